Source: an optimization exercise on an open RTL-to-GDS flow (aim: small area, a short achievable clock period and few clock cycles). Production flows keep margins and buffers that such runs may drop.
In this exercise RTL edits were held to simulation tests only and were not proved equivalent to the original.
Order is by start time. A run may have started before the one above it ended, and the first run may already hold edits.
Not every run is shown, and edits may drop behaviour that the tests do not exercise.

==> design.v <==
module drcore (
    input  wire        clk,
    input  wire        rst,
    input  wire        h_req,
    input  wire        h_we,
    input  wire [3:0]  h_reg,
    input  wire [35:0] h_wdata,
    output reg         h_ack,
    output reg  [35:0] h_rdata,
    output wire        m_req,
    output wire [35:0] m_addr,
    input  wire        m_gnt,
    input  wire        m_rvalid,
    input  wire [7:0]  m_rdata,
    output reg         s_valid,
    output reg         s_kind,
    output reg  [15:0] s_x,
    output reg  [15:0] s_y,
    output reg  [31:0] s_r,
    output reg  [31:0] s_g,
    output reg  [31:0] s_b,
    output reg  [31:0] s_a
);
    localparam [31:0] ONE  = 32'h3F80_0000;
    localparam [31:0] ZERO = 32'h0000_0000;
    localparam [31:0] RG16_ALPHA = ONE;
    localparam R_CMD = 4'd0, R_STATUS = 4'd1, R_WIDTH = 4'd2, R_HEIGHT = 4'd3,
               R_BUFLEN = 4'd4, R_CUR_BYTE = 4'd5, R_CUR_BIT = 4'd6, R_STEP = 4'd7,
               R_BPP = 4'd8, R_PIX = 4'd9, R_COLOR_R = 4'd10, R_COLOR_G = 4'd11,
               R_COLOR_B = 4'd12, R_COLOR_A = 4'd13;
    localparam [3:0] S_IDLE      = 4'd0,
                     S_ACK       = 4'd1,
                     S_SCAN_NEXT = 4'd2,
                     S_FETCH_REQ = 4'd3,
                     S_FETCH_WAIT= 4'd4,
                     S_NORM_START= 4'd5,
                     S_NORM_DIV  = 4'd6,
                     S_NORM_ROUND= 4'd7,
                     S_NEXT_CH   = 4'd8,
                     S_ASSEMBLE  = 4'd9;
    reg         oob;
    reg  [15:0] width, height;
    reg  [35:0] buflen, cur_byte, step;
    reg  [2:0]  cur_bit;
    reg  [7:0]  bpp;
    reg  [31:0] pix;
    reg  [31:0] color_r, color_g, color_b, color_a;
    reg  [3:0]   state;
    reg          scanning;       
    reg  [4:0]   dfmt;           
    reg  [31:0]  npix;           
    reg  [15:0]  px, py;         
    reg  [135:0] win;            
    reg  [4:0]   fb_cnt;         
    reg  [4:0]   nbytes;         
    reg  [1:0]   ch;             
    reg  [31:0]  chan0, chan1, chan2, chan3;
    reg  [4:0]   nk;             
    reg  [16:0]  rem;            
    reg  [23:0]  quo;            
    reg  [4:0]   it;             
    wire [2:0] op       = h_wdata[7:5];
    wire [4:0] cmd_fmt  = h_wdata[4:0];
    reg  [7:0] cmd_bits;
    always @* begin
        case (cmd_fmt)
            5'd0:  cmd_bits = 8'd1;
            5'd1:  cmd_bits = 8'd2;
            5'd2:  cmd_bits = 8'd4;
            5'd3:  cmd_bits = 8'd8;
            5'd4:  cmd_bits = 8'd16;
            5'd5:  cmd_bits = 8'd16;
            5'd6:  cmd_bits = 8'd32;
            5'd7:  cmd_bits = 8'd8;
            5'd8:  cmd_bits = 8'd16;
            5'd9:  cmd_bits = 8'd16;
            5'd10: cmd_bits = 8'd32;
            5'd11: cmd_bits = 8'd24;
            5'd12: cmd_bits = 8'd48;
            5'd13: cmd_bits = 8'd32;
            5'd14: cmd_bits = 8'd64;
            5'd15: cmd_bits = 8'd128;
            default: cmd_bits = 8'd0;
        endcase
    end
    reg  [7:0] d_bits;
    always @* begin
        case (dfmt)
            5'd0:  d_bits = 8'd1;
            5'd1:  d_bits = 8'd2;
            5'd2:  d_bits = 8'd4;
            5'd3:  d_bits = 8'd8;
            5'd4:  d_bits = 8'd16;
            5'd5:  d_bits = 8'd16;
            5'd6:  d_bits = 8'd32;
            5'd7:  d_bits = 8'd8;
            5'd8:  d_bits = 8'd16;
            5'd9:  d_bits = 8'd16;
            5'd10: d_bits = 8'd32;
            5'd11: d_bits = 8'd24;
            5'd12: d_bits = 8'd48;
            5'd13: d_bits = 8'd32;
            5'd14: d_bits = 8'd64;
            5'd15: d_bits = 8'd128;
            default: d_bits = 8'd0;
        endcase
    end
    reg  [2:0] d_nch;
    reg  [5:0] d_sw;
    always @* begin
        case (dfmt)
            5'd0:  begin d_nch = 3'd1; d_sw = 6'd1;  end
            5'd1:  begin d_nch = 3'd1; d_sw = 6'd2;  end
            5'd2:  begin d_nch = 3'd1; d_sw = 6'd4;  end
            5'd3:  begin d_nch = 3'd1; d_sw = 6'd8;  end
            5'd4:  begin d_nch = 3'd1; d_sw = 6'd16; end
            5'd5:  begin d_nch = 3'd2; d_sw = 6'd8;  end
            5'd6:  begin d_nch = 3'd2; d_sw = 6'd16; end
            5'd7:  begin d_nch = 3'd1; d_sw = 6'd8;  end
            5'd8:  begin d_nch = 3'd1; d_sw = 6'd16; end
            5'd9:  begin d_nch = 3'd2; d_sw = 6'd8;  end
            5'd10: begin d_nch = 3'd2; d_sw = 6'd16; end
            5'd11: begin d_nch = 3'd3; d_sw = 6'd8;  end
            5'd12: begin d_nch = 3'd3; d_sw = 6'd16; end
            5'd13: begin d_nch = 3'd4; d_sw = 6'd8;  end
            5'd14: begin d_nch = 3'd4; d_sw = 6'd16; end
            5'd15: begin d_nch = 3'd4; d_sw = 6'd32; end
            default: begin d_nch = 3'd0; d_sw = 6'd0; end
        endcase
    end
    wire [8:0]  dec_span   = {6'd0, cur_bit} + {1'b0, cmd_bits} + 9'd7;
    wire [4:0]  dec_nb     = dec_span[7:3];
    wire        dec_oob    = ({1'b0, cur_byte} + {32'd0, dec_nb}) > {1'b0, buflen};
    wire [31:0] scan_n     = width * height;
    wire [39:0] scan_nbits = scan_n * cmd_bits;
    wire [39:0] scan_need  = (scan_nbits + 40'd7) >> 3;
    wire        scan_oob   = scan_need > {4'd0, buflen};
    wire [36:0] adv_t      = {34'd0, cur_bit} + {1'b0, step};
    wire [8:0]  pix_span   = {6'd0, cur_bit} + {1'b0, d_bits} + 9'd7;
    wire [8:0]  pix_t      = {6'd0, cur_bit} + {1'b0, d_bits};
    assign m_req  = (state == S_FETCH_REQ);
    assign m_addr = cur_byte + {31'd0, fb_cnt};
    wire [7:0]   samp_off = {1'b0, cur_bit} + ch * d_sw;
    wire [135:0] win_sh   = win >> samp_off;
    reg  [31:0]  samp;
    reg  [16:0]  dvs;        
    always @* begin
        case (d_sw)
            6'd1:    begin samp = {31'd0, win_sh[0]};     dvs = 17'd1;     end
            6'd2:    begin samp = {30'd0, win_sh[1:0]};   dvs = 17'd3;     end
            6'd4:    begin samp = {28'd0, win_sh[3:0]};   dvs = 17'd15;    end
            6'd8:    begin samp = {24'd0, win_sh[7:0]};   dvs = 17'd255;   end
            6'd16:   begin samp = {16'd0, win_sh[15:0]};  dvs = 17'd65535; end
            default: begin samp = win_sh[31:0];           dvs = 17'd1;     end
        endcase
    end
    reg [4:0]  k_min;
    reg [32:0] v_sh;
    integer    i;
    always @* begin
        k_min = 5'd0;
        for (i = 16; i >= 0; i = i - 1) begin
            v_sh = {1'b0, samp} << i;
            if (v_sh >= {16'd0, dvs})
                k_min = i[4:0];
        end
    end
    wire [32:0] v_k = {1'b0, samp} << k_min;
    wire [17:0] rem2     = {rem, 1'b0};
    wire        rem_ge   = rem2 >= {1'b0, dvs};
    wire [17:0] rem_next = rem_ge ? rem2 - {1'b0, dvs} : rem2;
    wire [24:0] quo_rnd  = {1'b0, quo} + {24'd0, (rem2 > {1'b0, dvs})};
    wire [7:0]  exp_f    = 8'd127 - {3'd0, nk};
    reg [31:0] out_r, out_g, out_b, out_a;
    always @* begin
        case (dfmt)
            5'd0, 5'd1, 5'd2, 5'd3, 5'd4:
                begin out_r = chan0; out_g = chan0; out_b = chan0; out_a = ONE;   end
            5'd5, 5'd6:
                begin out_r = chan0; out_g = chan0; out_b = chan0; out_a = chan1; end
            5'd7, 5'd8:
                begin out_r = chan0; out_g = ZERO;  out_b = ZERO;  out_a = ONE;   end
            5'd9:
                begin out_r = chan0; out_g = chan1; out_b = ZERO;  out_a = ONE;   end
            5'd10:
                begin out_r = chan0; out_g = chan1; out_b = ZERO;  out_a = RG16_ALPHA; end
            5'd11, 5'd12:
                begin out_r = chan0; out_g = chan1; out_b = chan2; out_a = ONE;   end
            5'd13, 5'd14, 5'd15:
                begin out_r = chan0; out_g = chan1; out_b = chan2; out_a = chan3; end
            default:
                begin out_r = ZERO;  out_g = ZERO;  out_b = ZERO;  out_a = ZERO;  end
        endcase
    end
    always @(posedge clk) begin
        if (rst) begin
            state    <= S_IDLE;
            h_ack    <= 1'b0;
            h_rdata  <= 36'd0;
            s_valid  <= 1'b0;
            s_kind   <= 1'b0;
            s_x      <= 16'd0;
            s_y      <= 16'd0;
            s_r      <= ZERO;
            s_g      <= ZERO;
            s_b      <= ZERO;
            s_a      <= ZERO;
            oob      <= 1'b0;
            width    <= 16'd0;
            height   <= 16'd0;
            buflen   <= 36'd0;
            cur_byte <= 36'd0;
            cur_bit  <= 3'd0;
            step     <= 36'd0;
            bpp      <= 8'd0;
            pix      <= 32'd0;
            color_r  <= ZERO;
            color_g  <= ZERO;
            color_b  <= ZERO;
            color_a  <= ZERO;
            scanning <= 1'b0;
            dfmt     <= 5'd0;
            npix     <= 32'd0;
            px       <= 16'd0;
            py       <= 16'd0;
            win      <= 136'd0;
            fb_cnt   <= 5'd0;
            nbytes   <= 5'd0;
            ch       <= 2'd0;
            chan0    <= ZERO;
            chan1    <= ZERO;
            chan2    <= ZERO;
            chan3    <= ZERO;
            nk       <= 5'd0;
            rem      <= 17'd0;
            quo      <= 24'd0;
            it       <= 5'd0;
        end else begin
            h_ack   <= 1'b0;
            s_valid <= 1'b0;
            case (state)
                S_IDLE: if (h_req) begin
                    if (!h_we) begin
                        case (h_reg)
                            R_STATUS:   h_rdata <= {35'd0, oob};
                            R_WIDTH:    h_rdata <= {20'd0, width};
                            R_HEIGHT:   h_rdata <= {20'd0, height};
                            R_BUFLEN:   h_rdata <= buflen;
                            R_CUR_BYTE: h_rdata <= cur_byte;
                            R_CUR_BIT:  h_rdata <= {33'd0, cur_bit};
                            R_STEP:     h_rdata <= step;
                            R_BPP:      h_rdata <= {28'd0, bpp};
                            R_PIX:      h_rdata <= {4'd0, pix};
                            R_COLOR_R:  h_rdata <= {4'd0, color_r};
                            R_COLOR_G:  h_rdata <= {4'd0, color_g};
                            R_COLOR_B:  h_rdata <= {4'd0, color_b};
                            R_COLOR_A:  h_rdata <= {4'd0, color_a};
                            default:    h_rdata <= 36'd0;
                        endcase
                        h_ack <= 1'b1;
                        state <= S_ACK;
                    end else begin
                        h_ack <= 1'b1;
                        state <= S_ACK;
                        case (h_reg)
                            R_WIDTH:    width    <= h_wdata[15:0];
                            R_HEIGHT:   height   <= h_wdata[15:0];
                            R_BUFLEN:   buflen   <= h_wdata;
                            R_CUR_BYTE: cur_byte <= h_wdata;
                            R_CUR_BIT:  cur_bit  <= h_wdata[2:0];
                            R_STEP:     step     <= h_wdata;
                            R_CMD: begin
                                case (op)
                                    3'b001: bpp <= cmd_bits;               
                                    3'b010: begin                          
                                        if (cmd_bits == 8'd0) begin
                                            color_r <= ZERO;
                                            color_g <= ZERO;
                                            color_b <= ZERO;
                                            color_a <= ZERO;
                                        end else if (dec_oob) begin
                                            oob <= 1'b1;
                                        end else begin
                                            h_ack    <= 1'b0;
                                            scanning <= 1'b0;
                                            dfmt     <= cmd_fmt;
                                            fb_cnt   <= 5'd0;
                                            nbytes   <= dec_nb;
                                            win      <= 136'd0;
                                            state    <= S_FETCH_REQ;
                                        end
                                    end
                                    3'b011: if (cmd_fmt == 5'd0) begin     
                                        cur_bit  <= adv_t[2:0];
                                        cur_byte <= cur_byte + adv_t[36:3];
                                    end
                                    3'b100: begin                          
                                        if (scan_oob) begin
                                            oob <= 1'b1;
                                        end else begin
                                            h_ack    <= 1'b0;
                                            scanning <= 1'b1;
                                            dfmt     <= cmd_fmt;
                                            npix     <= scan_n;
                                            cur_byte <= 36'd0;
                                            cur_bit  <= 3'd0;
                                            pix      <= 32'd0;
                                            px       <= 16'd0;
                                            py       <= 16'd0;
                                            state    <= S_SCAN_NEXT;
                                        end
                                    end
                                    default: ;                             
                                endcase
                            end
                            default: ;                                     
                        endcase
                    end
                end
                S_ACK: state <= S_IDLE;
                S_SCAN_NEXT: begin
                    if (pix == npix) begin
                        s_valid  <= 1'b1;
                        s_kind   <= 1'b1;
                        s_x      <= 16'd0;
                        s_y      <= 16'd0;
                        s_r      <= ZERO;
                        s_g      <= ZERO;
                        s_b      <= ZERO;
                        s_a      <= ZERO;
                        scanning <= 1'b0;
                        h_ack    <= 1'b1;
                        state    <= S_ACK;
                    end else if (d_bits == 8'd0) begin
                        chan0 <= ZERO;
                        chan1 <= ZERO;
                        chan2 <= ZERO;
                        chan3 <= ZERO;
                        state <= S_ASSEMBLE;
                    end else begin
                        fb_cnt <= 5'd0;
                        nbytes <= pix_span[7:3];
                        win    <= 136'd0;
                        state  <= S_FETCH_REQ;
                    end
                end
                S_FETCH_REQ: if (m_gnt) state <= S_FETCH_WAIT;
                S_FETCH_WAIT: if (m_rvalid) begin
                    win[fb_cnt*8 +: 8] <= m_rdata;
                    fb_cnt <= fb_cnt + 5'd1;
                    if (fb_cnt + 5'd1 == nbytes) begin
                        ch    <= 2'd0;
                        state <= S_NORM_START;
                    end else begin
                        state <= S_FETCH_REQ;
                    end
                end
                S_NORM_START: begin
                    if (d_sw == 6'd32) begin
                        case (ch)
                            2'd0: chan0 <= samp;
                            2'd1: chan1 <= samp;
                            2'd2: chan2 <= samp;
                            default: chan3 <= samp;
                        endcase
                        state <= S_NEXT_CH;
                    end else if (samp == 32'd0) begin
                        case (ch)
                            2'd0: chan0 <= ZERO;
                            2'd1: chan1 <= ZERO;
                            2'd2: chan2 <= ZERO;
                            default: chan3 <= ZERO;
                        endcase
                        state <= S_NEXT_CH;
                    end else begin
                        nk    <= k_min;
                        rem   <= v_k[16:0] - dvs;
                        quo   <= 24'd1;
                        it    <= 5'd23;
                        state <= S_NORM_DIV;
                    end
                end
                S_NORM_DIV: begin
                    rem <= rem_next[16:0];
                    quo <= {quo[22:0], rem_ge};
                    it  <= it - 5'd1;
                    if (it == 5'd1)
                        state <= S_NORM_ROUND;
                end
                S_NORM_ROUND: begin
                    case (ch)
                        2'd0: chan0 <= {1'b0, exp_f, quo_rnd[22:0]};
                        2'd1: chan1 <= {1'b0, exp_f, quo_rnd[22:0]};
                        2'd2: chan2 <= {1'b0, exp_f, quo_rnd[22:0]};
                        default: chan3 <= {1'b0, exp_f, quo_rnd[22:0]};
                    endcase
                    state <= S_NEXT_CH;
                end
                S_NEXT_CH: begin
                    if ({1'b0, ch} + 3'd1 < d_nch) begin
                        ch    <= ch + 2'd1;
                        state <= S_NORM_START;
                    end else begin
                        state <= S_ASSEMBLE;
                    end
                end
                S_ASSEMBLE: begin
                    if (scanning) begin
                        s_valid  <= 1'b1;
                        s_kind   <= 1'b0;
                        s_x      <= px;
                        s_y      <= py;
                        s_r      <= out_r;
                        s_g      <= out_g;
                        s_b      <= out_b;
                        s_a      <= out_a;
                        cur_bit  <= pix_t[2:0];
                        cur_byte <= cur_byte + {30'd0, pix_t[8:3]};
                        pix      <= pix + 32'd1;
                        if (px == width - 16'd1) begin
                            px <= 16'd0;
                            py <= py + 16'd1;
                        end else begin
                            px <= px + 16'd1;
                        end
                        state    <= S_SCAN_NEXT;
                    end else begin
                        color_r <= out_r;
                        color_g <= out_g;
                        color_b <= out_b;
                        color_a <= out_a;
                        h_ack   <= 1'b1;
                        state   <= S_ACK;
                    end
                end
                default: state <= S_IDLE;
            endcase
        end
    end
endmodule
==> run.sh <==
#!/bin/bash
# synth_recipe.tcl (not shown) runs the flow's synth.tcl, then flattens the netlist and writes it again
# the make line also repeats each setting of config.mk as NAME=value (left out here)
make -C /OpenROAD-flow-scripts/flow DESIGN_CONFIG=/design/flow/config.mk WORK_HOME=/design/flow/orfs CLKGATE_MAP_FILE= SYNTH_SCRIPT=/design/flow/synth_recipe.tcl finish
==> config.mk <==
export PLATFORM = sky130hd
export DESIGN_NAME = drcore
export DESIGN_NICKNAME = drcore
export VERILOG_FILES = /design/flow/design.v
export SDC_FILE = /design/flow/constraint.sdc
export NUM_CORES = 4
export LEC_CHECK = 0
export CAP_MARGIN = 20
export CORE_MARGIN = 2
export CORE_UTILIZATION = 40
export SLEW_MARGIN = 20
==> constraint.sdc <==
create_clock -name core_clock -period 16.0 [get_ports {clk}]
set_input_delay 3.2000 -clock core_clock [delete_from_list [all_inputs] [get_ports {clk}]]
set_output_delay 3.2000 -clock core_clock [all_outputs]
set_load 0.01 [all_outputs]
==> results of run 1 <==
-- worst min-delay path: cells and delay by family (launching register included) --
| kind | cells | cell delay, ps |
|---|---|---|
| simple gates | 1 | 50 |
| compound gates | 1 | 50 |
| flops | 1 | 310 |
-- sequential cells by signal, summed over array words and instances (netlist names), 36 cells and up, named ones only --
register,cells
step,36
cur_byte,36
win,136
buflen,36
h_rdata,36
-- Yosys cell counts, drive strengths merged (11+ instances only) --
cell type,instances,area (um^2)
a221oi,72,637
or3,47,294
nand3b,14,118
nor3,213,1070
nand2,962,3610
inv,575,2160
nand2b,49,307
a211oi,66,495
clkbuf,520,1950
a2111oi,11,105
and2,180,1130
or2,52,325
nor4,63,407
and3,59,369
xnor2,200,1750
a211o,12,105
mux2,108,1220
a21boi,16,120
a21oi,629,3160
mux2i,232,2320
o21a,42,315
xor2,161,1410
ha,385,4820
fa,384,7690
o21bai,24,180
nand3,200,1000
a22oi,362,2720
o22ai,23,158
a22o,44,385
a21o,88,661
mux4,154,3470
o211ai,27,208
o21ai,251,1260
nor2,1362,5110
o31ai,20,150
a31oi,130,820
nand4,61,382
nor2b,53,332
buf,98,533
a222oi,16,160
dfxtp,924,18500
and4,15,131
-- worst max-delay path by stage --
stage              from         to  slack [ps]  cells after the start
6_report       width[6]  flip-flop         880                     54
5_1_grt        width[3]  flip-flop           8                     58
4_1_cts        width[4]  flip-flop         490                     58
3_5_place_dp   width[4]  flip-flop         530                     58
3_3_place_gp   width[4]  flip-flop         770                     55
2_1_floorplan  width[0]  flip-flop        1940                     64
-- kinds of logic (layout without fill, tap and decap cells) --
kind of cell	after synthesis	in the layout	share of synthesized area, %
and+or+nand+nor	3370	3370	20.4
adders and majority gates	769	769	17.1
buffers and inverters	1194	1228	6.34
muxes	494	494	9.56
other	1	15	0.00511
xor gates and xnor gates	361	361	4.31
AOI/OAI and AO/OA	1933	1933	17.1
DFF	924	924	25.2
-- routing by layer --
layer	share of wire, %	vias to the layer above	global-route usage, %
met5	0.012	-	0
met4	7.0	6	19.6
met3	7.9	754	4.63
met1	40	34400	41.1
li1	-	31300	-
met2	45	3527	50.0
-- through the flow --
step | area, um^2 | util, % | hold WS, ps
2_1_floorplan | 73300 | - | 436
3_3_place_gp | 78400 | 42.9 | 440
3_5_place_dp | 78400 | 42.9 | 445
4_1_cts | 82100 | 44.9 | 456
5_1_grt | 82100 | 45.0 | 472
6_report | 82100 | 45.0 | 451
-- final cells by class --
type                    instances  area, um^2
clock buffers                 125        2700
diodes                         14        35.0
inverters                     576        2160
multi-input cells            6928       50500
clock inverters                62         941
fillers                     18100      101000
flip-flops and latches        924       18500
well taps                    2385        2980
repair buffers                465        4290
==> impl_metrics.toml, run 1 <==
[status]
status = "complete, no violations"

[synth]
synth_edf_count = 0
syn_nets = 9869
yosysSeqAreaShare_pct = 25.2
synth_warnings = 1
ys_types = 102
synth-seq-cells = 924
synthCells = 9046
netlist_area_um2 = 73300
async_flop_share_pct = 0
synthFlopType = "dfxtp_1"
avgSynthCellArea_um2 = 8.11

[sta]
tns_ps = 0
report.final.slew_viol_count = 0
clock_skew_ps = 70.1
period_share_pct = 94.5
final_hold_viol_count = 0
rsz0062_at_grt = "false"
finalSetupViolations = 0
maxSlewHeadroom_pct = 10.7
max_freq_mhz = 66.1
min_period_ps = 15120
layout_setup_ws_ps = 877
worst_pin_slew_ps = 1310

[critical_path]
cp_common_cell = "fa_1"
crit_family = "adder cells"
worst-path-buf-inv = 9
reg2reg_depth = 54
crit_fanout = 12
crit_type = "reg -> reg"
rr_startpoint = "width[6]"
critPathMaxStageDelay_ps = 690
worstPathRequired_ps = 16630
critPathLaunchType = "flip-flop"
cpMaxStageDelayCell = "dfxtp_1"
end_kind = "flip-flop"
rrSetupSlack_ps = 880
arrival_ps = 15750

[routing]
vias = 70000
routed_wl_um = 306000
drc = 0
ant_nets = 0
firstDrtPassIters = 9
drt_iter0_markers = 8074
wl_per_cell_um = 26.7
via_per_inst = 6.10

[floorplan]
initial_core_util_pct = 40.1
rows = 157
io_pins = 290
dieArea_um2 = 187000
die_w_um = 432
die_h_um = 432
core_um2 = 183000

[cells_and_area]
area_delta_synth_final_pct = 12.0
final_cells = 11500
layout_commonest_cell = "nor2_1"
drive_gt1_share_pct = 8.45
final_cell_mix = "nor2_1, nand2_1, dfxtp_1"
nNetsFinal = 9817

[clock_network]
cts_buffer_depth = 3
clk_pin_slew_ps = 60
htree_levels = 3
clockRootBuffer = "clkbuf_16"
clk_latency_ps = 770
cts_resized = 0
cts_made_buffers = 99
post_cts_buffers = 0
cts.sinks = 924
holdBufCountCts = 0
cts_tree = "built"

[min_path]
min_to = "h_rdata[0]"
hold_class = "reg -> reg"
holdPathStages = 2
hp-start = "h_rdata[0]"

[placed_design]
routabilityCongestion = 1.03
dp.final_hpwl_um = 234000
pre_cts_ws_ps = 527
dpl.cell_count = 11300
io_buffers = 289

[flow_run]
drv_cap = 0

[global_routing]
grt-ovfl-total = 0
grt_max_degree = 194
grt_usage_pct = 31.8
antenna_found_initial = 18
grt_pass1_vias = 66600
grt_pass1_wl_um = 446000
Testbench counts, summed over its fixed seeds: cycles 424,560.
Power of run 1 is not shown: the default activity estimate is doubtful for this run.
==> run 2: changes to the inputs <==
==> design.v (replaced) <==
module drcore (
    input  wire        clk,
    input  wire        rst,
    input  wire        h_req,
    input  wire        h_we,
    input  wire [3:0]  h_reg,
    input  wire [35:0] h_wdata,
    output reg         h_ack,
    output reg  [35:0] h_rdata,
    output reg         m_req,
    output wire [35:0] m_addr,
    input  wire        m_gnt,
    input  wire        m_rvalid,
    input  wire [7:0]  m_rdata,
    output reg         s_valid,
    output reg         s_kind,
    output reg  [15:0] s_x,
    output reg  [15:0] s_y,
    output reg  [31:0] s_r,
    output reg  [31:0] s_g,
    output reg  [31:0] s_b,
    output reg  [31:0] s_a
);
    localparam [31:0] ONE  = 32'h3F80_0000;
    localparam [31:0] ZERO = 32'h0000_0000;
    localparam R_CMD = 4'd0, R_STATUS = 4'd1, R_WIDTH = 4'd2, R_HEIGHT = 4'd3,
               R_BUFLEN = 4'd4, R_CUR_BYTE = 4'd5, R_CUR_BIT = 4'd6, R_STEP = 4'd7,
               R_BPP = 4'd8, R_PIX = 4'd9, R_COLOR_R = 4'd10, R_COLOR_G = 4'd11,
               R_COLOR_B = 4'd12, R_COLOR_A = 4'd13;
    localparam [2:0] S_IDLE = 3'd0, S_SCHK = 3'd1, S_DCHK = 3'd2, S_RUN = 3'd3,
                     S_PRES = 3'd4;
    reg         oob;
    reg  [15:0] width, height;
    reg  [35:0] buflen, cur_byte, step;
    reg  [2:0]  cur_bit;
    reg  [7:0]  bpp;
    reg  [31:0] pix;
    reg  [31:0] color_r, color_g, color_b, color_a;
    reg  [2:0]  state;
    reg         scanning;
    reg  [4:0]  dfmt;
    reg         copy_col;        
    reg  [31:0] macc;
    reg  [2:0]  mcnt;
    reg  [35:0] pbyte;           
    reg  [2:0]  pbit;            
    reg  [4:0]  rq_left;         
    assign m_addr = pbyte;
    reg         rv1;
    reg  [7:0]  rd1, rd0;
    reg         first_b;         
    reg         shiftm;          
    reg  [2:0]  boff;            
    reg         hp;              
    reg  [7:0]  alp;             
    reg  [1:0]  ach, abi;        
    reg         bv;
    reg  [15:0] bs;
    reg  [1:0]  bch, bbi;
    reg         blast;
    reg         firstpix;
    function [7:0] bits_of(input [4:0] f);
        case (f)
            5'd0:  bits_of = 8'd1;
            5'd1:  bits_of = 8'd2;
            5'd2:  bits_of = 8'd4;
            5'd3:  bits_of = 8'd8;
            5'd4:  bits_of = 8'd16;
            5'd5:  bits_of = 8'd16;
            5'd6:  bits_of = 8'd32;
            5'd7:  bits_of = 8'd8;
            5'd8:  bits_of = 8'd16;
            5'd9:  bits_of = 8'd16;
            5'd10: bits_of = 8'd32;
            5'd11: bits_of = 8'd24;
            5'd12: bits_of = 8'd48;
            5'd13: bits_of = 8'd32;
            5'd14: bits_of = 8'd64;
            5'd15: bits_of = 8'd128;
            default: bits_of = 8'd0;
        endcase
    endfunction
    wire [7:0] d_bits = bits_of(dfmt);
    wire       d_unk  = dfmt[4];
    reg  [1:0] d_nch1;       
    reg  [5:0] d_sw;
    always @* begin
        case (dfmt[3:0])
            4'd0:  begin d_nch1 = 2'd0; d_sw = 6'd1;  end
            4'd1:  begin d_nch1 = 2'd0; d_sw = 6'd2;  end
            4'd2:  begin d_nch1 = 2'd0; d_sw = 6'd4;  end
            4'd3:  begin d_nch1 = 2'd0; d_sw = 6'd8;  end
            4'd4:  begin d_nch1 = 2'd0; d_sw = 6'd16; end
            4'd5:  begin d_nch1 = 2'd1; d_sw = 6'd8;  end
            4'd6:  begin d_nch1 = 2'd1; d_sw = 6'd16; end
            4'd7:  begin d_nch1 = 2'd0; d_sw = 6'd8;  end
            4'd8:  begin d_nch1 = 2'd0; d_sw = 6'd16; end
            4'd9:  begin d_nch1 = 2'd1; d_sw = 6'd8;  end
            4'd10: begin d_nch1 = 2'd1; d_sw = 6'd16; end
            4'd11: begin d_nch1 = 2'd2; d_sw = 6'd8;  end
            4'd12: begin d_nch1 = 2'd2; d_sw = 6'd16; end
            4'd13: begin d_nch1 = 2'd3; d_sw = 6'd8;  end
            4'd14: begin d_nch1 = 2'd3; d_sw = 6'd16; end
            default: begin d_nch1 = 2'd3; d_sw = 6'd32; end
        endcase
        if (dfmt[4]) begin d_nch1 = 2'd0; d_sw = 6'd8; end
    end
    wire d_narrow = d_sw[0] | d_sw[1] | d_sw[2];
    wire d_grey   = ~d_unk & (dfmt[3:0] <= 4'd6);                   
    wire d_ga     = ~d_unk & ((dfmt[3:0] == 4'd5) | (dfmt[3:0] == 4'd6));  
    wire [8:0]  dec_span = {6'd0, cur_bit} + {1'b0, d_bits} + 9'd7;
    wire [4:0]  dec_nb   = dec_span[7:3];
    wire [36:0] dec_end  = {1'b0, cur_byte} + {32'd0, dec_nb};
    wire        dec_oob  = dec_end > {1'b0, buflen};
    wire [4:0]  dec_na   = d_narrow ? 5'd1 : d_bits[7:3];
    wire [33:0] n3      = {2'b0, macc} + {1'b0, macc, 1'b0};
    wire        b3      = (d_bits == 8'd24) | (d_bits == 8'd48);
    wire [33:0] nb_base = b3 ? n3 : {2'b0, macc};
    reg  [39:0] scan_pos;
    always @* begin
        case (d_bits)
            8'd1:   scan_pos = {6'd0, nb_base};
            8'd2:   scan_pos = {5'd0, nb_base, 1'b0};
            8'd4:   scan_pos = {4'd0, nb_base, 2'b0};
            8'd8, 8'd24:  scan_pos = {3'd0, nb_base, 3'b0};
            8'd16, 8'd48: scan_pos = {2'd0, nb_base, 4'b0};
            8'd32:  scan_pos = {1'd0, nb_base, 5'b0};
            8'd64:  scan_pos = {nb_base, 6'b0};
            8'd128: scan_pos = {nb_base[32:0], 7'b0};
            default: scan_pos = 40'd0;
        endcase
    end
    wire scan_oob = scan_pos > {1'b0, buflen, 3'b000};
    wire [2:0]  fstep  = d_narrow ? d_bits[2:0] : 3'd0;
    wire [3:0]  pbit_n = {1'b0, pbit} + {1'b0, fstep};
    wire        pinc   = (d_narrow & scanning) ? pbit_n[3] : 1'b1;
    wire [35:0] pbyte_n = pbyte + {35'd0, pinc};
    wire        f_last = scanning ? ({pbyte_n, pbit_n[2:0]} == {cur_byte, cur_bit})
                                  : (rq_left == 5'd1);
    wire [15:0] pair  = {rd1, rd0};
    wire [15:0] pair_sh = pair >> cur_bit;
    wire [7:0]  al    = shiftm ? pair_sh[7:0] : rd1;
    wire        alv   = rv1 & ~(shiftm & first_b);
    wire [7:0]  al_sh = al >> boff;
    reg  [15:0] a_samp;
    always @* begin
        case (d_sw)
            6'd1:    a_samp = {15'd0, al_sh[0]};
            6'd2:    a_samp = {14'd0, al_sh[1:0]};
            6'd4:    a_samp = {12'd0, al_sh[3:0]};
            6'd16:   a_samp = {al, alp};
            default: a_samp = {8'd0, al};
        endcase
    end
    wire inj    = scanning & d_unk;            
    wire a_emit = inj | (alv & ~(d_sw[4] & ~hp));
    wire a_last = d_sw[5] ? (ach == 2'd3) & (abi == 2'd3) : (ach == d_nch1);
    reg  [15:0] rep;
    always @* begin
        case (d_sw)
            6'd1:    rep = {16{bs[0]}};
            6'd2:    rep = {8{bs[1:0]}};
            6'd4:    rep = {4{bs[3:0]}};
            6'd8:    rep = {2{bs[7:0]}};
            default: rep = bs;
        endcase
    end
    reg [15:0] r0, r1, r2, r3;
    reg [3:0]  lz;
    always @* begin
        lz[3] = (rep[15:8] == 8'd0);
        r0 = lz[3] ? {rep[7:0], rep[15:8]} : rep;
        lz[2] = (r0[15:12] == 4'd0);
        r1 = lz[2] ? {r0[11:0], r0[15:12]} : r0;
        lz[1] = (r1[15:14] == 2'd0);
        r2 = lz[1] ? {r1[13:0], r1[15:14]} : r1;
        lz[0] = ~r2[15];
        r3 = lz[0] ? {r2[14:0], r2[15]} : r2;
    end
    wire [7:0]  n_exp  = 8'd126 - {4'd0, lz};
    wire [30:0] n_sum  = {n_exp, r3[14:0], r3[15:8]} + {30'd0, r3[7]};
    wire [31:0] nv     = (d_unk | (rep == 16'd0)) ? ZERO : {1'b0, n_sum};
    wire        x_wrap = firstpix | (s_x == width - 16'd1);
    wire [15:0] cx     = firstpix ? 16'd0 : (x_wrap ? 16'd0 : s_x + 16'd1);
    wire [15:0] cy     = firstpix ? 16'd0 : (x_wrap ? s_y + 16'd1 : s_y);
    wire        c_end  = (cx == width - 16'd1) & (cy == height - 16'd1);
    wire       idle_req = (state == S_IDLE) & h_req & ~h_ack;
    wire [2:0] op       = h_wdata[7:5];
    wire [4:0] cmd_fmt  = h_wdata[4:0];
    wire [36:0] adv_t   = {34'd0, cur_bit} + {1'b0, step};
    wire       running  = (state == S_RUN);
    always @(posedge clk) begin
        if (rst) begin
            state    <= S_IDLE;
            h_ack    <= 1'b0;
            h_rdata  <= 36'd0;
            m_req    <= 1'b0;
            s_valid  <= 1'b0;
            s_kind   <= 1'b0;
            s_x      <= 16'd0;
            s_y      <= 16'd0;
            s_r      <= ZERO;
            s_g      <= ZERO;
            s_b      <= ZERO;
            s_a      <= ZERO;
            oob      <= 1'b0;
            width    <= 16'd0;
            height   <= 16'd0;
            buflen   <= 36'd0;
            cur_byte <= 36'd0;
            cur_bit  <= 3'd0;
            step     <= 36'd0;
            bpp      <= 8'd0;
            pix      <= 32'd0;
            color_r  <= ZERO;
            color_g  <= ZERO;
            color_b  <= ZERO;
            color_a  <= ZERO;
            scanning <= 1'b0;
            dfmt     <= 5'd0;
            copy_col <= 1'b0;
            macc     <= 32'd0;
            mcnt     <= 3'd0;
            pbyte    <= 36'd0;
            pbit     <= 3'd0;
            rq_left  <= 5'd0;
            rv1      <= 1'b0;
            rd1      <= 8'd0;
            rd0      <= 8'd0;
            first_b  <= 1'b0;
            shiftm   <= 1'b0;
            boff     <= 3'd0;
            hp       <= 1'b0;
            alp      <= 8'd0;
            ach      <= 2'd0;
            abi      <= 2'd0;
            bv       <= 1'b0;
            bs       <= 16'd0;
            bch      <= 2'd0;
            bbi      <= 2'd0;
            blast    <= 1'b0;
            firstpix <= 1'b0;
        end else begin
            h_ack   <= 1'b0;
            s_valid <= 1'b0;
            if (copy_col) begin
                color_r  <= s_r;
                color_g  <= s_g;
                color_b  <= s_b;
                color_a  <= s_a;
                copy_col <= 1'b0;
            end
            if (mcnt != 3'd0) begin
                macc <= {{4'd0, macc[31:16]} + width * macc[3:0], macc[15:4]};
                mcnt <= mcnt - 3'd1;
            end
            case (state)
                S_IDLE: if (h_req & ~h_ack) begin
                    if (!h_we) begin
                        case (h_reg)
                            R_STATUS:   h_rdata <= {35'd0, oob};
                            R_WIDTH:    h_rdata <= {20'd0, width};
                            R_HEIGHT:   h_rdata <= {20'd0, height};
                            R_BUFLEN:   h_rdata <= buflen;
                            R_CUR_BYTE: h_rdata <= cur_byte;
                            R_CUR_BIT:  h_rdata <= {33'd0, cur_bit};
                            R_STEP:     h_rdata <= step;
                            R_BPP:      h_rdata <= {28'd0, bpp};
                            R_PIX:      h_rdata <= {4'd0, pix};
                            R_COLOR_R:  h_rdata <= {4'd0, color_r};
                            R_COLOR_G:  h_rdata <= {4'd0, color_g};
                            R_COLOR_B:  h_rdata <= {4'd0, color_b};
                            R_COLOR_A:  h_rdata <= {4'd0, color_a};
                            default:    h_rdata <= 36'd0;
                        endcase
                        h_ack <= 1'b1;
                    end else begin
                        h_ack <= 1'b1;
                        case (h_reg)
                            R_WIDTH: begin
                                width <= h_wdata[15:0];
                                macc  <= {16'd0, height};
                                mcnt  <= 3'd4;
                            end
                            R_HEIGHT: begin
                                height <= h_wdata[15:0];
                                macc   <= {16'd0, h_wdata[15:0]};
                                mcnt   <= 3'd4;
                            end
                            R_BUFLEN:   buflen   <= h_wdata;
                            R_CUR_BYTE: cur_byte <= h_wdata;
                            R_CUR_BIT:  cur_bit  <= h_wdata[2:0];
                            R_STEP:     step     <= h_wdata;
                            R_CMD: begin
                                case (op)
                                    3'b001: bpp <= bits_of(cmd_fmt);        
                                    3'b010: begin                           
                                        if (cmd_fmt[4]) begin
                                            s_r <= ZERO;
                                            s_g <= ZERO;
                                            s_b <= ZERO;
                                            s_a <= ZERO;
                                            copy_col <= 1'b1;
                                        end else begin
                                            h_ack <= 1'b0;
                                            dfmt  <= cmd_fmt;
                                            state <= S_DCHK;
                                        end
                                    end
                                    3'b011: if (cmd_fmt == 5'd0) begin      
                                        cur_bit  <= adv_t[2:0];
                                        cur_byte <= cur_byte + adv_t[36:3];
                                    end
                                    3'b100: begin                           
                                        h_ack <= 1'b0;
                                        dfmt  <= cmd_fmt;
                                        state <= S_SCHK;
                                    end
                                    default: ;
                                endcase
                            end
                            default: ;
                        endcase
                    end
                end
                S_DCHK: begin
                    if (dec_oob) begin
                        oob   <= 1'b1;
                        h_ack <= 1'b1;
                        state <= S_IDLE;
                    end else begin
                        scanning <= 1'b0;
                        pbyte    <= cur_byte;
                        pbit     <= 3'd0;
                        rq_left  <= dec_nb;
                        m_req    <= 1'b1;
                        shiftm   <= (dec_nb != dec_na);
                        boff     <= (dec_nb != dec_na) ? 3'd0 : cur_bit;
                        state    <= S_RUN;
                    end
                end
                S_SCHK: if (mcnt == 3'd0) begin
                    if (scan_oob) begin
                        oob   <= 1'b1;
                        h_ack <= 1'b1;
                        state <= S_IDLE;
                    end else begin
                        pix      <= macc;
                        cur_byte <= scan_pos[38:3];
                        cur_bit  <= scan_pos[2:0];
                        scanning <= 1'b1;
                        pbyte    <= 36'd0;
                        pbit     <= 3'd0;
                        shiftm   <= 1'b0;
                        boff     <= 3'd0;
                        firstpix <= 1'b1;
                        m_req    <= ~d_unk & (macc != 32'd0);
                        state    <= (macc == 32'd0) ? S_PRES : S_RUN;
                    end
                end
                S_PRES: begin
                    s_valid  <= 1'b1;
                    s_kind   <= 1'b1;
                    s_x      <= 16'd0;
                    s_y      <= 16'd0;
                    s_r      <= ZERO;
                    s_g      <= ZERO;
                    s_b      <= ZERO;
                    s_a      <= ZERO;
                    scanning <= 1'b0;
                    h_ack    <= 1'b1;
                    state    <= S_IDLE;
                end
                default: ;
            endcase
            if (running & m_req & m_gnt) begin
                pbyte   <= pbyte_n;
                pbit    <= pbit_n[2:0];
                rq_left <= rq_left - 5'd1;
                m_req   <= ~f_last;
            end
            rv1 <= running & m_rvalid;
            rd1 <= m_rdata;
            if (state != S_RUN) begin
                first_b <= 1'b1;
                hp      <= 1'b0;
                ach     <= 2'd0;
                abi     <= 2'd0;
                bv      <= 1'b0;
            end else begin
                if (rv1) begin
                    rd0     <= rd1;
                    first_b <= 1'b0;
                end
                if (alv) begin
                    boff <= boff + d_sw[2:0];
                    hp   <= ~hp;
                    if (!hp) alp <= al;
                end
                bv <= a_emit;
                if (a_emit) begin
                    bs    <= inj ? 16'd0 : a_samp;
                    bch   <= ach;
                    bbi   <= abi;
                    blast <= a_last;
                    if (d_sw[5]) begin
                        abi <= abi + 2'd1;
                        if (abi == 2'd3) ach <= ach + 2'd1;
                    end else begin
                        ach <= (ach == d_nch1) ? 2'd0 : ach + 2'd1;
                    end
                end
            end
            if (running & bv) begin
                if (d_sw[5]) begin
                    case (bch)
                        2'd0: s_r[bbi*8 +: 8] <= bs[7:0];
                        2'd1: s_g[bbi*8 +: 8] <= bs[7:0];
                        2'd2: s_b[bbi*8 +: 8] <= bs[7:0];
                        default: s_a[bbi*8 +: 8] <= bs[7:0];
                    endcase
                end else begin
                    case (bch)
                        2'd0: begin
                            s_r <= nv;
                            s_g <= d_grey | d_unk ? nv : ZERO;
                            s_b <= d_grey | d_unk ? nv : ZERO;
                            s_a <= d_unk ? ZERO : ONE;
                        end
                        2'd1: if (d_ga) s_a <= nv; else s_g <= nv;
                        2'd2: s_b <= nv;
                        default: s_a <= nv;
                    endcase
                end
                if (blast) begin
                    if (scanning) begin
                        s_valid  <= 1'b1;
                        s_kind   <= 1'b0;
                        s_x      <= cx;
                        s_y      <= cy;
                        firstpix <= 1'b0;
                        if (c_end) state <= S_PRES;
                    end else begin
                        copy_col <= 1'b1;
                        h_ack    <= 1'b1;
                        state    <= S_IDLE;
                    end
                end
            end
        end
    end
endmodule
==> run 2 against run 1 <==
Net effect:
- register-to-register slack improved by 5800 ps
- cell count fell by 31%
- synthesized area fell by 35%
- flip-flop and latch count fell by 253
- sequential share of layout area rose by 2.0 points
- worst hold slack improved by 13 ps
- final area fell by 33%
- die area fell by 35%
- critical path type unchanged
- largest cell class unchanged
==> impl_metrics.toml, run 2 <==
[status]
status = "complete, no violations"

[clock_network]
cts_made_buffers = 84
htree_levels = 3
clk_latency_ps = 710
clk_pin_slew_ps = 60
holdBufCountCts = 0
cts_buffer_depth = 3
post_cts_buffers = 0
clockRootBuffer = "clkbuf_16"
cts_tree = "built"
cts_resized = 0
cts.sinks = 671

[synth]
muxShareOfSynthArea_pct = 5.04
synth-adder-area-share_pct = 7.87
yosysTopAreaCell = "dfxtp_1"
ys_types = 101
synthFlopType = "dfxtp_1"
synth_top_area_share_pct = 28.1
async_flop_share_pct = 0
synth-simple-area-share_pct = 20.4
synth_xor_area_share_pct = 6.21
synth_comb_area_leader = "compound AO/OA/AOI/OAI gates"
yosysSeqAreaShare_pct = 28.1
synth_edf_count = 0
synth.most_common_cell = "nand2_1"
netlist_top_cells_area = "dfxtp_1, a21oi_1, nand2_1"
synth-seq-cells = 671
netlist_area_um2 = 47800
synth_common_cells = "nand2_1, nor2_1, dfxtp_1"
synthCells = 6262
synth_warnings = 1
synth-compound-area-share_pct = 26.8
avgSynthCellArea_um2 = 7.63
syn_nets = 6587

[routing]
ant_nets = 0
via_per_inst = 6.52
drt_iter0_markers = 6714
drc = 0
routed_wl_um = 224000
wl_per_cell_um = 28.4
firstDrtPassIters = 6
vias = 51400

[placed_design]
dpl.cell_count = 7724
routabilityCongestion = 0.981
io_buffers = 289
dp.final_hpwl_um = 165000

[min_path]
holdPathStages = 2
hp-start = "rd0[1]"
hold_class = "reg -> reg"
min_to = "rd0[1]"

[flow_run]
drv_cap = 0

[cells_and_area]
nFillCells = 11800
final_cell_mix = "nand2_1, nor2_1, dfxtp_1"
nNetsFinal = 6600
final_cells = 7882
fin_util_pct = 46.4
area_delta_synth_final_pct = 14.8
drive_gt1_share_pct = 5.82
layout_commonest_cell = "nand2_1"
multi_input_area_um2 = 31900
seqCellArea_um2 = 13400

[critical_path]
cpMaxStageDelayCell = "a211o_1"
arrival_ps = 9960
critPathLaunchType = "flip-flop"
cp_common_cell = "a21o_1"
crit_family = "compound AO/OA/AOI/OAI gates"
r2r-end = "pbyte[22]"
rrSetupSlack_ps = 6630
end_kind = "flip-flop"
worst-path-buf-inv = 4
rr_startpoint = "dfmt[4]"
critPathMaxStageDelay_ps = 830
crit_type = "reg -> reg"
crit_fanout = 26
worstPathRequired_ps = 16590
reg2reg_depth = 33

[global_routing]
grt_pass1_wl_um = 323000
grt_pass1_vias = 46800
grt_usage_pct = 35.2
grt-ovfl-total = 0
antenna_found_initial = 11
grt_max_degree = 151

[sta]
clock_skew_ps = 36.5
final_hold_viol_count = 0
min_period_ps = 9370
rsz0062_at_grt = "false"
report.final.slew_viol_count = 0
tns_ps = 0
max_freq_mhz = 107
period_share_pct = 58.6
finalSetupViolations = 0
worst_pin_slew_ps = 1220
maxSlewHeadroom_pct = 18.2

[floorplan]
rows = 126
core_um2 = 118000
die_w_um = 350
dieArea_um2 = 122000
io_pins = 290
initial_core_util_pct = 40.4
die_h_um = 350
[run 2: changes by cell type after synthesis, sizes merged, moves of 72 or more]
| cell | before | now |
|---|---|---|
| nand3 | 200 | 128 |
| mux2 | 108 | 10 |
| inv | 575 | 212 |
| nor2 | 1362 | 686 |
| ha | 385 | 222 |
| clkbuf | 520 | 432 |
| fa | 384 | 49 |
| dfxtp | 924 | 671 |
| nand2 | 962 | 741 |
| and2 | 180 | 58 |
| mux4 | 154 | 8 |
| a22oi | 362 | 132 |
[run 2: area by class of cell]
class | instances | share of cell area [%]
Timing Repair Buffer | 411 | 6.98
Clock inverter | 31 | 0.856
Tap cell | 1536 | 3.50
Clock buffer | 121 | 4.47
Multi-Input combinational cell | 4893 | 58.2
Sequential cell | 671 | 24.5
Antenna cell | 5 | 0.0228
Inverter | 214 | 1.46
[run 2: layer usage]
layer | vias to the layer above | part of all wire (%) | GRT usage (%)
met5 | - | 0.040 | 0
met4 | 8 | 6.6 | 20.4
met3 | 667 | 11 | 7.74
met2 | 3238 | 41 | 51.3
met1 | 24700 | 41 | 47.5
li1 | 22800 | - | -
[run 2: kinds of logic after synthesis]
group / Yosys count
adder cells (fa/ha/maj): 271
AND/OR/NAND/NOR: 2152
multiplexers: 229
AO/OA/AOI/OAI: 1918
XOR/XNOR: 323
buffers and inverters: 698
flip-flops: 671
[run 2: how the worst max path moves through the flow]
stage	startpoint	endpoint	cells past startpoint
2_1_floorplan	cur_bit[1]	pbit[0]	36
3_3_place_gp	dfmt[4]	pbyte[20]	33
3_5_place_dp	dfmt[4]	pbyte[12]	33
4_1_cts	dfmt[4]	pbyte[22]	33
5_1_grt	dfmt[4]	pbyte[24]	33
6_report	dfmt[4]	pbyte[22]	33
[run 2: worst reg2reg max path: cells and delay by family, from the launching register on]
kind	cells	cell delay (ps)
buffers and inverters	4	1050
adders and majority gates	4	1110
xor gates and xnor gates	2	340
DFF	1	310
and+or+nand+nor	7	2600
AOI/OAI and AO/OA	16	3830
[run 2: stage by stage]
stage / setup WS (ps) / hold slack (ps) / area [um^2]
floorplan: 8470 / 432 / 47800
global placement: 6990 / 442 / 51900
detailed placement: 6850 / 455 / 51900
CTS: 6810 / 462 / 54800
global route: 5940 / 483 / 54800
finish: 6630 / 464 / 54800
Testbench counts for the RTL of run 2, summed over its fixed seeds: cycles 34,136.
Power of run 2 is not shown: the default activity estimate is doubtful for this run.
==> run 3: changes to the inputs <==
==> design.v (replaced) <==
module drcore (
    input  wire        clk,
    input  wire        rst,
    input  wire        h_req,
    input  wire        h_we,
    input  wire [3:0]  h_reg,
    input  wire [35:0] h_wdata,
    output reg         h_ack,
    output reg  [35:0] h_rdata,
    output reg         m_req,
    output wire [35:0] m_addr,
    input  wire        m_gnt,
    input  wire        m_rvalid,
    input  wire [7:0]  m_rdata,
    output reg         s_valid,
    output reg         s_kind,
    output reg  [15:0] s_x,
    output reg  [15:0] s_y,
    output reg  [31:0] s_r,
    output reg  [31:0] s_g,
    output reg  [31:0] s_b,
    output reg  [31:0] s_a
);
    localparam [31:0] ONE  = 32'h3F80_0000;
    localparam [31:0] ZERO = 32'h0000_0000;
    localparam R_CMD = 4'd0, R_STATUS = 4'd1, R_WIDTH = 4'd2, R_HEIGHT = 4'd3,
               R_BUFLEN = 4'd4, R_CUR_BYTE = 4'd5, R_CUR_BIT = 4'd6, R_STEP = 4'd7,
               R_BPP = 4'd8, R_PIX = 4'd9, R_COLOR_R = 4'd10, R_COLOR_G = 4'd11,
               R_COLOR_B = 4'd12, R_COLOR_A = 4'd13;
    localparam [2:0] S_IDLE = 3'd0, S_SCHK1 = 3'd1, S_SCHK2 = 3'd2, S_DCHK1 = 3'd3,
                     S_DCHK2 = 3'd4, S_RUN = 3'd5, S_PRES = 3'd6;
    reg         oob;
    reg  [15:0] width, height;
    reg  [35:0] buflen, cur_byte, step;
    reg  [2:0]  cur_bit;
    reg  [7:0]  bpp;
    reg  [31:0] pix;
    reg  [31:0] color_r, color_g, color_b, color_a;
    reg  [2:0]  state;
    reg         scanning;
    reg         copy_col;        
    reg  [4:0]  dfmt;
    reg  [5:0]  d_sw;            
    reg  [1:0]  d_nch1;          
    reg         d_unk;           
    reg         d_grey;          
    reg         d_ga;            
    reg  [2:0]  mcnt;
    reg         mvalid;
    wire [31:0] macc = s_r;
    wire [35:0] pbyte = h_rdata;
    reg  [2:0]  pbit;            
    reg  [4:0]  rq_left;         
    assign m_addr = pbyte;
    reg         rv1;
    reg  [7:0]  rd1, rd0;
    reg         first_b;         
    reg         shiftm;          
    reg  [2:0]  boff;            
    reg         hp;              
    reg  [7:0]  alp;             
    reg  [1:0]  ach, abi;        
    reg         bv;
    reg  [15:0] bs;
    reg  [1:0]  bch, bbi;
    reg         blast;
    reg         cv;
    reg  [15:0] cr;              
    reg  [3:0]  clz;
    reg         cnz;             
    reg  [1:0]  cch, cbi;
    reg         clast;
    reg         firstpix;
    reg         xl, yl;          
    function [7:0] bits_of(input [4:0] f);
        case (f)
            5'd0:  bits_of = 8'd1;
            5'd1:  bits_of = 8'd2;
            5'd2:  bits_of = 8'd4;
            5'd3:  bits_of = 8'd8;
            5'd4:  bits_of = 8'd16;
            5'd5:  bits_of = 8'd16;
            5'd6:  bits_of = 8'd32;
            5'd7:  bits_of = 8'd8;
            5'd8:  bits_of = 8'd16;
            5'd9:  bits_of = 8'd16;
            5'd10: bits_of = 8'd32;
            5'd11: bits_of = 8'd24;
            5'd12: bits_of = 8'd48;
            5'd13: bits_of = 8'd32;
            5'd14: bits_of = 8'd64;
            5'd15: bits_of = 8'd128;
            default: bits_of = 8'd0;
        endcase
    endfunction
    wire [4:0] cmd_fmt = h_wdata[4:0];
    reg  [1:0] c_nch1;
    reg  [5:0] c_sw;
    always @* begin
        case (cmd_fmt[3:0])
            4'd0:  begin c_nch1 = 2'd0; c_sw = 6'b000001; end
            4'd1:  begin c_nch1 = 2'd0; c_sw = 6'b000010; end
            4'd2:  begin c_nch1 = 2'd0; c_sw = 6'b000100; end
            4'd3:  begin c_nch1 = 2'd0; c_sw = 6'b001000; end
            4'd4:  begin c_nch1 = 2'd0; c_sw = 6'b010000; end
            4'd5:  begin c_nch1 = 2'd1; c_sw = 6'b001000; end
            4'd6:  begin c_nch1 = 2'd1; c_sw = 6'b010000; end
            4'd7:  begin c_nch1 = 2'd0; c_sw = 6'b001000; end
            4'd8:  begin c_nch1 = 2'd0; c_sw = 6'b010000; end
            4'd9:  begin c_nch1 = 2'd1; c_sw = 6'b001000; end
            4'd10: begin c_nch1 = 2'd1; c_sw = 6'b010000; end
            4'd11: begin c_nch1 = 2'd2; c_sw = 6'b001000; end
            4'd12: begin c_nch1 = 2'd2; c_sw = 6'b010000; end
            4'd13: begin c_nch1 = 2'd3; c_sw = 6'b001000; end
            4'd14: begin c_nch1 = 2'd3; c_sw = 6'b010000; end
            default: begin c_nch1 = 2'd3; c_sw = 6'b100000; end
        endcase
        if (cmd_fmt[4]) begin c_nch1 = 2'd0; c_sw = 6'b001000; end
    end
    wire [7:0] d_bits   = bits_of(dfmt);
    wire       d_narrow = d_sw[0] | d_sw[1] | d_sw[2];
    wire [2:0] d_sw3    = {d_sw[2], d_sw[1], d_sw[0]};    
    wire [8:0]  dec_span = {6'd0, cur_bit} + {1'b0, d_bits} + 9'd7;
    wire [4:0]  dec_nb   = dec_span[7:3];
    wire [4:0]  dec_na   = d_narrow ? 5'd1 : d_bits[7:3];
    wire        dchk1    = (state == S_DCHK1);
    wire [3:0]  adv_lo   = {1'b0, cur_bit} + {1'b0, step[2:0]};
    wire [32:0] add_b    = dchk1 ? {28'd0, dec_nb} : step[35:3];
    wire [36:0] cb_sum   = {1'b0, cur_byte} + {4'd0, add_b} + {36'd0, ~dchk1 & adv_lo[3]};
    wire        dec_oob  = {pbit[0], h_rdata} > {1'b0, buflen};
    wire [33:0] n3      = {2'b0, macc} + {1'b0, macc, 1'b0};
    wire        b3      = (dfmt == 5'd11) | (dfmt == 5'd12);
    wire [33:0] nb_base = b3 ? n3 : {2'b0, macc};
    reg  [38:0] scan_pos;
    always @* begin
        case (d_bits)
            8'd1:   scan_pos = {5'd0, nb_base};
            8'd2:   scan_pos = {4'd0, nb_base, 1'b0};
            8'd4:   scan_pos = {3'd0, nb_base, 2'b0};
            8'd8, 8'd24:  scan_pos = {2'd0, nb_base, 3'b0};
            8'd16, 8'd48: scan_pos = {1'd0, nb_base, 4'b0};
            8'd32:  scan_pos = {nb_base, 5'b0};
            8'd64:  scan_pos = {nb_base[32:0], 6'b0};
            8'd128: scan_pos = {nb_base[31:0], 7'b0};
            default: scan_pos = 39'd0;
        endcase
    end
    wire [38:0] end_pos  = {h_rdata, pbit};
    wire        scan_oob = end_pos > {buflen, 3'b000};
    wire [38:0] last_pos = end_pos - (d_narrow ? {36'd0, d_sw3} : 39'd8);
    wire [3:0]  pbit_n  = {1'b0, pbit} + {1'b0, d_sw3};
    wire        pinc    = (d_narrow & scanning) ? pbit_n[3] : 1'b1;
    wire [35:0] pbyte_n = pbyte + {35'd0, pinc};
    wire        f_last  = scanning ? ({pbyte, pbit} == {cur_byte, cur_bit})
                                   : (rq_left == 5'd1);
    wire [15:0] pair    = {rd1, rd0};
    wire [15:0] pair_sh = pair >> cur_bit;
    wire [7:0]  al      = shiftm ? pair_sh[7:0] : rd1;
    wire        alv     = rv1 & ~(shiftm & first_b);
    wire [7:0]  al_sh   = al >> boff;
    wire [15:0] a_samp = ({16{d_sw[0]}} & {15'd0, al_sh[0]})
                       | ({16{d_sw[1]}} & {14'd0, al_sh[1:0]})
                       | ({16{d_sw[2]}} & {12'd0, al_sh[3:0]})
                       | ({16{d_sw[4]}} & {al, alp})
                       | ({16{d_sw[3] | d_sw[5]}} & {8'd0, al});
    wire inj    = scanning & d_unk;            
    wire a_emit = inj | (alv & ~(d_sw[4] & ~hp));
    wire a_last = d_sw[5] ? (ach == 2'd3) & (abi == 2'd3) : (ach == d_nch1);
    wire [15:0] rep = ({16{d_sw[0]}} & {16{bs[0]}})
                    | ({16{d_sw[1]}} & {8{bs[1:0]}})
                    | ({16{d_sw[2]}} & {4{bs[3:0]}})
                    | ({16{d_sw[3]}} & {2{bs[7:0]}})
                    | ({16{d_sw[4]}} & bs);
    reg [15:0] r0, r1, r2, r3;
    reg [3:0]  lz;
    always @* begin
        lz[3] = (rep[15:8] == 8'd0);
        r0 = lz[3] ? {rep[7:0], rep[15:8]} : rep;
        lz[2] = (r0[15:12] == 4'd0);
        r1 = lz[2] ? {r0[11:0], r0[15:12]} : r0;
        lz[1] = (r1[15:14] == 2'd0);
        r2 = lz[1] ? {r1[13:0], r1[15:14]} : r1;
        lz[0] = ~r2[15];
        r3 = lz[0] ? {r2[14:0], r2[15]} : r2;
    end
    wire [7:0]  n_exp  = 8'd126 - {4'd0, clz};
    wire [30:0] n_sum  = {n_exp, cr[14:0], cr[15:8]} + {30'd0, cr[7]};
    wire [31:0] nv     = cnz ? {1'b0, n_sum} : ZERO;
    wire        x_wrap = firstpix | xl;
    wire [15:0] cx     = x_wrap ? 16'd0 : s_x + 16'd1;
    wire [15:0] cy     = firstpix ? 16'd0 : (xl ? s_y + 16'd1 : s_y);
    wire        cxl    = (cx == width - 16'd1);
    wire        cyl    = firstpix ? (height == 16'd1) : (xl ? (s_y + 16'd2 == height) : yl);
    wire       idle_req = (state == S_IDLE) & h_req & ~h_ack;
    wire       do_read  = idle_req & ~h_we;
    wire       do_write = idle_req & h_we;
    wire [2:0] op       = h_wdata[7:5];
    wire       do_cmd   = do_write & (h_reg == R_CMD);
    wire       do_dec0  = do_cmd & (op == 3'b010) & cmd_fmt[4];    
    wire       do_wh    = do_write & ((h_reg == R_WIDTH) | (h_reg == R_HEIGHT));
    wire       running  = (state == S_RUN);
    wire       schk1    = (state == S_SCHK1);
    wire       schk2    = (state == S_SCHK2);
    wire       dchk2    = (state == S_DCHK2);
    wire       mstart   = do_wh | (schk1 & ~mvalid & (mcnt == 3'd0));
    wire       fetch    = running & m_req & m_gnt;
    wire       pwrite   = running & cv;
    wire       present  = (state == S_PRES);
    always @(posedge clk) begin
        if (rst) begin
            state    <= S_IDLE;
            h_ack    <= 1'b0;
            m_req    <= 1'b0;
            s_valid  <= 1'b0;
            oob      <= 1'b0;
            width    <= 16'd0;
            height   <= 16'd0;
            buflen   <= 36'd0;
            cur_byte <= 36'd0;
            cur_bit  <= 3'd0;
            step     <= 36'd0;
            bpp      <= 8'd0;
            pix      <= 32'd0;
            color_r  <= ZERO;
            color_g  <= ZERO;
            color_b  <= ZERO;
            color_a  <= ZERO;
            scanning <= 1'b0;
            copy_col <= 1'b0;
            mcnt     <= 3'd0;
            mvalid   <= 1'b0;
            rv1      <= 1'b0;
            first_b  <= 1'b0;
            bv       <= 1'b0;
            cv       <= 1'b0;
            firstpix <= 1'b0;
        end else begin
            h_ack   <= 1'b0;
            s_valid <= 1'b0;
            if (copy_col) begin
                color_r  <= s_r;
                color_g  <= s_g;
                color_b  <= s_b;
                color_a  <= s_a;
                copy_col <= 1'b0;
            end
            if (mcnt != 3'd0) begin
                mcnt <= mcnt - 3'd1;
                if (mcnt == 3'd1) mvalid <= 1'b1;
            end
            if (mstart) begin
                mcnt   <= 3'd4;
                mvalid <= 1'b0;
            end
            case (state)
                S_IDLE: if (idle_req) begin
                    h_ack <= 1'b1;
                    if (h_we) begin
                        case (h_reg)
                            R_WIDTH:    width    <= h_wdata[15:0];
                            R_HEIGHT:   height   <= h_wdata[15:0];
                            R_BUFLEN:   buflen   <= h_wdata;
                            R_CUR_BYTE: cur_byte <= h_wdata;
                            R_CUR_BIT:  cur_bit  <= h_wdata[2:0];
                            R_STEP:     step     <= h_wdata;
                            R_CMD: begin
                                case (op)
                                    3'b001: bpp <= bits_of(cmd_fmt);        
                                    3'b010: begin                           
                                        if (cmd_fmt[4]) begin
                                            copy_col <= 1'b1;
                                            mvalid   <= 1'b0;
                                            mcnt     <= 3'd0;
                                        end else begin
                                            h_ack <= 1'b0;
                                            state <= S_DCHK1;
                                        end
                                    end
                                    3'b011: if (cmd_fmt == 5'd0) begin      
                                        cur_bit  <= adv_lo[2:0];
                                        cur_byte <= cb_sum[35:0];
                                    end
                                    3'b100: begin                           
                                        h_ack <= 1'b0;
                                        state <= S_SCHK1;
                                    end
                                    default: ;
                                endcase
                            end
                            default: ;
                        endcase
                    end
                end
                S_DCHK1: state <= S_DCHK2;
                S_DCHK2: begin
                    if (dec_oob) begin
                        oob   <= 1'b1;
                        h_ack <= 1'b1;
                        state <= S_IDLE;
                    end else begin
                        scanning <= 1'b0;
                        m_req    <= 1'b1;
                        state    <= S_RUN;
                    end
                end
                S_SCHK1: if (mvalid) state <= S_SCHK2;
                S_SCHK2: begin
                    if (scan_oob) begin
                        oob   <= 1'b1;
                        h_ack <= 1'b1;
                        state <= S_IDLE;
                    end else begin
                        pix      <= macc;
                        cur_byte <= last_pos[38:3];
                        cur_bit  <= last_pos[2:0];
                        scanning <= 1'b1;
                        firstpix <= 1'b1;
                        m_req    <= ~d_unk & (macc != 32'd0);
                        state    <= (macc == 32'd0) ? S_PRES : S_RUN;
                    end
                end
                S_PRES: begin
                    s_valid  <= 1'b1;
                    scanning <= 1'b0;
                    mvalid   <= 1'b0;
                    mcnt     <= 3'd0;
                    h_ack    <= 1'b1;
                    cur_byte <= pbyte;
                    cur_bit  <= pbit;
                    state    <= S_IDLE;
                end
                default: ;
            endcase
            if (fetch) m_req <= ~f_last;
            rv1 <= running & m_rvalid;
            if (!running) begin
                first_b <= 1'b1;
                bv      <= 1'b0;
                cv      <= 1'b0;
            end else begin
                if (rv1) first_b <= 1'b0;
                bv <= a_emit;
                cv <= bv;
            end
            if (pwrite) begin
                mvalid <= 1'b0;
                mcnt   <= 3'd0;
                if (clast) begin
                    if (scanning) begin
                        s_valid  <= 1'b1;
                        firstpix <= 1'b0;
                        if (cxl & cyl) state <= S_PRES;
                    end else begin
                        copy_col <= 1'b1;
                        h_ack    <= 1'b1;
                        state    <= S_IDLE;
                    end
                end
            end
        end
    end
    always @(posedge clk) begin
        if (do_read) begin
            case (h_reg)
                R_STATUS:   h_rdata <= {35'd0, oob};
                R_WIDTH:    h_rdata <= {20'd0, width};
                R_HEIGHT:   h_rdata <= {20'd0, height};
                R_BUFLEN:   h_rdata <= buflen;
                R_CUR_BYTE: h_rdata <= cur_byte;
                R_CUR_BIT:  h_rdata <= {33'd0, cur_bit};
                R_STEP:     h_rdata <= step;
                R_BPP:      h_rdata <= {28'd0, bpp};
                R_PIX:      h_rdata <= {4'd0, pix};
                R_COLOR_R:  h_rdata <= {4'd0, color_r};
                R_COLOR_G:  h_rdata <= {4'd0, color_g};
                R_COLOR_B:  h_rdata <= {4'd0, color_b};
                R_COLOR_A:  h_rdata <= {4'd0, color_a};
                default:    h_rdata <= 36'd0;
            endcase
        end
        if (idle_req) begin
            dfmt   <= cmd_fmt;
            d_sw   <= c_sw;
            d_nch1 <= c_nch1;
            d_unk  <= cmd_fmt[4];
            d_grey <= ~cmd_fmt[4] & (cmd_fmt[3:0] <= 4'd6);
            d_ga   <= ~cmd_fmt[4] & ((cmd_fmt[3:0] == 4'd5) | (cmd_fmt[3:0] == 4'd6));
        end
        if (dchk1) begin
            {pbit[0], h_rdata} <= cb_sum;
            rq_left <= dec_nb;
            shiftm  <= (dec_nb != dec_na);
            boff    <= (dec_nb != dec_na) ? 3'd0 : cur_bit;
        end
        if (dchk2) begin
            h_rdata <= cur_byte;
            pbit    <= 3'd0;
        end
        if (schk1)
            {h_rdata, pbit} <= scan_pos;
        if (schk2) begin
            h_rdata <= 36'd0;
            pbit    <= 3'd0;
            shiftm  <= 1'b0;
            boff    <= 3'd0;
        end
        if (fetch) begin
            h_rdata <= pbyte_n;
            pbit    <= pbit_n[2:0];
            rq_left <= rq_left - 5'd1;
        end
        if (mcnt != 3'd0)
            s_r <= {{4'd0, s_r[31:16]} + width * s_r[3:0], s_r[15:4]};
        if (mstart)
            s_r <= {16'd0, (do_write & (h_reg == R_HEIGHT)) ? h_wdata[15:0] : height};
        rd1 <= m_rdata;
        if (!running) begin
            hp  <= 1'b0;
            ach <= 2'd0;
            abi <= 2'd0;
        end else begin
            if (rv1) rd0 <= rd1;
            if (alv) begin
                boff <= boff + d_sw3;
                hp   <= ~hp;
                if (!hp) alp <= al;
            end
            if (a_emit) begin
                bs    <= inj ? 16'd0 : a_samp;
                bch   <= ach;
                bbi   <= abi;
                blast <= a_last;
                if (d_sw[5]) begin
                    abi <= abi + 2'd1;
                    if (abi == 2'd3) ach <= ach + 2'd1;
                end else begin
                    ach <= (ach == d_nch1) ? 2'd0 : ach + 2'd1;
                end
            end
        end
        if (bv) begin
            cr    <= d_sw[5] ? bs : r3;
            clz   <= lz;
            cnz   <= (rep != 16'd0);
            cch   <= bch;
            cbi   <= bbi;
            clast <= blast;
        end
        if (do_dec0) begin
            s_r <= ZERO;
            s_g <= ZERO;
            s_b <= ZERO;
            s_a <= ZERO;
        end
        if (present) begin
            s_kind <= 1'b1;
            s_x    <= 16'd0;
            s_y    <= 16'd0;
            s_r    <= ZERO;
            s_g    <= ZERO;
            s_b    <= ZERO;
            s_a    <= ZERO;
        end
        if (pwrite) begin
            if (d_sw[5]) begin
                case (cch)
                    2'd0: s_r[cbi*8 +: 8] <= cr[7:0];
                    2'd1: s_g[cbi*8 +: 8] <= cr[7:0];
                    2'd2: s_b[cbi*8 +: 8] <= cr[7:0];
                    default: s_a[cbi*8 +: 8] <= cr[7:0];
                endcase
            end else begin
                case (cch)
                    2'd0: begin
                        s_r <= nv;
                        s_g <= d_grey | d_unk ? nv : ZERO;
                        s_b <= d_grey | d_unk ? nv : ZERO;
                        s_a <= d_unk ? ZERO : ONE;
                    end
                    2'd1: if (d_ga) s_a <= nv; else s_g <= nv;
                    2'd2: s_b <= nv;
                    default: s_a <= nv;
                endcase
            end
            if (clast & scanning) begin
                s_kind <= 1'b0;
                s_x    <= cx;
                s_y    <= cy;
                xl     <= cxl;
                yl     <= cyl;
            end
        end
    end
endmodule
==> flow/run.sh (new file) <==
#!/bin/bash
set -uo pipefail
bash standard.sh SETUP_SLACK_MARGIN=11 finish > standard_flow.log 2>&1
rc=$?
tail -n 40 standard_flow.log
exit $rc
==> standard.sh (new file) <==
#!/bin/bash
# synth_recipe.tcl (not shown) runs the flow's synth.tcl, then flattens the netlist and writes it again
# the make line also repeats each setting of config.mk as NAME=value (left out here)
make -C /OpenROAD-flow-scripts/flow DESIGN_CONFIG=/design/flow/config.mk WORK_HOME=/design/flow/orfs CLKGATE_MAP_FILE= SYNTH_SCRIPT=/design/flow/synth_recipe.tcl "${@:-finish}"
removed: run.sh
==> run 3 against run 2 <==
Net effect:
- maximum frequency increased by 84%
- highest routed layer unchanged
- flip-flop and latch count shrank 32
- synthesized cell count fell by 7.9%
==> impl_metrics.toml, run 3 <==
[status]
status = "complete, no violations"

[sta]
worst_pin_slew_ps = 1350
maxSlewHeadroom_pct = 10.3
rsz0062_at_grt = "true"
tns_ps = 0
min_period_ps = 5110
report.final.slew_viol_count = 0
finalSetupViolations = 0
period_share_pct = 31.9
holdWs_ps = 430
final_hold_viol_count = 0
clock_skew_ps = 42.2
max_freq_mhz = 196

[clock_network]
cts_buffer_depth = 3
clockRootBuffer = "clkbuf_16"
cts.sinks = 639
holdBufCountCts = 0
cts_made_buffers = 78
clk_latency_ps = 690
htree_levels = 3
cts_tree = "built"
clk_pin_slew_ps = 60

[synth]
synth-seq-cells = 639
synth.most_common_cell = "nand2_1"
synthFlopType = "dfxtp_1"
async_flop_share_pct = 0
synth_top_area_share_pct = 21.8
synth_warnings = 1
netlist_top_cells_area = "dfxtp_1, edfxtp_1, nand2_1"
synth_common_cells = "nand2_1, nor2_1, dfxtp_1"
avgSynthCellArea_um2 = 7.93
synthCells = 5769
yosysTopAreaCell = "dfxtp_1"
syn_nets = 6059
netlist_area_um2 = 45800
yosysSeqAreaShare_pct = 31.0
ys_types = 101
synth_edf_count = 140

[routing]
ant_nets = 0
wl_per_cell_um = 32.1
vias = 49600
routed_wl_um = 242000
firstDrtPassIters = 13
drt_iter0_markers = 7720
drc = 0
via_per_inst = 6.57

[critical_path]
critPathMaxStageDelay_ps = 330
cp_common_cell = "o21ai_0"
crit_type = "in -> reg"
crit_fanout = 21
cpMaxStageDelayCell = "a221oi_2"
worstPathRequired_ps = 16360
arrival_ps = 5460
crit_path_cell_trace = "buf_6 > buf_12 > and4b_4 > buf_6 > a22o_1 > a221oi_2 > nand4_1 > nand2_1 > o21ai_0 > a22oi_1 > o211ai_1 > o21ai_0 > o21ai_0"
critPathLaunchType = "input pin"
end_kind = "flip-flop"

[cells_and_area]
drive_gt1_share_pct = 12.2
nNetsFinal = 6243
final_cell_mix = "nand2_1, nor2_1, dfxtp_1"
layout_commonest_cell = "nand2_1"
area_delta_synth_final_pct = 21.2
nFillCells = 11100

[min_path]
hold_class = "reg -> reg"

[global_routing]
grt.met1_usage_pct = 50.6
grt-busiest-layer = "met2"
grt_usage_pct = 39.6
grt_pass1_vias = 44900
grt_pass1_wl_um = 337000
use_met2_pct = 57.7
grt_util_met3_pct = 11.2
grt_max_degree = 113
antenna_found_initial = 12
grt-ovfl-total = 0

[placed_design]
routabilityCongestion = 1.03
io_buffers = 289
dp.final_hpwl_um = 174000

[floorplan]
die_w_um = 342
dieArea_um2 = 117000
initial_core_util_pct = 40.2
core_um2 = 114000
io_pins = 290
rows = 124
die_h_um = 342

[flow_run]
drv_cap = 0
==> run 3: cell types whose count changed after synthesis, sizes merged, moves of 60 or more <==
cell / before / now
dfxtp: 671 / 499
nor2: 686 / 580
buf: 52 / 112
edfxtp: 0 / 140
a21oi: 592 / 374
xnor2: 200 / 123
==> run 3: cell type report <==
| cell class | instances | area (um^2) | share of cell area [%] |
|---|---|---|---|
| Antenna cell | 13 | 32.5 | 0.0586 |
| Sequential cell | 639 | 14300 | 25.8 |
| Clock inverter | 45 | 552 | 0.995 |
| Clock buffer | 99 | 2170 | 3.92 |
| Inverter | 223 | 875 | 1.58 |
| Timing Repair Buffer | 600 | 5840 | 10.5 |
| Tap cell | 1512 | 1890 | 3.41 |
| Multi-Input combinational cell | 4411 | 29800 | 53.7 |
==> run 3: stage by stage <==
stage	utilization, %	cells	setup WS, ps	cell area (um^2)
5_1_grt	48.7	7533	10770	55500
3_5_place_dp	43.7	7222	8350	49800
4_1_cts	47.8	7482	10860	54400
6_report	48.7	7542	10890	55500
3_3_place_gp	43.7	7222	8470	49800
2_1_floorplan	-	5769	10970	46000
==> run 3: metal layers <==
layer / part of all wire, % / up-vias
li1: - / 21300
met1: 38 / 23800
met2: 41 / 3566
met3: 13 / 826
met4: 8.7 / 8
met5: 0.022 / -
==> run 3: path summary, 6_finish.rpt <==
check | startpoint | end | slack, ps | cells after the start
max reg2reg | d_unk | h_rdata[28] | 10900 | 24
min | blast | clast | 430 | 0
min reg2reg | blast | clast | 430 | 0
max | h_reg[1] | h_rdata[11] | 10890 | 13
==> run 3: kinds of logic (layout without fill, tap and decap cells) <==
| group | Yosys count | in the layout | synth area share (%) |
|---|---|---|---|
| flops | 639 | 639 | 31.0 |
| mux | 256 | 256 | 5.81 |
| buf+inv | 723 | 967 | 6.61 |
| simple gates | 2039 | 2043 | 20.4 |
| xor+xnor | 258 | 258 | 4.94 |
| other cells | 0 | 13 | 0 |
| compound gates | 1618 | 1618 | 24.0 |
| fa+ha+maj | 236 | 236 | 7.27 |
==> run 3: critical path: cells and delay by family <==
kind	cells	cell delay [ps]
simple gates	3	550
compound gates	7	1200
buf+inv	3	480
==> run 3: timing repair <==
action	4_1_cts	5_1_grt
gates resized for setup	296	146
setup buffers	108	42
cloned	8	5
pin swaps	37	53
endpoints found under the setup margin	460	198
Testbench counts for the RTL of run 3, summed over its fixed seeds: cycles 34,584.
Power of run 3 is not shown: the default activity estimate is doubtful for this run.
==> run 4: changes to the inputs <==
--- a/design.v
+++ b/design.v
@@ -39,6 +39,7 @@
     reg  [2:0]  state;
     reg         scanning;
     reg         copy_col;        
+    reg         bval, pval, cval;
     reg  [4:0]  dfmt;
     reg  [5:0]  d_sw;            
     reg  [1:0]  d_nch1;          
@@ -51,27 +52,30 @@
     wire [35:0] pbyte = h_rdata;
     reg  [2:0]  pbit;            
     reg  [4:0]  rq_left;         
+    reg         covf;
     assign m_addr = pbyte;
-    reg         rv1;
-    reg  [7:0]  rd1, rd0;
+    reg  [7:0]  rd0;
     reg         first_b;         
     reg         shiftm;          
     reg  [2:0]  boff;            
     reg         hp;              
     reg  [7:0]  alp;             
-    reg  [1:0]  ach, abi;        
+    reg  [1:0]  ach;             
+    reg         abi;             
     reg         bv;
     reg  [15:0] bs;
-    reg  [1:0]  bch, bbi;
+    reg  [1:0]  bch;
+    reg         bbi;
     reg         blast;
     reg         cv;
     reg  [15:0] cr;              
     reg  [3:0]  clz;
     reg         cnz;             
-    reg  [1:0]  cch, cbi;
+    reg  [1:0]  cch;
+    reg         cbi;
+    reg  [15:0] w16;             
     reg         clast;
     reg         firstpix;
-    reg         xl, yl;          
     function [7:0] bits_of(input [4:0] f);
         case (f)
             5'd0:  bits_of = 8'd1;
@@ -120,17 +124,22 @@
     wire [7:0] d_bits   = bits_of(dfmt);
     wire       d_narrow = d_sw[0] | d_sw[1] | d_sw[2];
     wire [2:0] d_sw3    = {d_sw[2], d_sw[1], d_sw[0]};    
-    wire [8:0]  dec_span = {6'd0, cur_bit} + {1'b0, d_bits} + 9'd7;
-    wire [4:0]  dec_nb   = dec_span[7:3];
+    wire [7:0]  cmd_bits = bits_of(cmd_fmt);
+    wire [8:0]  dec_span = {6'd0, cur_bit} + {1'b0, cmd_bits} + 9'd7;
+    wire [4:0]  dec_nb   = rq_left;
     wire [4:0]  dec_na   = d_narrow ? 5'd1 : d_bits[7:3];
     wire        dchk1    = (state == S_DCHK1);
+    wire        schk1    = (state == S_SCHK1);
+    wire        running  = (state == S_RUN);
+    wire        b3       = (dfmt == 5'd11) | (dfmt == 5'd12);
     wire [3:0]  adv_lo   = {1'b0, cur_bit} + {1'b0, step[2:0]};
-    wire [32:0] add_b    = dchk1 ? {28'd0, dec_nb} : step[35:3];
-    wire [36:0] cb_sum   = {1'b0, cur_byte} + {4'd0, add_b} + {36'd0, ~dchk1 & adv_lo[3]};
-    wire        dec_oob  = {pbit[0], h_rdata} > {1'b0, buflen};
-    wire [33:0] n3      = {2'b0, macc} + {1'b0, macc, 1'b0};
-    wire        b3      = (dfmt == 5'd11) | (dfmt == 5'd12);
-    wire [33:0] nb_base = b3 ? n3 : {2'b0, macc};
+    wire [35:0] add_a    = running ? h_rdata : schk1 ? {4'd0, macc} : cur_byte;
+    wire [33:0] add_b    = running ? 34'd0
+                         : schk1   ? (b3 ? {1'b0, macc, 1'b0} : 34'd0)
+                         : dchk1   ? {29'd0, dec_nb} : {1'b0, step[35:3]};
+    wire        add_c    = running ? pinc : ~dchk1 & ~schk1 & adv_lo[3];
+    wire [36:0] cb_sum   = {1'b0, add_a} + {3'd0, add_b} + {36'd0, add_c};
+    wire [33:0] nb_base  = cb_sum[33:0];
     reg  [38:0] scan_pos;
     always @* begin
         case (d_bits)
@@ -145,14 +154,14 @@
             default: scan_pos = 39'd0;
         endcase
     end
-    wire [38:0] end_pos  = {h_rdata, pbit};
-    wire        scan_oob = end_pos > {buflen, 3'b000};
-    wire [38:0] last_pos = end_pos - (d_narrow ? {36'd0, d_sw3} : 39'd8);
+    wire        chk_oob  = covf | ({h_rdata, pbit} > {buflen, 3'b000});
     wire [3:0]  pbit_n  = {1'b0, pbit} + {1'b0, d_sw3};
     wire        pinc    = (d_narrow & scanning) ? pbit_n[3] : 1'b1;
-    wire [35:0] pbyte_n = pbyte + {35'd0, pinc};
-    wire        f_last  = scanning ? ({pbyte, pbit} == {cur_byte, cur_bit})
+    wire [35:0] pbyte_n = cb_sum[35:0];
+    wire        f_last  = scanning ? ({pbyte_n, pbit_n[2:0]} == {cur_byte, cur_bit})
                                    : (rq_left == 5'd1);
+    wire        rv1     = running & m_rvalid;
+    wire [7:0]  rd1     = m_rdata;
     wire [15:0] pair    = {rd1, rd0};
     wire [15:0] pair_sh = pair >> cur_bit;
     wire [7:0]  al      = shiftm ? pair_sh[7:0] : rd1;
@@ -161,11 +170,11 @@
     wire [15:0] a_samp = ({16{d_sw[0]}} & {15'd0, al_sh[0]})
                        | ({16{d_sw[1]}} & {14'd0, al_sh[1:0]})
                        | ({16{d_sw[2]}} & {12'd0, al_sh[3:0]})
-                       | ({16{d_sw[4]}} & {al, alp})
-                       | ({16{d_sw[3] | d_sw[5]}} & {8'd0, al});
+                       | ({16{d_sw[4] | d_sw[5]}} & {al, alp})
+                       | ({16{d_sw[3]}} & {8'd0, al});
     wire inj    = scanning & d_unk;            
-    wire a_emit = inj | (alv & ~(d_sw[4] & ~hp));
-    wire a_last = d_sw[5] ? (ach == 2'd3) & (abi == 2'd3) : (ach == d_nch1);
+    wire a_emit = inj | (alv & ~((d_sw[4] | d_sw[5]) & ~hp));
+    wire a_last = (ach == d_nch1) & (abi | ~d_sw[5]);
     wire [15:0] rep = ({16{d_sw[0]}} & {16{bs[0]}})
                     | ({16{d_sw[1]}} & {8{bs[1:0]}})
                     | ({16{d_sw[2]}} & {4{bs[3:0]}})
@@ -185,12 +194,14 @@
     end
     wire [7:0]  n_exp  = 8'd126 - {4'd0, clz};
     wire [30:0] n_sum  = {n_exp, cr[14:0], cr[15:8]} + {30'd0, cr[7]};
-    wire [31:0] nv     = cnz ? {1'b0, n_sum} : ZERO;
+    wire [31:0] nv     = d_sw[5] ? {cr, w16} : cnz ? {1'b0, n_sum} : ZERO;
+    wire [15:0] xinc   = s_x + 16'd1;
+    wire [15:0] yinc   = s_y + 16'd1;
+    wire        xl     = (xinc == width);
     wire        x_wrap = firstpix | xl;
-    wire [15:0] cx     = x_wrap ? 16'd0 : s_x + 16'd1;
-    wire [15:0] cy     = firstpix ? 16'd0 : (xl ? s_y + 16'd1 : s_y);
-    wire        cxl    = (cx == width - 16'd1);
-    wire        cyl    = firstpix ? (height == 16'd1) : (xl ? (s_y + 16'd2 == height) : yl);
+    wire [15:0] cx     = x_wrap ? 16'd0 : xinc;
+    wire [15:0] cy     = firstpix ? 16'd0 : (xl ? yinc : s_y);
+    wire        done_now = running & scanning & ~firstpix & xl & (yinc == height);
     wire       idle_req = (state == S_IDLE) & h_req & ~h_ack;
     wire       do_read  = idle_req & ~h_we;
     wire       do_write = idle_req & h_we;
@@ -198,14 +209,12 @@
     wire       do_cmd   = do_write & (h_reg == R_CMD);
     wire       do_dec0  = do_cmd & (op == 3'b010) & cmd_fmt[4];    
     wire       do_wh    = do_write & ((h_reg == R_WIDTH) | (h_reg == R_HEIGHT));
-    wire       running  = (state == S_RUN);
-    wire       schk1    = (state == S_SCHK1);
     wire       schk2    = (state == S_SCHK2);
     wire       dchk2    = (state == S_DCHK2);
     wire       mstart   = do_wh | (schk1 & ~mvalid & (mcnt == 3'd0));
     wire       fetch    = running & m_req & m_gnt;
-    wire       pwrite   = running & cv;
-    wire       present  = (state == S_PRES);
+    wire       pwrite   = running & cv & ~done_now;
+    wire       present  = (state == S_PRES) | done_now;
     always @(posedge clk) begin
         if (rst) begin
             state    <= S_IDLE;
@@ -219,17 +228,13 @@
             cur_byte <= 36'd0;
             cur_bit  <= 3'd0;
             step     <= 36'd0;
-            bpp      <= 8'd0;
-            pix      <= 32'd0;
-            color_r  <= ZERO;
-            color_g  <= ZERO;
-            color_b  <= ZERO;
-            color_a  <= ZERO;
+            bval     <= 1'b0;
+            pval     <= 1'b0;
+            cval     <= 1'b0;
             scanning <= 1'b0;
             copy_col <= 1'b0;
             mcnt     <= 3'd0;
             mvalid   <= 1'b0;
-            rv1      <= 1'b0;
             first_b  <= 1'b0;
             bv       <= 1'b0;
             cv       <= 1'b0;
@@ -238,10 +243,7 @@
             h_ack   <= 1'b0;
             s_valid <= 1'b0;
             if (copy_col) begin
-                color_r  <= s_r;
-                color_g  <= s_g;
-                color_b  <= s_b;
-                color_a  <= s_a;
+                cval     <= 1'b1;
                 copy_col <= 1'b0;
             end
             if (mcnt != 3'd0) begin
@@ -265,7 +267,7 @@
                             R_STEP:     step     <= h_wdata;
                             R_CMD: begin
                                 case (op)
-                                    3'b001: bpp <= bits_of(cmd_fmt);        
+                                    3'b001: bval <= 1'b1;                   
                                     3'b010: begin                           
                                         if (cmd_fmt[4]) begin
                                             copy_col <= 1'b1;
@@ -293,7 +295,7 @@
                 end
                 S_DCHK1: state <= S_DCHK2;
                 S_DCHK2: begin
-                    if (dec_oob) begin
+                    if (chk_oob) begin
                         oob   <= 1'b1;
                         h_ack <= 1'b1;
                         state <= S_IDLE;
@@ -305,34 +307,31 @@
                 end
                 S_SCHK1: if (mvalid) state <= S_SCHK2;
                 S_SCHK2: begin
-                    if (scan_oob) begin
+                    if (chk_oob) begin
                         oob   <= 1'b1;
                         h_ack <= 1'b1;
                         state <= S_IDLE;
                     end else begin
-                        pix      <= macc;
-                        cur_byte <= last_pos[38:3];
-                        cur_bit  <= last_pos[2:0];
+                        pval     <= 1'b1;
+                        cur_byte <= h_rdata;
+                        cur_bit  <= pbit;
                         scanning <= 1'b1;
                         firstpix <= 1'b1;
                         m_req    <= ~d_unk & (macc != 32'd0);
                         state    <= (macc == 32'd0) ? S_PRES : S_RUN;
                     end
                 end
-                S_PRES: begin
+                S_PRES, S_RUN: if (present) begin
                     s_valid  <= 1'b1;
                     scanning <= 1'b0;
                     mvalid   <= 1'b0;
                     mcnt     <= 3'd0;
                     h_ack    <= 1'b1;
-                    cur_byte <= pbyte;
-                    cur_bit  <= pbit;
                     state    <= S_IDLE;
                 end
                 default: ;
             endcase
             if (fetch) m_req <= ~f_last;
-            rv1 <= running & m_rvalid;
             if (!running) begin
                 first_b <= 1'b1;
                 bv      <= 1'b0;
@@ -349,7 +348,6 @@
                     if (scanning) begin
                         s_valid  <= 1'b1;
                         firstpix <= 1'b0;
-                        if (cxl & cyl) state <= S_PRES;
                     end else begin
                         copy_col <= 1'b1;
                         h_ack    <= 1'b1;
@@ -360,25 +358,16 @@
         end
     end
     always @(posedge clk) begin
-        if (do_read) begin
-            case (h_reg)
-                R_STATUS:   h_rdata <= {35'd0, oob};
-                R_WIDTH:    h_rdata <= {20'd0, width};
-                R_HEIGHT:   h_rdata <= {20'd0, height};
-                R_BUFLEN:   h_rdata <= buflen;
-                R_CUR_BYTE: h_rdata <= cur_byte;
-                R_CUR_BIT:  h_rdata <= {33'd0, cur_bit};
-                R_STEP:     h_rdata <= step;
-                R_BPP:      h_rdata <= {28'd0, bpp};
-                R_PIX:      h_rdata <= {4'd0, pix};
-                R_COLOR_R:  h_rdata <= {4'd0, color_r};
-                R_COLOR_G:  h_rdata <= {4'd0, color_g};
-                R_COLOR_B:  h_rdata <= {4'd0, color_b};
-                R_COLOR_A:  h_rdata <= {4'd0, color_a};
-                default:    h_rdata <= 36'd0;
-            endcase
+        if (copy_col) begin
+            color_r <= s_r;
+            color_g <= s_g;
+            color_b <= s_b;
+            color_a <= s_a;
         end
+        if (do_cmd & (op == 3'b001)) bpp <= cmd_bits;
+        if (schk2 & ~chk_oob) pix <= macc;
         if (idle_req) begin
+            rq_left <= dec_span[7:3];
             dfmt   <= cmd_fmt;
             d_sw   <= c_sw;
             d_nch1 <= c_nch1;
@@ -387,8 +376,8 @@
             d_ga   <= ~cmd_fmt[4] & ((cmd_fmt[3:0] == 4'd5) | (cmd_fmt[3:0] == 4'd6));
         end
         if (dchk1) begin
-            {pbit[0], h_rdata} <= cb_sum;
-            rq_left <= dec_nb;
+            {covf, h_rdata} <= cb_sum;
+            pbit    <= 3'd0;
             shiftm  <= (dec_nb != dec_na);
             boff    <= (dec_nb != dec_na) ? 3'd0 : cur_bit;
         end
@@ -396,8 +385,10 @@
             h_rdata <= cur_byte;
             pbit    <= 3'd0;
         end
-        if (schk1)
+        if (schk1) begin
             {h_rdata, pbit} <= scan_pos;
+            covf <= 1'b0;
+        end
         if (schk2) begin
             h_rdata <= 36'd0;
             pbit    <= 3'd0;
@@ -413,11 +404,10 @@
             s_r <= {{4'd0, s_r[31:16]} + width * s_r[3:0], s_r[15:4]};
         if (mstart)
             s_r <= {16'd0, (do_write & (h_reg == R_HEIGHT)) ? h_wdata[15:0] : height};
-        rd1 <= m_rdata;
         if (!running) begin
             hp  <= 1'b0;
             ach <= 2'd0;
-            abi <= 2'd0;
+            abi <= 1'b0;
         end else begin
             if (rv1) rd0 <= rd1;
             if (alv) begin
@@ -431,8 +421,8 @@
                 bbi   <= abi;
                 blast <= a_last;
                 if (d_sw[5]) begin
-                    abi <= abi + 2'd1;
-                    if (abi == 2'd3) ach <= ach + 2'd1;
+                    abi <= ~abi;
+                    if (abi) ach <= ach + 2'd1;
                 end else begin
                     ach <= (ach == d_nch1) ? 2'd0 : ach + 2'd1;
                 end
@@ -462,13 +452,8 @@
             s_a    <= ZERO;
         end
         if (pwrite) begin
-            if (d_sw[5]) begin
-                case (cch)
-                    2'd0: s_r[cbi*8 +: 8] <= cr[7:0];
-                    2'd1: s_g[cbi*8 +: 8] <= cr[7:0];
-                    2'd2: s_b[cbi*8 +: 8] <= cr[7:0];
-                    default: s_a[cbi*8 +: 8] <= cr[7:0];
-                endcase
+            if (d_sw[5] & ~cbi) begin
+                w16 <= cr;
             end else begin
                 case (cch)
                     2'd0: begin
@@ -486,9 +471,25 @@
                 s_kind <= 1'b0;
                 s_x    <= cx;
                 s_y    <= cy;
-                xl     <= cxl;
-                yl     <= cyl;
             end
         end
+        if (do_read) begin
+            case (h_reg)
+                R_STATUS:   h_rdata <= {35'd0, oob};
+                R_WIDTH:    h_rdata <= {20'd0, width};
+                R_HEIGHT:   h_rdata <= {20'd0, height};
+                R_BUFLEN:   h_rdata <= buflen;
+                R_CUR_BYTE: h_rdata <= cur_byte;
+                R_CUR_BIT:  h_rdata <= {33'd0, cur_bit};
+                R_STEP:     h_rdata <= step;
+                R_BPP:      h_rdata <= {28'd0, bpp & {8{bval}}};
+                R_PIX:      h_rdata <= {4'd0, pix & {32{pval}}};
+                R_COLOR_R:  h_rdata <= {4'd0, color_r & {32{cval}}};
+                R_COLOR_G:  h_rdata <= {4'd0, color_g & {32{cval}}};
+                R_COLOR_B:  h_rdata <= {4'd0, color_b & {32{cval}}};
+                R_COLOR_A:  h_rdata <= {4'd0, color_a & {32{cval}}};
+                default:    h_rdata <= 36'd0;
+            endcase
+        end
     end
 endmodule
==> run 4 against run 3 <==
Net effect:
- clock skew increased by 4.2 ps
- via count decreased by 19%
- die area decreased by 11%
- global-route usage decreased by 5.1 points
- critical path type is now reg -> reg
==> impl_metrics.toml, run 4 <==
[status]
status = "complete, no violations"

[synth]
syn_nets = 4875
avgSynthCellArea_um2 = 8.71
synth-seq-cells = 645
netlist_top_cells_area = "edfxtp_1, dfxtp_1, nand2_1"
synth_top_area_share_pct = 23.7
synth.most_common_cell = "nand2_1"
synth_common_cells = "nand2_1, a21oi_1, dfxtp_1"
netlist_area_um2 = 40500
synthCells = 4650
async_flop_share_pct = 0
ys_types = 96
synth_warnings = 1
synthFlopType = "dfxtp_1"
synth_edf_count = 320
yosysTopAreaCell = "edfxtp_1"
yosysSeqAreaShare_pct = 39.8

[placed_design]
io_buffers = 289
dp.final_hpwl_um = 131000
routabilityCongestion = 1.03

[sta]
final_hold_viol_count = 0
clock_skew_ps = 46.4
worst_pin_slew_ps = 1240
max_freq_mhz = 197
tns_ps = 0
period_share_pct = 31.7
report.final.slew_viol_count = 0
rsz0062_at_grt = "true"
finalSetupViolations = 0
maxSlewHeadroom_pct = 16.3
min_period_ps = 5080

[global_routing]
grt-ovfl-total = 0
antenna_found_initial = 11
grt_usage_pct = 34.5
grt_pass1_wl_um = 262000
grt_max_degree = 86
grt_pass1_vias = 36600

[floorplan]
initial_core_util_pct = 40.4
die_w_um = 322
io_pins = 290
rows = 116
die_h_um = 322
dieArea_um2 = 104000
core_um2 = 100000

[cells_and_area]
nNetsFinal = 5110
drive_gt1_share_pct = 13.3
final_cell_mix = "nand2_1, a21oi_1, edfxtp_1"
layout_commonest_cell = "nand2_1"
area_delta_synth_final_pct = 23.1

[critical_path]
reg2reg_depth = 17
crit_type = "reg -> reg"
rrSetupSlack_ps = 10920
critPathLaunchType = "flip-flop"
arrival_ps = 5600
r2r-end = "m_req"
end_kind = "flip-flop"
crit_fanout = 11
rr_startpoint = "d_sw[2]"
worstPathRequired_ps = 16530

[flow_run]
drv_cap = 0

[clock_network]
cts.sinks = 645
cts_tree = "built"
cts_buffer_depth = 3
clk_latency_ps = 670
holdBufCountCts = 0
htree_levels = 3
cts_made_buffers = 73
clk_pin_slew_ps = 60
clockRootBuffer = "clkbuf_16"

[routing]
ant_nets = 0
firstDrtPassIters = 10
drc = 0
via_per_inst = 6.40
vias = 40400
routed_wl_um = 187000
wl_per_cell_um = 29.6
drt_iter0_markers = 5922

[min_path]
hold_class = "reg -> reg"
holdPathStages = 0
min_to = "cch[0]"
hp-start = "bch[0]"
run 4: worst max-delay path by stage:
stage                     startpoint           to  slack [ps]  cells past startpoint
final                        d_sw[2]        m_req       10920                     17
after global routing        state[0]  h_rdata[26]       10880                     22
after CTS                   state[2]        m_req       10820                     16
after detailed placement       h_req      s_a[28]        9150                      9
after global placement         h_req      s_a[24]        9190                      9
after floorplan                h_req   h_rdata[0]       10410                      4
run 4: per-stage QoR:
| step | util (%) | setup slack, ps | hold WS (ps) | std cells | instance area [um^2] |
|---|---|---|---|---|---|
| detailed placement | 44.6 | 9150 | 406 | 6033 | 44700 |
| CTS | 48.8 | 10820 | 422 | 6261 | 48900 |
| global route | 49.7 | 10880 | 438 | 6302 | 49900 |
| global placement | 44.6 | 9190 | 404 | 6033 | 44700 |
| finish | 49.7 | 10920 | 424 | 6303 | 49900 |
| floorplan | - | 10410 | 400 | 4650 | 40800 |
run 4: logic make-up after synthesis:
| group | after synthesis | share of synthesized area, % |
|---|---|---|
| and+or+nand+nor | 1553 | 18.1 |
| AOI/OAI and AO/OA | 1386 | 22.6 |
| DFF | 645 | 39.8 |
| buffers and inverters | 585 | 5.91 |
| adders and majority gates | 171 | 6.17 |
| xor gates and xnor gates | 165 | 3.67 |
| muxes | 145 | 3.79 |
run 4: final cells by class:
| type | instances | area (um^2) |
|---|---|---|
| Fill cell | 9461 | 50400 |
| Clock inverter | 43 | 544 |
| Antenna cell | 1 | 2.50 |
| Timing Repair Buffer | 550 | 5460 |
| Clock buffer | 92 | 2030 |
| Tap cell | 1357 | 1700 |
| Multi-Input combinational cell | 3424 | 23200 |
| Sequential cell | 645 | 16200 |
| Inverter | 191 | 732 |
run 4: layer usage:
layer	global-route usage [%]	vias up	routed length (um)
li1	-	17600	-
met1	42.7	19400	67900
met2	53.2	2704	82000
met3	9.91	633	23000
met4	20.9	8	13600
met5	0	-	53
run 4: timing repair:
item | in CTS | in global routing
setup buffers | 83 | 33
cloned | 10 | 8
pin swaps | 44 | 38
resized for setup | 257 | 131
setup endpoints to repair | 495 | 253
run 4: worst max-delay path, cell delays in order (launching register included):
cell and delay, ps:
edfxtp_1 500, or3_1 430, nand4_1 140, a211o_1 150, o311ai_2 130, fa_2 400
fa_2 370, xor2_1 180, buf_4 190, xnor2_1 130, or4_4 580, a311oi_4 280
nand4_1 120, or4_1 390, or4_1 430, nor4_1 240, and4_1 220, a31oi_1 80
Testbench counts for the RTL of run 4, summed over its fixed seeds: cycles 34,360.
Power of run 4 is not shown: the default activity estimate is doubtful for this run.
==> run 5: changes to the inputs <==
--- a/design.v
+++ b/design.v
@@ -133,12 +133,15 @@
     wire        running  = (state == S_RUN);
     wire        b3       = (dfmt == 5'd11) | (dfmt == 5'd12);
     wire [3:0]  adv_lo   = {1'b0, cur_bit} + {1'b0, step[2:0]};
-    wire [35:0] add_a    = running ? h_rdata : schk1 ? {4'd0, macc} : cur_byte;
-    wire [33:0] add_b    = running ? 34'd0
-                         : schk1   ? (b3 ? {1'b0, macc, 1'b0} : 34'd0)
-                         : dchk1   ? {29'd0, dec_nb} : {1'b0, step[35:3]};
-    wire        add_c    = running ? pinc : ~dchk1 & ~schk1 & adv_lo[3];
-    wire [36:0] cb_sum   = {1'b0, add_a} + {3'd0, add_b} + {36'd0, add_c};
+    wire        schk2    = (state == S_SCHK2);
+    wire [3:0]  end_lo   = {1'b0, pbit} - {1'b0, d_sw3};
+    wire [35:0] add_a    = (running | schk2) ? h_rdata : schk1 ? {4'd0, macc} : cur_byte;
+    wire [35:0] add_b    = schk2   ? {36{1'b1}}
+                         : running ? 36'd0
+                         : schk1   ? (b3 ? {3'd0, macc, 1'b0} : 36'd0)
+                         : dchk1   ? {31'd0, dec_nb} : {3'd0, step[35:3]};
+    wire        add_c    = running ? pinc : schk2 ? (d_narrow & ~end_lo[3]) : ~dchk1 & ~schk1 & adv_lo[3];
+    wire [36:0] cb_sum   = {1'b0, add_a} + {1'b0, add_b} + {36'd0, add_c};
     wire [33:0] nb_base  = cb_sum[33:0];
     reg  [38:0] scan_pos;
     always @* begin
@@ -158,7 +161,7 @@
     wire [3:0]  pbit_n  = {1'b0, pbit} + {1'b0, d_sw3};
     wire        pinc    = (d_narrow & scanning) ? pbit_n[3] : 1'b1;
     wire [35:0] pbyte_n = cb_sum[35:0];
-    wire        f_last  = scanning ? ({pbyte_n, pbit_n[2:0]} == {cur_byte, cur_bit})
+    wire        f_last  = scanning ? ({pbyte, pbit} == {cur_byte, cur_bit})
                                    : (rq_left == 5'd1);
     wire        rv1     = running & m_rvalid;
     wire [7:0]  rd1     = m_rdata;
@@ -209,7 +212,6 @@
     wire       do_cmd   = do_write & (h_reg == R_CMD);
     wire       do_dec0  = do_cmd & (op == 3'b010) & cmd_fmt[4];    
     wire       do_wh    = do_write & ((h_reg == R_WIDTH) | (h_reg == R_HEIGHT));
-    wire       schk2    = (state == S_SCHK2);
     wire       dchk2    = (state == S_DCHK2);
     wire       mstart   = do_wh | (schk1 & ~mvalid & (mcnt == 3'd0));
     wire       fetch    = running & m_req & m_gnt;
@@ -313,8 +315,8 @@
                         state <= S_IDLE;
                     end else begin
                         pval     <= 1'b1;
-                        cur_byte <= h_rdata;
-                        cur_bit  <= pbit;
+                        cur_byte <= cb_sum[35:0];
+                        cur_bit  <= d_narrow ? end_lo[2:0] : pbit;
                         scanning <= 1'b1;
                         firstpix <= 1'b1;
                         m_req    <= ~d_unk & (macc != 32'd0);
@@ -327,6 +329,8 @@
                     mvalid   <= 1'b0;
                     mcnt     <= 3'd0;
                     h_ack    <= 1'b1;
+                    cur_byte <= pbyte;
+                    cur_bit  <= pbit;
                     state    <= S_IDLE;
                 end
                 default: ;
==> flow/run.sh (replaced) <==
#!/bin/bash
set -uo pipefail
export BUFFER_PORTS_ARGS="-buffer_cell sky130_fd_sc_hd__buf_1"
bash standard.sh SETUP_SLACK_MARGIN=11 finish > standard_flow.log 2>&1
rc=$?
tail -n 40 standard_flow.log
exit $rc
==> run 5 against run 4 <==
Net effect:
- still clean on timing, DRC and antenna
- non-clock buffer count decreased by 98
- worst hold slack got worse by 6.8 ps
- first-iteration DRC count grew 9.8%
- setup slack worse by 89 ps
- synthesized area fell by 2.3%
- flip-flop and latch count unchanged
- global-route usage decreased by 1.5 points
- largest cell class unchanged
==> impl_metrics.toml, run 5 <==
[critical_path]
worst-path-buf-inv = 4
critPathLaunchType = "input pin"
r2r-end = "h_rdata[32]"
arrival_ps = 5560
critPathMaxStageDelay_ps = 720
end_kind = "flip-flop"
reg2reg_depth = 21
rrSetupSlack_ps = 10970
crit_path_cell_trace = "buf_8 > nor2b_4 > nor2b_4 > buf_6 > clkbuf_16 > buf_4 > a222oi_1 > a21oi_1 > o21ai_0 > o21ai_0"
cpMaxStageDelayCell = "a222oi_1"
crit_family = "compound AO/OA/AOI/OAI gates"
crit_type = "in -> reg"
crit_fanout = 16
rr_startpoint = "d_sw[1]"
worstPathRequired_ps = 16390

[clock_network]
cts.sinks = 645
cts_buffer_depth = 3
cts_tree = "built"
holdBufCountCts = 0
clockRootBuffer = "clkbuf_16"
clk_pin_slew_ps = 60
cts_made_buffers = 76
clk_latency_ps = 680
htree_levels = 3

[synth]
synth_top_area_share_pct = 24.3
ys_types = 90
synthFlopType = "dfxtp_1"
synth_common_cells = "nand2_1, o21ai_0, a21oi_1"
netlist_area_um2 = 39600
yosysSeqAreaShare_pct = 40.7
synth_edf_count = 320
synthCells = 4484
synth.most_common_cell = "nand2_1"
avgSynthCellArea_um2 = 8.83
yosysTopAreaCell = "edfxtp_1"
netlist_top_cells_area = "edfxtp_1, dfxtp_1, nand2_1"
syn_nets = 4716
synth-seq-cells = 645
synth_warnings = 1
async_flop_share_pct = 0

[sta]
maxSlewHeadroom_pct = 17.5
finalSetupViolations = 0
tns_ps = 0
period_share_pct = 32.3
report.final.slew_viol_count = 0
max_freq_mhz = 194
min_period_ps = 5170
final_hold_viol_count = 0
rsz0062_at_grt = "true"
clock_skew_ps = 43.8
worst_pin_slew_ps = 1230

[cells_and_area]
multi_input_area_um2 = 22200
area_delta_synth_final_pct = 16.5
nFillCells = 9485
nNetsFinal = 4884
layout_commonest_cell = "nand2_1"
drive_gt1_share_pct = 10.9
final_cell_mix = "nand2_1, o21ai_0, edfxtp_1"
seqCellArea_um2 = 16200

[placed_design]
routabilityCongestion = 1.01
io_buffers = 289
dp.final_hpwl_um = 124000

[routing]
via_per_inst = 6.54
firstDrtPassIters = 10
vias = 39300
ant_nets = 0
wl_per_cell_um = 29.5
drc = 0
drt_iter0_markers = 6503
routed_wl_um = 177000

[floorplan]
die_w_um = 319
core_um2 = 98300
io_pins = 290
die_h_um = 319
dieArea_um2 = 101000
initial_core_util_pct = 40.3
rows = 115

[min_path]
hp-start = "blast"
holdPathStages = 0
min_to = "clast"
hold_class = "reg -> reg"

[global_routing]
grt_max_degree = 92
antenna_found_initial = 14
grt_pass1_wl_um = 250000
grt_usage_pct = 33.0
grt_pass1_vias = 35400
grt-ovfl-total = 0

[flow_run]
drv_cap = 0

[status]
status = "complete, no violations"
run 5: cell count changes after synthesis, sizes merged, moves of 22 or more:
| cell | delta |
|---|---|
| clkbuf | -34 |
| mux2i | -51 |
| a211oi | +32 |
| nand3 | -39 |
| o21ai | +45 |
| o22ai | -37 |
| a222oi | +62 |
| o211ai | -46 |
| nand2 | +36 |
| and2 | -22 |
| a21oi | -24 |
run 5: how the worst max path moves through the flow:
stage | slack (ps) | cells after the start | start | endpoint
after floorplan | 10630 | 14 | h_wdata[3] | rq_left[4]
after global placement | 9680 | 8 | h_reg[1] | h_rdata[22]
final | 10830 | 10 | h_reg[3] | h_rdata[10]
after CTS | 10910 | 19 | state[2] | h_rdata[32]
after detailed placement | 9580 | 8 | h_reg[1] | h_rdata[22]
after global routing | 10860 | 21 | d_sw[1] | h_rdata[32]
run 5: repair_timing:
action / CTS / global route
setup buffers: 27 / 23
gates resized for setup: 113 / 144
gates cloned: 3 / 7
setup endpoints to repair: 367 / 232
pin swaps: 22 / 30
run 5: cells by family (layout without fill, tap and decap cells):
| group | count (synthesis) | count (layout) | share of synthesized area, % |
|---|---|---|---|
| fa+ha+maj | 178 | 178 | 6.56 |
| buf+inv | 543 | 774 | 5.65 |
| compound gates | 1413 | 1413 | 23.9 |
| flops | 645 | 645 | 40.7 |
| xor+xnor | 167 | 167 | 3.69 |
| simple gates | 1441 | 1441 | 16.8 |
| other cells | 0 | 5 | 0 |
| mux | 97 | 97 | 2.68 |
run 5: through the flow:
| stage | instance area, um^2 | hold WS (ps) | worst slack (ps) | utilization (%) | cells |
|---|---|---|---|---|---|
| 2_1_floorplan | 39800 | 400 | 10630 | - | 4484 |
| 3_3_place_gp | 41800 | 403 | 9680 | 42.5 | 5801 |
| 3_5_place_dp | 41800 | 410 | 9580 | 42.5 | 5801 |
| 4_1_cts | 45200 | 421 | 10910 | 46.0 | 5972 |
| 5_1_grt | 46100 | 428 | 10860 | 46.9 | 6002 |
| 6_report | 46100 | 417 | 10830 | 46.9 | 6007 |
run 5: layout make-up:
class / count / share of cell area, %
multi-input cells: 3296 / 48.2
flip-flops and latches: 645 / 35.0
repair buffers: 452 / 6.00
clock buffers: 100 / 4.54
well taps: 1287 / 3.49
inverters: 181 / 1.50
clock inverters: 41 / 1.20
diodes: 5 / 0.0271
run 5: worst register-to-register path: cells and delay by family (launching register included):
| kind | cells | cell delay, ps |
|---|---|---|
| AOI/OAI and AO/OA | 12 | 2320 |
| xor gates and xnor gates | 1 | 190 |
| adders and majority gates | 3 | 1130 |
| buffers and inverters | 3 | 370 |
| DFF | 1 | 400 |
| and+or+nand+nor | 2 | 370 |
run 5: layer usage:
metal | global-route usage (%) | share of wire (%) | up-vias
li1 | - | - | 17000
met1 | 45.1 | 39 | 18900
met2 | 48.1 | 41 | 2876
met3 | 8.66 | 13 | 561
met4 | 16.6 | 6.2 | 14
met5 | 0 | 0.054 | -
Testbench counts for the RTL of run 5, summed over its fixed seeds: cycles 34,360.
Power of run 5 is not shown: the default activity estimate is doubtful for this run.
==> run 6: changes to the inputs <==
--- a/design.v
+++ b/design.v
@@ -46,7 +46,7 @@
     reg         d_unk;           
     reg         d_grey;          
     reg         d_ga;            
-    reg  [2:0]  mcnt;
+    reg  [3:0]  mcnt;
     reg         mvalid;
     wire [31:0] macc = s_r;
     wire [35:0] pbyte = h_rdata;
@@ -213,10 +213,24 @@
     wire       do_dec0  = do_cmd & (op == 3'b010) & cmd_fmt[4];    
     wire       do_wh    = do_write & ((h_reg == R_WIDTH) | (h_reg == R_HEIGHT));
     wire       dchk2    = (state == S_DCHK2);
-    wire       mstart   = do_wh | (schk1 & ~mvalid & (mcnt == 3'd0));
+    wire       mstart   = do_wh | (schk1 & ~mvalid & (mcnt == 4'd0));
     wire       fetch    = running & m_req & m_gnt;
     wire       pwrite   = running & cv & ~done_now;
     wire       present  = (state == S_PRES) | done_now;
+    wire [35:0] rd_val =
+          ({36{h_reg == R_STATUS}}   & {35'd0, oob})
+        | ({36{h_reg == R_WIDTH}}    & {20'd0, width})
+        | ({36{h_reg == R_HEIGHT}}   & {20'd0, height})
+        | ({36{h_reg == R_BUFLEN}}   & buflen)
+        | ({36{h_reg == R_CUR_BYTE}} & cur_byte)
+        | ({36{h_reg == R_CUR_BIT}}  & {33'd0, cur_bit})
+        | ({36{h_reg == R_STEP}}     & step)
+        | ({36{(h_reg == R_BPP) & bval}}     & {28'd0, bpp})
+        | ({36{(h_reg == R_PIX) & pval}}     & {4'd0, pix})
+        | ({36{(h_reg == R_COLOR_R) & cval}} & {4'd0, color_r})
+        | ({36{(h_reg == R_COLOR_G) & cval}} & {4'd0, color_g})
+        | ({36{(h_reg == R_COLOR_B) & cval}} & {4'd0, color_b})
+        | ({36{(h_reg == R_COLOR_A) & cval}} & {4'd0, color_a});
     always @(posedge clk) begin
         if (rst) begin
             state    <= S_IDLE;
@@ -235,7 +249,7 @@
             cval     <= 1'b0;
             scanning <= 1'b0;
             copy_col <= 1'b0;
-            mcnt     <= 3'd0;
+            mcnt     <= 4'd0;
             mvalid   <= 1'b0;
             first_b  <= 1'b0;
             bv       <= 1'b0;
@@ -248,12 +262,12 @@
                 cval     <= 1'b1;
                 copy_col <= 1'b0;
             end
-            if (mcnt != 3'd0) begin
-                mcnt <= mcnt - 3'd1;
-                if (mcnt == 3'd1) mvalid <= 1'b1;
+            if (mcnt != 4'd0) begin
+                mcnt <= mcnt - 4'd1;
+                if (mcnt == 4'd1) mvalid <= 1'b1;
             end
             if (mstart) begin
-                mcnt   <= 3'd4;
+                mcnt   <= 4'd8;
                 mvalid <= 1'b0;
             end
             case (state)
@@ -274,7 +288,7 @@
                                         if (cmd_fmt[4]) begin
                                             copy_col <= 1'b1;
                                             mvalid   <= 1'b0;
-                                            mcnt     <= 3'd0;
+                                            mcnt     <= 4'd0;
                                         end else begin
                                             h_ack <= 1'b0;
                                             state <= S_DCHK1;
@@ -327,7 +341,7 @@
                     s_valid  <= 1'b1;
                     scanning <= 1'b0;
                     mvalid   <= 1'b0;
-                    mcnt     <= 3'd0;
+                    mcnt     <= 4'd0;
                     h_ack    <= 1'b1;
                     cur_byte <= pbyte;
                     cur_bit  <= pbit;
@@ -347,7 +361,7 @@
             end
             if (pwrite) begin
                 mvalid <= 1'b0;
-                mcnt   <= 3'd0;
+                mcnt   <= 4'd0;
                 if (clast) begin
                     if (scanning) begin
                         s_valid  <= 1'b1;
@@ -404,8 +418,8 @@
             pbit    <= pbit_n[2:0];
             rq_left <= rq_left - 5'd1;
         end
-        if (mcnt != 3'd0)
-            s_r <= {{4'd0, s_r[31:16]} + width * s_r[3:0], s_r[15:4]};
+        if (mcnt != 4'd0)
+            s_r <= {{2'd0, s_r[31:16]} + width * s_r[1:0], s_r[15:2]};
         if (mstart)
             s_r <= {16'd0, (do_write & (h_reg == R_HEIGHT)) ? h_wdata[15:0] : height};
         if (!running) begin
@@ -477,23 +491,6 @@
                 s_y    <= cy;
             end
         end
-        if (do_read) begin
-            case (h_reg)
-                R_STATUS:   h_rdata <= {35'd0, oob};
-                R_WIDTH:    h_rdata <= {20'd0, width};
-                R_HEIGHT:   h_rdata <= {20'd0, height};
-                R_BUFLEN:   h_rdata <= buflen;
-                R_CUR_BYTE: h_rdata <= cur_byte;
-                R_CUR_BIT:  h_rdata <= {33'd0, cur_bit};
-                R_STEP:     h_rdata <= step;
-                R_BPP:      h_rdata <= {28'd0, bpp & {8{bval}}};
-                R_PIX:      h_rdata <= {4'd0, pix & {32{pval}}};
-                R_COLOR_R:  h_rdata <= {4'd0, color_r & {32{cval}}};
-                R_COLOR_G:  h_rdata <= {4'd0, color_g & {32{cval}}};
-                R_COLOR_B:  h_rdata <= {4'd0, color_b & {32{cval}}};
-                R_COLOR_A:  h_rdata <= {4'd0, color_a & {32{cval}}};
-                default:    h_rdata <= 36'd0;
-            endcase
-        end
+        if (do_read) h_rdata <= rd_val;
     end
 endmodule
==> run 6 against run 5 <==
Net effect:
- core utilization is 0.43 points higher
- sequential share of layout area grew 0.99 points
- register-to-register slack improved by 70 ps
- maximum frequency decreased by 0.97%
- worst hold slack improved by 3.8 ps
- cell count decreased by 4.6%
- global-route usage is 1.5 points higher
- synthesized cell count down 6.9%
- via count decreased by 4.5%
- count of clock-buffer cells in the layout is 5 higher
- flip-flop and latch count is 1 higher
- critical path type unchanged
- largest cell class unchanged
==> impl_metrics.toml, run 6 <==
[routing]
drt_iter0_markers = 6521
routed_wl_um = 177000
ant_nets = 0
vias = 37500
wl_per_cell_um = 30.8
drc = 0
firstDrtPassIters = 11
via_per_inst = 6.55

[synth]
synth_top_area_share_pct = 25.2
synth-seq-cells = 646
syn_nets = 4368
avgSynthCellArea_um2 = 9.13
synthFlopType = "dfxtp_1"
yosysTopAreaCell = "edfxtp_1"
async_flop_share_pct = 0
synth_warnings = 1
muxShareOfSynthArea_pct = 3.28
netlist_top_cells_area = "edfxtp_1, dfxtp_1, nand2_1"
synth_xor_area_share_pct = 4.11
synth-compound-area-share_pct = 24.5
synth_edf_count = 320
ys_types = 98
synth-adder-area-share_pct = 5.13
yosysSeqAreaShare_pct = 42.3
synth_comb_area_leader = "compound AO/OA/AOI/OAI gates"
synthCells = 4175
synth.most_common_cell = "nand2_1"
synth_common_cells = "nand2_1, dfxtp_1, edfxtp_1"
synth-simple-area-share_pct = 15.2
netlist_area_um2 = 38100

[floorplan]
core_um2 = 94700
die_w_um = 313
initial_core_util_pct = 40.2
dieArea_um2 = 97800
die_h_um = 313
io_pins = 290
rows = 113

[sta]
rsz0062_at_grt = "true"
holdWs_ps = 421
report.final.slew_viol_count = 0
worst_pin_slew_ps = 1390
finalSetupViolations = 0
clock_skew_ps = 23.5
min_period_ps = 5220
max_freq_mhz = 192
final_hold_viol_count = 0
maxSlewHeadroom_pct = 7.47
tns_ps = 0
period_share_pct = 32.6

[cells_and_area]
drive_gt1_share_pct = 12.8
area_delta_synth_final_pct = 17.6
fin_util_pct = 47.3
final_cell_mix = "nand2_1, edfxtp_1, dfxtp_1"
nNetsFinal = 4593
layout_commonest_cell = "nand2_1"
final_cells = 5730

[global_routing]
grt_pass1_vias = 34200
grt_max_degree = 79
grt_usage_pct = 34.5
grt_pass1_wl_um = 249000
antenna_found_initial = 13
grt-ovfl-total = 0

[critical_path]
crit_fanout = 32
crit_path_cell_trace = "buf_2 > buf_12 > nand2b_4 > nor2_2 > buf_6 > a222oi_1 > nand3_1 > a21oi_1 > a31oi_1"
worstPathRequired_ps = 16410
crit_type = "in -> reg"
arrival_ps = 5630
critPathMaxStageDelay_ps = 1220
crit_family = "compound AO/OA/AOI/OAI gates"
critPathLaunchType = "input pin"
worst-path-buf-inv = 3
cpMaxStageDelayCell = "a222oi_1"
end_kind = "flip-flop"

[placed_design]
dp.final_hpwl_um = 124000
io_buffers = 289
routabilityCongestion = 1.01
dpl.cell_count = 5503

[clock_network]
clockRootBuffer = "clkbuf_16"
cts.sinks = 646
clk_latency_ps = 670
holdBufCountCts = 0
cts_buffer_depth = 3
htree_levels = 3
clk_pin_slew_ps = 60
cts_made_buffers = 76
cts_tree = "built"

[flow_run]
drv_cap = 0

[status]
status = "complete, no violations"

[min_path]
hold_class = "reg -> reg"
[run 6: layout make-up]
cell class,instances,area (um^2)
Multi-Input combinational cell,3039,21000
Tap cell,1265,1580
Inverter,159,624
Timing Repair Buffer,478,2900
Clock buffer,105,2160
Antenna cell,5,12.5
Clock inverter,33,415
Sequential cell,646,16200
Fill cell,9163,49900
[run 6: layer usage]
metal	vias to the layer above	global-route usage, %	part of all wire (%)
li1	16100	-	-
met1	18200	46.6	39
met2	2711	49.6	41
met3	568	11.2	14
met4	10	16.7	5.9
met5	-	0	0.042
[run 6: cell families (layout without fill, tap and decap cells)]
kind of cell	after synthesis	after routing
AOI/OAI and AO/OA	1319	1319
and+or+nand+nor	1276	1278
DFF	646	646
buffers and inverters	494	775
xor gates and xnor gates	179	181
adders and majority gates	144	144
muxes	117	117
other	0	5
[run 6: path summary, 6_finish.rpt]
path                            cells past startpoint  startpoint     endpoint  slack, ps
worst min-delay path                                0         bbi          cbi        420
worst max register to register                     19    state[1]  h_rdata[30]      11040
worst max-delay path                                9    h_reg[0]  h_rdata[26]      10780
worst min register to register                      0         bbi          cbi        420
[run 6: stage by stage]
stage | cell area, um^2 | setup slack [ps]
CTS | 44000 | 10970
global placement | 40400 | 9020
detailed placement | 40500 | 8950
global route | 44800 | 10810
finish | 44800 | 10780
floorplan | 38400 | 10610
[run 6: repair_timing]
action,4_1_cts,5_1_grt
pin swaps,27,43
gates cloned,5,6
resized for setup,143,105
setup buffers,37,35
endpoints found under the setup margin,262,145
[run 6: worst register-to-register path: cells and delay by family, from the launching register on]
kind / cells / cell delay, ps
xor+xnor: 1 / 150
simple gates: 4 / 760
flops: 1 / 400
buf+inv: 4 / 960
fa+ha+maj: 1 / 360
compound gates: 9 / 2100
Testbench counts for the RTL of run 6, summed over its fixed seeds: cycles 34,808.
Power of run 6 is not shown: the default activity estimate is doubtful for this run.
==> run 7: changes to the inputs <==
==> design.v: back to that of run 5 <==
==> flow/run.sh (replaced) <==
#!/bin/bash
set -uo pipefail
export BUFFER_PORTS_ARGS="-buffer_cell sky130_fd_sc_hd__buf_1"
bash standard.sh SETUP_SLACK_MARGIN=11 CTS_CLUSTER_SIZE=20 CTS_CLUSTER_DIAMETER=100 finish > standard_flow.log 2>&1
rc=$?
tail -n 40 standard_flow.log
exit $rc
==> run 7 against run 6 <==
Net effect:
- synthesized cell count is 7.4% higher
- die area is 3.8% higher
- critical path depth fell by 1
- non-clock buffer count fell by 26
- sequential share of layout area about the same
==> impl_metrics.toml, run 7 <==
[critical_path]
critPathMaxStageDelay_ps = 860
crit_fanout = 15
worstPathRequired_ps = 16420
crit_type = "in -> reg"
crit_path_cell_trace = "buf_12 > nor2_2 > and3_4 > buf_12 > a222oi_1 > a21oi_1 > o21ai_0 > o21ai_0"
cpMaxStageDelayCell = "a222oi_1"
arrival_ps = 5460
critPathLaunchType = "input pin"
end_kind = "flip-flop"

[synth]
netlist_top_cells_area = "edfxtp_1, dfxtp_1, nand2_1"
synth_edf_count = 320
yosysTopAreaCell = "edfxtp_1"
avgSynthCellArea_um2 = 8.83
synth-seq-cells = 645
synth_warnings = 1
synth.most_common_cell = "nand2_1"
synth_top_area_share_pct = 24.3
async_flop_share_pct = 0
synthCells = 4484
synthFlopType = "dfxtp_1"
yosysSeqAreaShare_pct = 40.7
netlist_area_um2 = 39600
synth_common_cells = "nand2_1, o21ai_0, a21oi_1"
syn_nets = 4716
ys_types = 90

[cells_and_area]
layout_commonest_cell = "nand2_1"
nNetsFinal = 4850
drive_gt1_share_pct = 9.48
final_cell_mix = "nand2_1, o21ai_0, edfxtp_1"
area_delta_synth_final_pct = 13.2

[floorplan]
io_pins = 290
die_w_um = 319
die_h_um = 319
core_um2 = 98300
dieArea_um2 = 101000
rows = 115
initial_core_util_pct = 40.3

[clock_network]
holdBufCountCts = 0
htree_levels = 2
clk_latency_ps = 670
clockRootBuffer = "clkbuf_16"
cts.sinks = 645
cts_buffer_depth = 3
cts_made_buffers = 42
cts_tree = "built"
clk_pin_slew_ps = 90

[sta]
max_freq_mhz = 199
worst_pin_slew_ps = 1270
finalSetupViolations = 0
clock_skew_ps = 58.8
maxSlewHeadroom_pct = 15.5
report.final.slew_viol_count = 0
period_share_pct = 31.5
min_period_ps = 5040
rsz0062_at_grt = "false"
tns_ps = 0
final_hold_viol_count = 0

[global_routing]
grt_pass1_vias = 34900
grt_pass1_wl_um = 249000
grt_max_degree = 92
grt-ovfl-total = 0
antenna_found_initial = 16
grt_usage_pct = 32.8

[routing]
wl_per_cell_um = 29.6
drc = 0
drt_iter0_markers = 6532
vias = 39000
firstDrtPassIters = 13
routed_wl_um = 176000
via_per_inst = 6.57
ant_nets = 0

[min_path]
hold_class = "reg -> reg"

[placed_design]
dp.final_hpwl_um = 124000
routabilityCongestion = 1.01
io_buffers = 289

[flow_run]
drv_cap = 0

[status]
status = "complete, no violations"
==> run 7: cell families (layout without fill, tap and decap cells) <==
group	Yosys count	count (layout)	share of synthesized area, %
AO/OA/AOI/OAI	1413	1413	23.9
XOR/XNOR	167	167	3.69
adder cells (fa/ha/maj)	178	178	6.56
buffers and inverters	543	710	5.65
flip-flops	645	645	40.7
multiplexers	97	97	2.68
other	0	6	0
AND/OR/NAND/NOR	1441	1441	16.8
==> run 7: repair_timing <==
action / in CTS / in global routing
endpoints found under the setup margin: 368 / 226
resized for setup: 115 / 132
cloned: 4 / 9
pin swaps: 20 / 32
setup buffers: 25 / 22
==> run 7: area by class of cell <==
type                       instances  area [um^2]
timing repair buffer             452         2840
clock inverter                    12          185
inverter                         181          692
fill                            9638        53500
tap                             1287         1610
clock buffer                      65         1160
antenna                            6         15.0
multi-input combinational       3296        22100
sequential                       645        16200
==> run 7: worst max-delay path: cells and delay by family <==
kind,cells,cell delay (ps)
AND/OR/NAND/NOR,2,240
AO/OA/AOI/OAI,4,1690
buffers and inverters,2,280
==> run 7: metal layers <==
metal	wire length, um	GRT usage, %	vias to the layer above	part of all wire [%]
met2	73300	48.1	2802	42
met4	10600	15.6	14	6.0
met1	69000	44.9	18800	39
li1	-	-	16900	-
met5	93	0	-	0.053
met3	23100	8.62	544	13
==> run 7: worst paths after layout <==
| kind | startpoint | to | slack (ps) | depth (start not counted) |
|---|---|---|---|---|
| worst min-delay path | bbi | cbi | 430 | 0 |
| worst min register to register | bbi | cbi | 430 | 0 |
| worst max register to register | d_sw[1] | h_rdata[14] | 11050 | 19 |
| worst max-delay path | h_reg[1] | h_rdata[16] | 10960 | 8 |
==> run 7: through the flow <==
stage / cell area (um^2) / util [%] / std cells / hold WS, ps / worst slack, ps
floorplan: 39800 / - / 4484 / 400 / 10630
global placement: 41800 / 42.5 / 5801 / 403 / 9680
detailed placement: 41800 / 42.5 / 5801 / 410 / 9580
CTS: 43900 / 44.6 / 5907 / 430 / 10950
global route: 44800 / 45.6 / 5938 / 442 / 10940
finish: 44800 / 45.6 / 5944 / 427 / 10960
Testbench counts for the RTL of run 7, summed over its fixed seeds: cycles 34,360.
Power of run 7 is not shown: the default activity estimate is doubtful for this run.
==> run 8: changes to the inputs <==
--- a/design.v
+++ b/design.v
@@ -217,6 +217,20 @@
     wire       fetch    = running & m_req & m_gnt;
     wire       pwrite   = running & cv & ~done_now;
     wire       present  = (state == S_PRES) | done_now;
+    wire [35:0] rd_val =
+          ({36{h_reg == R_STATUS}}   & {35'd0, oob})
+        | ({36{h_reg == R_WIDTH}}    & {20'd0, width})
+        | ({36{h_reg == R_HEIGHT}}   & {20'd0, height})
+        | ({36{h_reg == R_BUFLEN}}   & buflen)
+        | ({36{h_reg == R_CUR_BYTE}} & cur_byte)
+        | ({36{h_reg == R_CUR_BIT}}  & {33'd0, cur_bit})
+        | ({36{h_reg == R_STEP}}     & step)
+        | ({36{(h_reg == R_BPP) & bval}}     & {28'd0, bpp})
+        | ({36{(h_reg == R_PIX) & pval}}     & {4'd0, pix})
+        | ({36{(h_reg == R_COLOR_R) & cval}} & {4'd0, color_r})
+        | ({36{(h_reg == R_COLOR_G) & cval}} & {4'd0, color_g})
+        | ({36{(h_reg == R_COLOR_B) & cval}} & {4'd0, color_b})
+        | ({36{(h_reg == R_COLOR_A) & cval}} & {4'd0, color_a});
     always @(posedge clk) begin
         if (rst) begin
             state    <= S_IDLE;
@@ -477,23 +491,6 @@
                 s_y    <= cy;
             end
         end
-        if (do_read) begin
-            case (h_reg)
-                R_STATUS:   h_rdata <= {35'd0, oob};
-                R_WIDTH:    h_rdata <= {20'd0, width};
-                R_HEIGHT:   h_rdata <= {20'd0, height};
-                R_BUFLEN:   h_rdata <= buflen;
-                R_CUR_BYTE: h_rdata <= cur_byte;
-                R_CUR_BIT:  h_rdata <= {33'd0, cur_bit};
-                R_STEP:     h_rdata <= step;
-                R_BPP:      h_rdata <= {28'd0, bpp & {8{bval}}};
-                R_PIX:      h_rdata <= {4'd0, pix & {32{pval}}};
-                R_COLOR_R:  h_rdata <= {4'd0, color_r & {32{cval}}};
-                R_COLOR_G:  h_rdata <= {4'd0, color_g & {32{cval}}};
-                R_COLOR_B:  h_rdata <= {4'd0, color_b & {32{cval}}};
-                R_COLOR_A:  h_rdata <= {4'd0, color_a & {32{cval}}};
-                default:    h_rdata <= 36'd0;
-            endcase
-        end
+        if (do_read) h_rdata <= rd_val;
     end
 endmodule
==> run 8 against run 7 <==
Net effect:
- synthesized area is 0.49% higher
- critical path type unchanged
- worst hold slack better by 14 ps
- maximum frequency down 1.5%
- synthesized cell count decreased by 0.25%
- still clean on timing, DRC and antenna
- clock skew fell by 30 ps
==> impl_metrics.toml, run 8 <==
[synth]
yosysSeqAreaShare_pct = 40.5
netlist_area_um2 = 39800
synth-seq-cells = 645
synth.most_common_cell = "nand2_1"
yosysTopAreaCell = "edfxtp_1"
ys_types = 102
synthCells = 4473
async_flop_share_pct = 0
synth_edf_count = 320
synth_warnings = 1
avgSynthCellArea_um2 = 8.89
synth_common_cells = "nand2_1, a21oi_1, dfxtp_1"
synthFlopType = "dfxtp_1"
syn_nets = 4705
synth_top_area_share_pct = 24.2
netlist_top_cells_area = "edfxtp_1, dfxtp_1, nand2_1"

[clock_network]
cts.sinks = 645
clk_latency_ps = 630
cts_tree = "built"
clk_pin_slew_ps = 90
htree_levels = 2
cts_made_buffers = 41
holdBufCountCts = 0
clockRootBuffer = "clkbuf_16"
cts_buffer_depth = 3

[critical_path]
rr_startpoint = "d_sw[1]"
cp.depth = 9
cp-startpoint = "h_reg[0]"
crit_path_cell_trace = "buf_2 > buf_12 > inv_1 > buf_6 > nor2_4 > a222oi_1 > o211ai_1 > a221oi_2 > a22oi_1"
r2r-end = "h_rdata[4]"
cpMaxStageDelayCell = "a221oi_2"
crit_type = "in -> reg"
cp-endpoint = "h_rdata[13]"
end_kind = "flip-flop"
crit_family = "compound AO/OA/AOI/OAI gates"
crit_fanout = 29
critPathLaunchType = "input pin"
worstPathRequired_ps = 16340
worst-path-buf-inv = 4
critPathMaxStageDelay_ps = 450
rrSetupSlack_ps = 10930
arrival_ps = 5450
reg2reg_depth = 18

[cells_and_area]
antenna_cells = 0
nNetsFinal = 4846
final_cell_mix = "nand2_1, a21oi_1, edfxtp_1"
area_delta_synth_final_pct = 13.1
nFillCells = 9591
drive_gt1_share_pct = 9.88
layout_commonest_cell = "nand2_1"

[routing]
drt_iter0_markers = 6129
drc = 0
vias = 39200
wl_per_cell_um = 32.0
routed_wl_um = 190000
ant_nets = 0
via_per_inst = 6.60
firstDrtPassIters = 9

[floorplan]
die_h_um = 319
die_w_um = 319
rows = 115
core_um2 = 98400
initial_core_util_pct = 40.4
dieArea_um2 = 102000
io_pins = 290

[sta]
clock_skew_ps = 29.2
worst_pin_slew_ps = 1190
finalSetupViolations = 0
maxSlewHeadroom_pct = 20.8
final_hold_viol_count = 0
period_share_pct = 31.9
tns_ps = 0
rsz0062_at_grt = "true"
min_period_ps = 5110
max_freq_mhz = 196
report.final.slew_viol_count = 0

[global_routing]
grt-ovfl-total = 0
grt_pass1_vias = 35900
grt_pass1_wl_um = 266000
antenna_found_initial = 7
grt_max_degree = 70
grt_usage_pct = 35.7

[status]
status = "complete, no violations"

[placed_design]
io_buffers = 289
routabilityCongestion = 1.06
dp.final_hpwl_um = 136000

[flow_run]
drv_cap = 0

[min_path]
hold_class = "reg -> reg"
hp-start = "bch[1]"
[run 8: cell types whose count changed after synthesis, sizes merged, moves of 8 or more]
cell / delta
a21o: +11
a21oi: +48
a221oi: +31
a222oi: -63
clkbuf: +9
mux2i: +47
nand2: -45
nand4b: -9
nor2b: -15
nor3: +9
o211ai: -13
o21ai: -65
o21bai: +8
o2bb2ai: +9
[run 8: worst min-delay path by stage]
stage / endpoint / slack (ps) / depth (start not counted)
floorplan: cbi / 400 / 0
global placement: cbi / 400 / 0
detailed placement: cch[1] / 410 / 0
CTS: cch[1] / 450 / 0
global route: cbi / 450 / 0
finish: cch[1] / 440 / 0
[run 8: layout make-up]
class                      instances  area, um^2  share of cell area (%)
clock buffer                      60        1100                    2.44
clock inverter                    15         168                   0.373
inverter                         188         736                    1.64
multi-input combinational       3274       22500                    50.0
sequential                       645       16100                    35.9
tap                             1287        1610                    3.58
timing repair buffer             464        2750                    6.12
[run 8: cells by family after synthesis]
family / count (synthesis) / share of synthesized area [%]
compound gates: 1398 / 23.6
xor+xnor: 167 / 3.75
fa+ha+maj: 184 / 6.67
buf+inv: 557 / 5.77
flops: 645 / 40.5
mux: 142 / 3.82
simple gates: 1380 / 15.8
[run 8: per-stage QoR]
stage,setup WS [ps],area (um^2),instances,utilization [%],hold slack [ps]
after floorplan,10620,40100,4473,-,400
after global placement,9600,42000,5783,42.7,405
after detailed placement,9580,42000,5783,42.7,408
after CTS,10970,44100,5887,44.8,446
after global routing,10950,45000,5933,45.7,452
final,10890,45000,5933,45.7,441
[run 8: routing by layer]
metal	up-vias	global-route usage (%)	routed length, um
met2	2919	52.8	79900
met5	-	0	37
met4	6	17.3	11400
met1	18900	46.6	72800
li1	16700	-	-
met3	545	11.9	26000
[run 8: worst register-to-register path: cells and delay by family, from the launching register on]
kind                     cells  cell delay (ps)
AND/OR/NAND/NOR              3              220
AO/OA/AOI/OAI               10             2970
flip-flops                   1              420
XOR/XNOR                     1              330
buffers and inverters        2              270
adder cells (fa/ha/maj)      2              590
[run 8: repair_timing]
action	in CTS	in global routing
gates cloned	4	2
setup buffers	25	43
pin swaps	12	19
endpoints found under the setup margin	330	214
gates resized for setup	117	124
Testbench counts for the RTL of run 8, summed over its fixed seeds: cycles 34,360.
Power of run 8 is not shown: the default activity estimate is doubtful for this run.

==> port drivers added, routing unchanged <==
The results above use ideal ports. As a check the final layouts listed here were re-extracted and re-timed, cells and wires unchanged. Step 1: set_driving_cell puts a clkbuf_16 on clk and a buf_2 on each other input, an assumption about the parent block. Step 2 times the ports against the registers' clock, not the clock port: input delays grow and output delays shrink by t, the midpoint of the rising clock arrivals with the driver on. Slacks: no drivers / after step 1 / after step 2; pairs: no drivers / after step 1.
| run | t (ns) | setup WS [ns] | worst setup path at the end | latest minus earliest clock arrival (ns) |
|---|---|---|---|---|
| run 1 | 0.813 | 0.877 / 0.877 / 0.820 | input to register | 0.073 / 0.074 |
| run 2 | 0.776 | 6.628 / 6.628 / 6.628 | register to register | 0.037 / 0.037 |
| run 3 | 0.749 | 10.894 / 10.899 / 10.181 | input to register | 0.046 / 0.046 |
| run 4 | 0.712 | 10.921 / 10.907 / 10.238 | input to register | 0.046 / 0.047 |
| run 5 | 0.732 | 10.832 / 10.834 / 10.101 | input to register | 0.048 / 0.047 |
| run 6 | 0.728 | 10.782 / 10.782 / 10.054 | input to register | 0.024 / 0.024 |
| run 7 | 0.714 | 10.965 / 10.930 / 10.217 | input to register | 0.059 / 0.059 |
| run 8 | 0.692 | 10.890 / 10.903 / 10.212 | input to register | 0.034 / 0.035 |
After both steps setup and hold are still met in every run listed. For run 7, which loses most, drivers alone change the setup slack by -0.035 ns; drivers and shift together by -0.748 ns.
